Source: an optimization exercise on an open RTL-to-GDS flow (aim: small area). Production flows keep margins and buffers that such runs may drop. Where RTL was checked, it was by simulation tests only, not by an equivalence proof against the original. Runs are listed by start time; runs that overlapped did not see each other's results, and the first one shown may already differ from the original design. The series may have gaps, and a smaller design here may also do less where the tests do not look. No functional check of the RTL was part of runs 1 and 2. Power is estimated from default activity; no workload was simulated. The flow treats the clock pin as an ideal source, which a real chip does not have.

**design/flow/run.sh**
```bash
#!/bin/bash
# synth_recipe.tcl (not shown) runs the flow's synth.tcl, then flattens the netlist and writes it again
# the make line also repeats each setting of config.mk as NAME=value (left out here)
make -C /OpenROAD-flow-scripts/flow DESIGN_CONFIG=/design/flow/config.mk WORK_HOME=/design/flow/orfs CLKGATE_MAP_FILE= SYNTH_SCRIPT=/design/flow/synth_recipe.tcl finish
```
**design/flow/config.mk**
```make
export PLATFORM = sky130hd
export DESIGN_NAME = framecodec_rx
export DESIGN_NICKNAME = framecodec_rx
export VERILOG_FILES = /design/flow/design.v
export SDC_FILE = /design/flow/constraint.sdc
export NUM_CORES = 4
export LEC_CHECK = 0
export CAP_MARGIN = 20
export CORE_MARGIN = 2
export CORE_UTILIZATION = 40
export SLEW_MARGIN = 20
```
**design/flow/constraint.sdc**
```tcl
create_clock -name core_clock -period 10.0 [get_ports {clk}]
set_input_delay 2.0000 -clock core_clock [delete_from_list [all_inputs] [get_ports {clk}]]
set_output_delay 2.0000 -clock core_clock [all_outputs]
set_load 0.01 [all_outputs]
```
**design/flow/design.v**
```verilog
module fc_crc16_step (
    input  wire [15:0] crc_in,
    input  wire [7:0]  data,
    output reg  [15:0] crc_out
);
    integer k;
    always @(*) begin
        crc_out = crc_in ^ {8'h00, data};
        for (k = 0; k < 8; k = k + 1) begin
            if (crc_out[0])
                crc_out = (crc_out >> 1) ^ 16'h8408;
            else
                crc_out = crc_out >> 1;
        end
    end
endmodule
module fc_rx_uart (
    input  wire       clk,
    input  wire       rst,         
    input  wire       rxd,         
    input  wire       baud_sel,
    input  wire [7:0] gap_bits,    
    output wire       char_valid,  
    output wire [7:0] char_data,
    output wire       char_stop_ok,
    output wire       line_gap     
);
    localparam S_IDLE  = 2'd0;
    localparam S_START = 2'd1;
    localparam S_DATA  = 2'd2;
    localparam S_STOP  = 2'd3;
    reg       rxd_meta, rxd_s;
    reg [1:0] state;
    reg [4:0] cnt;
    reg [2:0] bitn;
    reg [7:0] shreg;
    reg       armed;      
    reg [4:0] gap_div;
    reg [7:0] gap_cnt;
    wire [4:0] bit_last  = baud_sel ? 5'd15 : 5'd31;
    wire [4:0] half_last = baud_sel ? 5'd7  : 5'd15;
    always @(posedge clk) begin
        if (rst) begin
            rxd_meta <= 1'b1;
            rxd_s    <= 1'b1;
        end else begin
            rxd_meta <= rxd;
            rxd_s    <= rxd_meta;
        end
    end
    always @(posedge clk) begin
        if (rst) begin
            state <= S_IDLE;
            cnt   <= 5'd0;
            bitn  <= 3'd0;
            shreg <= 8'h00;
            armed <= 1'b0;
        end else begin
            case (state)
                S_IDLE: begin
                    cnt <= 5'd0;
                    if (!armed) begin
                        if (rxd_s)
                            armed <= 1'b1;
                    end else if (!rxd_s) begin
                        state <= S_START;
                    end
                end
                S_START: begin
                    if (cnt == half_last) begin
                        cnt  <= 5'd0;
                        bitn <= 3'd0;
                        state <= rxd_s ? S_IDLE : S_DATA;
                    end else begin
                        cnt <= cnt + 5'd1;
                    end
                end
                S_DATA: begin
                    if (cnt == bit_last) begin
                        cnt   <= 5'd0;
                        shreg <= {rxd_s, shreg[7:1]};
                        bitn  <= bitn + 3'd1;
                        if (bitn == 3'd7)
                            state <= S_STOP;
                    end else begin
                        cnt <= cnt + 5'd1;
                    end
                end
                S_STOP: begin
                    if (cnt == bit_last) begin
                        cnt   <= 5'd0;
                        armed <= rxd_s;
                        state <= S_IDLE;
                    end else begin
                        cnt <= cnt + 5'd1;
                    end
                end
            endcase
        end
    end
    assign char_valid   = (state == S_STOP) && (cnt == bit_last);
    assign char_data    = shreg;
    assign char_stop_ok = rxd_s;
    always @(posedge clk) begin
        if (rst || state != S_IDLE || !armed) begin
            gap_div <= 5'd0;
            gap_cnt <= 8'd0;
        end else if (gap_div == bit_last) begin
            gap_div <= 5'd0;
            if (gap_cnt != 8'hFF)
                gap_cnt <= gap_cnt + 8'd1;
        end else begin
            gap_div <= gap_div + 5'd1;
        end
    end
    wire [7:0] gap_limit = (gap_bits == 8'd0) ? 8'd1 : gap_bits;
    assign line_gap = (gap_cnt >= gap_limit);
endmodule
module framecodec_rx (
    input  wire        clk,
    input  wire        rst,          
    input  wire        bus_req,
    input  wire        bus_we,
    input  wire [11:0] bus_addr,
    input  wire [31:0] bus_wdata,
    output reg  [31:0] bus_rdata,
    output reg         bus_err,
    input  wire        rxd,
    output wire        irq
);
    localparam RXBUF_SIZE = 262;
    localparam RX_IDLE       = 2'd0;
    localparam RX_COLLECTING = 2'd1;
    localparam RX_READY      = 2'd2;
    reg        rx_en;
    reg        baud_sel;
    reg  [2:0] ie;           
    reg        err_rx_ovf;
    reg        err_rx_ferr;
    reg  [7:0] rx_gap;
    reg  [1:0] rx_state;
    reg  [8:0] rx_count;
    reg  [15:0] crc_part;    
    reg  [7:0] last1;        
    reg  [7:0] last2;        
    reg  [7:0] rxbuf [0:RXBUF_SIZE-1];
    wire [9:0] word = bus_addr[11:2];
    wire aligned = (bus_addr[1:0] == 2'b00);
    wire sel_ctrl   = aligned && word == 10'h000;
    wire sel_status = aligned && word == 10'h001;
    wire sel_ie     = aligned && word == 10'h002;
    wire sel_err    = aligned && word == 10'h003;
    wire sel_rxctrl = aligned && word == 10'h00C;
    wire sel_rxcnt  = aligned && word == 10'h00D;
    wire sel_calc   = aligned && word == 10'h00E;
    wire sel_recv   = aligned && word == 10'h00F;
    wire sel_gap    = aligned && word == 10'h010;
    wire sel_rxbuf  = aligned && word >= 10'h100 && word < 10'h100 + RXBUF_SIZE;
    wire [8:0] buf_idx = word[8:0] - 9'h100;
    wire mapped = sel_ctrl | sel_status | sel_ie | sel_err | sel_rxctrl |
                  sel_rxcnt | sel_calc | sel_recv | sel_gap | sel_rxbuf;
    wire wr = bus_req && bus_we && mapped;
    wire rd = bus_req && !bus_we && mapped;
    wire soft_reset = wr && sel_ctrl && bus_wdata[31];
    wire do_reset   = rst || soft_reset;
    wire wr_ctrl    = wr && sel_ctrl && !bus_wdata[31];
    wire wr_ie      = wr && sel_ie;
    wire wr_err     = wr && sel_err;
    wire wr_gap     = wr && sel_gap;
    wire release_rx = wr && sel_rxctrl && bus_wdata[0];
    wire       char_valid;
    wire [7:0] char_data;
    wire       char_stop_ok;
    wire       line_gap;
    fc_rx_uart u_uart (
        .clk          (clk),
        .rst          (do_reset),
        .rxd          (rxd),
        .baud_sel     (baud_sel),
        .gap_bits     (rx_gap),
        .char_valid   (char_valid),
        .char_data    (char_data),
        .char_stop_ok (char_stop_ok),
        .line_gap     (line_gap)
    );
    wire [15:0] crc_next;
    fc_crc16_step u_crc (
        .crc_in  (crc_part),
        .data    (last2),
        .crc_out (crc_next)
    );
    wire       rx_en_now    = wr_ctrl ? bus_wdata[0] : rx_en;
    wire [1:0] state_now    = release_rx ? RX_IDLE : rx_state;
    wire [8:0] count_now    = release_rx ? 9'd0 : rx_count;
    wire       accept       = char_valid && rx_en_now;
    wire       store        = accept && state_now != RX_READY && count_now != RXBUF_SIZE;
    wire       drop         = accept && !store;
    always @(posedge clk) begin
        if (do_reset) begin
            rx_en       <= 1'b0;
            baud_sel    <= 1'b0;
            ie          <= 3'b000;
            err_rx_ovf  <= 1'b0;
            err_rx_ferr <= 1'b0;
            rx_gap      <= 8'd20;
            rx_state    <= RX_IDLE;
            rx_count    <= 9'd0;
            crc_part    <= 16'h0000;
            last1       <= 8'h00;
            last2       <= 8'h00;
        end else begin
            if (wr_ctrl) begin
                rx_en    <= bus_wdata[0];
                baud_sel <= bus_wdata[1];
            end
            if (wr_ie)
                ie <= bus_wdata[2:0];
            if (wr_gap)
                rx_gap <= bus_wdata[7:0];
            err_rx_ovf  <= (err_rx_ovf  && !(wr_err && bus_wdata[3])) || drop;
            err_rx_ferr <= (err_rx_ferr && !(wr_err && bus_wdata[4])) ||
                           (accept && !char_stop_ok);
            if (store) begin
                rx_state <= RX_COLLECTING;
                rx_count <= count_now + 9'd1;
                last1    <= char_data;
                last2    <= last1;
                if (release_rx)
                    crc_part <= 16'h0000;
                else if (rx_count >= 9'd2)
                    crc_part <= crc_next;
            end else if (release_rx) begin
                rx_state <= RX_IDLE;
                rx_count <= 9'd0;
                crc_part <= 16'h0000;
            end else if (line_gap && rx_state == RX_COLLECTING) begin
                rx_state <= RX_READY;
            end
        end
    end
    always @(posedge clk) begin
        if (!do_reset && store)
            rxbuf[count_now] <= char_data;
    end
    wire ready  = (rx_state == RX_READY);
    wire n_ge2  = (rx_count >= 9'd2);
    wire [15:0] crc_calc = (ready && n_ge2) ? crc_part : 16'h0000;
    wire [15:0] crc_recv = (ready && n_ge2) ? {last1, last2} : 16'h0000;
    wire crc_ok  = ready && n_ge2 && (crc_calc == crc_recv);
    wire sync_ok = ready && (rxbuf[0] == 8'h02);
    wire addr_ok = ready && n_ge2 && (rxbuf[1] == 8'h03);
    wire len_ok  = ready && (rx_count >= 9'd6) &&
                   ((rx_count <= 9'd250) ? (rxbuf[2] == rx_count[7:0])
                                         : (rxbuf[2] == 8'h00));
    wire err_any = err_rx_ovf | err_rx_ferr;
    assign irq = (ready && ie[1]) || (err_any && ie[2]);
    reg [31:0] rdata;
    always @(*) begin
        rdata = 32'h0000_0000;
        if (sel_ctrl)   rdata = {30'd0, baud_sel, rx_en};
        if (sel_status) rdata = {22'd0, irq, err_any, len_ok, addr_ok, sync_ok,
                                 crc_ok, rx_state == RX_COLLECTING, ready, 2'b00};
        if (sel_ie)     rdata = {29'd0, ie};
        if (sel_err)    rdata = {27'd0, err_rx_ferr, err_rx_ovf, 3'b000};
        if (sel_rxcnt)  rdata = {23'd0, rx_count};
        if (sel_calc)   rdata = {16'd0, crc_calc};
        if (sel_recv)   rdata = {16'd0, crc_recv};
        if (sel_gap)    rdata = {24'd0, rx_gap};
        if (sel_rxbuf && buf_idx < rx_count)
            rdata = {24'd0, rxbuf[buf_idx]};
    end
    always @(posedge clk) begin
        if (rst) begin
            bus_rdata <= 32'h0000_0000;
            bus_err   <= 1'b0;
        end else begin
            bus_rdata <= rd ? rdata : 32'h0000_0000;
            bus_err   <= bus_req && !mapped;
        end
    end
endmodule
```
==> impl_results.md, run 1 <==
- DIE WIDTH: 473 µm
- Non-Filler Cell Area, Final: 99600 µm²
- DRC Markers: 0
- Min Hold Slack: 0.409 ns
- Synth-to-Final Area Change: 13.0%
- CP Max Fanout: 18
- Clock skew: 0.0400 ns
- Worst-path clk slew: 0.06 ns
- CP Launch Type: input pin
- Cell Area, Synth: 88100 µm²
- Power share of the sequential group: 0.535
- Slowest-stage cell, CP: or4b_1
- Final std cells w/o fill: 7946
- Initial Util: 0.402
- WHS Path Cells: 1
- Crit path kind: input pin to register
- Slew Viols, Final: 0
- Internal: 14800 µW
- Mapped Cells: 4716
- Drt first-iter violations: 6371
- Hpwl dp: 151 mm
- Leak: 0.0315 µW
- Final hold viol count: 0
- Synth Area per Inst: 18.7 µm²
- First-pass GRT wire length: 351 mm
- #FFs+latches synth: 2221
- Final setup viols: 0
- Total Neg Setup Slack: 0 ns
- Most Frequent Cell on Critical Path: nand2_1
- Minimum clock period: 7.01 ns
- Setup bufs post-CTS: 0
- Routed len/inst: 31.4 µm
- Kind of end point of the critical path: register
- Final Wtd Congestion: 0.894
- Clk network pwr share: 0.425
- Initial antenna violation count: 12
- Via count: 47500
- Ys Warns: 3
- Largest net degree at the start of global routing: 210
- Die area: 224000 µm²
- Antenna Nets Post-Route: 0
- CTS Buf Count: 214
- Total core area: 219000 µm²
- Vias in the first global route: 46400
- Fmax achieved: 143 MHz
- Most frequent cells in the layout: 2112 x edfxtp_1, 448 x mux4_2, 303 x nor2_1, 257 x nand2_1, 222 x clkbuf_16
- CTS tree: built
- Crit path required time: 10.46 ns
- Total gr overflow: 0
- EDFF count, synth: 2112
- Ys flop type: edfxtp_1
- Crit path DAT: 7.47 ns
- Clk buf depth: 3
- Commonest non-fill, non-tap cell in the layout: edfxtp_1
- Post-synthesis async set-or-reset flop share: 0
- Pwr Density: 188 nW/µm²
- Clock Tree Root: clkbuf_16
- Total GRT Usage: 0.219
- Htree depth: 4
- Drt pass-1 iters: 5
- Seq/Total Area, Yosys: 0.744
- Site Rows: 172
- Fraction of layout cells with a size suffix above 1: 0.198
- Crit path cell chain: clkdlybuf4s50_1 > or4_1 > nor4_1 > nand2_1 > buf_4 > nand2_1 > inv_1 > ha_1 > and3b_1 > a41o_1 > a21bo_2 > nand2_1 > or4b_1 > nor2_1
- Die Ht: 473 µm
- Sw Ratio: 0.210
- VDD IR max: 187 µV
- Sw power: 3930 µW
- Clock sink count: 2221
- Max_cap viols: 0
- Hold bufs inserted after CTS: 0
- Crit share post-route: 0.701
- Worst skew pair latency: 0.85 ns
- Port buffer count: 43
- Gate power share: 0.040
- WL final: 249 mm
- Hold WC Path Type: register to register
- CTS resizes: 0
- Vias/cell: 5.97
- Final core utilization: 0.454
- Worst rel slew slack: 0.155
- Dpl cells: 7546
- RSZ-0062 raised after global routing: false
- Cell count of the worst reg-to-reg path: 6
- Synth unique cells: 89
- Outcome: no timing/DRC/antenna violations
- Io pins: 83
- CP max stage delay: 1.13 ns
- Placed Area: 92700 µm²
- Actual slew at the worst max-slew pin: 1.27 ns
- NumNets Final: 4971
[logic make-up after synthesis]
logic type | after synthesis | synth area share
XOR/XNOR | 64 | 0.00636
AND/OR/NAND/NOR | 898 | 0.0471
adder cells (fa/ha/maj) | 29 | 0.00412
other | 1 | 0.0000425
AO/OA/AOI/OAI | 494 | 0.0403
buffers and inverters | 327 | 0.0164
multiplexers | 682 | 0.141
flip-flops | 2221 | 0.744
[Yosys cell counts (7+ instances only)]
| master | count | share of area |
|---|---|---|
| nand4_1 | 19 | 0.0013 |
| o31ai_1 | 9 | 0.00077 |
| nor4_1 | 34 | 0.0024 |
| a211oi_1 | 32 | 0.0027 |
| edfxtp_1 | 2112 | 0.72 |
| o22ai_1 | 32 | 0.0023 |
| o22a_1 | 10 | 0.00099 |
| nand4b_1 | 7 | 0.00070 |
| nor2_1 | 308 | 0.013 |
| mux2i_1 | 212 | 0.024 |
| a221oi_1 | 12 | 0.0012 |
| nor3_1 | 102 | 0.0058 |
| a31oi_1 | 20 | 0.0014 |
| inv_1 | 30 | 0.0013 |
| mux2_2 | 21 | 0.0027 |
| o21ai_0 | 32 | 0.0018 |
| xor2_1 | 24 | 0.0024 |
| clkbuf_1 | 157 | 0.0067 |
| nand2b_1 | 22 | 0.0016 |
| a211o_1 | 7 | 0.00070 |
| xnor2_1 | 40 | 0.0040 |
| nor2b_1 | 17 | 0.0012 |
| and3_1 | 10 | 0.00071 |
| buf_2 | 71 | 0.0040 |
| ha_1 | 29 | 0.0041 |
| or2_2 | 7 | 0.00050 |
| a2111oi_0 | 14 | 0.0014 |
| and2_1 | 8 | 0.00057 |
| nand2_1 | 257 | 0.011 |
| nand3_1 | 61 | 0.0035 |
| buf_4 | 29 | 0.0025 |
| a22o_1 | 24 | 0.0024 |
| or3_1 | 7 | 0.00050 |
| mux4_2 | 448 | 0.11 |
| dfxtp_1 | 109 | 0.025 |
| a22oi_1 | 107 | 0.0091 |
| o211ai_1 | 12 | 0.0010 |
| a221o_1 | 7 | 0.00080 |
| a21oi_1 | 92 | 0.0052 |
| buf_1 | 34 | 0.0014 |
| o221ai_1 | 23 | 0.0023 |
[per-layer routing]
| layer | vias to the layer above | track usage | wire length [µm] |
|---|---|---|---|
| met5 | - | 0 | 55 |
| met3 | 407 | 0.0459 | 22900 |
| met1 | 25200 | 0.311 | 102000 |
| li1 | 19500 | - | - |
| met2 | 2311 | 0.339 | 116000 |
| met4 | 8 | 0.0720 | 8490 |
[through the flow]
step,setup slack [ns],power [µW]
floorplan,3.55,10700
global placement,2.37,11000
detailed placement,2.28,11000
CTS,3.16,18800
global route,2.68,19200
finish,2.99,18700
[path summary, 6_finish.rpt]
path | slack (ns) | startpoint | endpoint
max | 2.99 | bus_addr[1] | rxbuf[51][3]
min | 0.41 | u_uart.rxd_meta | u_uart.rxd_s
max reg2reg | 5.29 | baud_sel | rxbuf[128][4]
min reg2reg | 0.41 | u_uart.rxd_meta | u_uart.rxd_s
[power by group through the flow]
stage,sequential [µW],clock (µW),combinational (µW)
detailed placement,10200,0,750
finish,10000,7960,754
CTS,10000,8070,752
floorplan,10200,0,451
global placement,10200,0,749
global route,10000,8430,778
[state kept, by name (all words and copies together), names as in the netlist, 5 cells and up, named ones only]
signal / cells
rxbuf: 2112
bus_rdata: 16
crc_part: 16
u_uart.cnt: 5
rx_gap: 8
rx_count: 9
last1: 8
u_uart.shreg: 8
last2: 8
u_uart.gap_div: 5
u_uart.gap_cnt: 8
[layout make-up]
cell class,instances,area [µm²]
sequential,2221,65600
inverter,33,126
antenna,4,10.0
timing repair buffer,232,2080
fill,18500,120000
clock buffer,282,5780
tap,2871,3590
clock inverter,112,1010
multi-input combinational,2191,21300
[worst max-delay path, delay by kind of cell]
kind,cells,cell delay [ns]
and+or+nand+nor,8,3.85
buffers and inverters,3,0.82
AOI/OAI and AO/OA,2,0.45
adders and majority gates,1,0.33
==> inputs of run 2 (changes only) <==
--- a/design/flow/design.v
+++ b/design/flow/design.v
@@ -16,103 +16,25 @@
 endmodule
-module fc_rx_uart (
-    input  wire       clk,
-    input  wire       rst,         
-    input  wire       rxd,         
-    input  wire       baud_sel,
-    input  wire [7:0] gap_bits,    
-    output wire       char_valid,  
-    output wire [7:0] char_data,
-    output wire       char_stop_ok,
-    output wire       line_gap     
+module fc_aoi222 (
+    input  wire a0, b0, a1, b1, a2, b2,
+    output wire y
 );
-    localparam S_IDLE  = 2'd0;
-    localparam S_START = 2'd1;
-    localparam S_DATA  = 2'd2;
-    localparam S_STOP  = 2'd3;
-    reg       rxd_meta, rxd_s;
-    reg [1:0] state;
-    reg [4:0] cnt;
-    reg [2:0] bitn;
-    reg [7:0] shreg;
-    reg       armed;      
-    reg [4:0] gap_div;
-    reg [7:0] gap_cnt;
-    wire [4:0] bit_last  = baud_sel ? 5'd15 : 5'd31;
-    wire [4:0] half_last = baud_sel ? 5'd7  : 5'd15;
-    always @(posedge clk) begin
-        if (rst) begin
-            rxd_meta <= 1'b1;
-            rxd_s    <= 1'b1;
-        end else begin
-            rxd_meta <= rxd;
-            rxd_s    <= rxd_meta;
-        end
-    end
-    always @(posedge clk) begin
-        if (rst) begin
-            state <= S_IDLE;
-            cnt   <= 5'd0;
-            bitn  <= 3'd0;
-            shreg <= 8'h00;
-            armed <= 1'b0;
-        end else begin
-            case (state)
-                S_IDLE: begin
-                    cnt <= 5'd0;
-                    if (!armed) begin
-                        if (rxd_s)
-                            armed <= 1'b1;
-                    end else if (!rxd_s) begin
-                        state <= S_START;
-                    end
-                end
-                S_START: begin
-                    if (cnt == half_last) begin
-                        cnt  <= 5'd0;
-                        bitn <= 3'd0;
-                        state <= rxd_s ? S_IDLE : S_DATA;
-                    end else begin
-                        cnt <= cnt + 5'd1;
-                    end
-                end
-                S_DATA: begin
-                    if (cnt == bit_last) begin
-                        cnt   <= 5'd0;
-                        shreg <= {rxd_s, shreg[7:1]};
-                        bitn  <= bitn + 3'd1;
-                        if (bitn == 3'd7)
-                            state <= S_STOP;
-                    end else begin
-                        cnt <= cnt + 5'd1;
-                    end
-                end
-                S_STOP: begin
-                    if (cnt == bit_last) begin
-                        cnt   <= 5'd0;
-                        armed <= rxd_s;
-                        state <= S_IDLE;
-                    end else begin
-                        cnt <= cnt + 5'd1;
-                    end
-                end
-            endcase
-        end
-    end
-    assign char_valid   = (state == S_STOP) && (cnt == bit_last);
-    assign char_data    = shreg;
-    assign char_stop_ok = rxd_s;
-    always @(posedge clk) begin
-        if (rst || state != S_IDLE || !armed) begin
-            gap_div <= 5'd0;
-            gap_cnt <= 8'd0;
-        end else if (gap_div == bit_last) begin
-            gap_div <= 5'd0;
-            if (gap_cnt != 8'hFF)
-                gap_cnt <= gap_cnt + 8'd1;
-        end else begin
-            gap_div <= gap_div + 5'd1;
-        end
-    end
-    wire [7:0] gap_limit = (gap_bits == 8'd0) ? 8'd1 : gap_bits;
-    assign line_gap = (gap_cnt >= gap_limit);
+    assign y = ~((a0 & b0) | (a1 & b1) | (a2 & b2));
+endmodule
+module fc_aoi22 (
+    input  wire a0, b0, a1, b1,
+    output wire y
+);
+    assign y = ~((a0 & b0) | (a1 & b1));
+endmodule
+module fc_nand4 (
+    input  wire a, b, c, d,
+    output wire y
+);
+    assign y = ~(a & b & c & d);
+endmodule
+module fc_nor2 (
+    input  wire a, b,
+    output wire y
+);
+    assign y = ~(a | b);
 endmodule
@@ -131,2 +53,4 @@
     localparam RXBUF_SIZE = 262;
+    localparam RING       = 131;
+    localparam NG         = 44;      
     localparam RX_IDLE       = 2'd0;
@@ -134,2 +58,6 @@
     localparam RX_READY      = 2'd2;
+    localparam S_IDLE  = 2'd0;
+    localparam S_START = 2'd1;
+    localparam S_DATA  = 2'd2;
+    localparam S_STOP  = 2'd3;
     reg        rx_en;
@@ -145,3 +73,13 @@
     reg  [7:0] last2;        
-    reg  [7:0] rxbuf [0:RXBUF_SIZE-1];
+    reg        sync_b0;      
+    reg        addr_b1;      
+    reg  [7:0] len_b2;       
+    reg  [7:0] rot;          
+    reg  [8*RING-1:0] ring0;   
+    reg  [8*RING-1:0] ring1;   
+    reg        rxd_meta, rxd_s;
+    reg  [1:0] u_state;
+    reg  [4:0] u_cnt;        
+    reg  [7:0] u_shreg;      
+    reg        u_armed;      
     wire [9:0] word = bus_addr[11:2];
@@ -170,17 +108,77 @@
     wire release_rx = wr && sel_rxctrl && bus_wdata[0];
-    wire       char_valid;
-    wire [7:0] char_data;
-    wire       char_stop_ok;
-    wire       line_gap;
-    fc_rx_uart u_uart (
-        .clk          (clk),
-        .rst          (do_reset),
-        .rxd          (rxd),
-        .baud_sel     (baud_sel),
-        .gap_bits     (rx_gap),
-        .char_valid   (char_valid),
-        .char_data    (char_data),
-        .char_stop_ok (char_stop_ok),
-        .line_gap     (line_gap)
-    );
+    wire [4:0] bit_last  = baud_sel ? 5'd15 : 5'd31;
+    wire [4:0] half_last = baud_sel ? 5'd7  : 5'd15;
+    wire       bit_end   = (u_cnt == bit_last);
+    always @(posedge clk) begin
+        if (do_reset) begin
+            rxd_meta <= 1'b1;
+            rxd_s    <= 1'b1;
+        end else begin
+            rxd_meta <= rxd;
+            rxd_s    <= rxd_meta;
+        end
+    end
+    always @(posedge clk) begin
+        if (do_reset) begin
+            u_state <= S_IDLE;
+            u_cnt   <= 5'd0;
+            u_shreg <= 8'h00;
+            u_armed <= 1'b0;
+        end else begin
+            case (u_state)
+                S_IDLE: begin
+                    if (!u_armed) begin
+                        u_cnt   <= 5'd0;
+                        u_shreg <= 8'h00;
+                        if (rxd_s)
+                            u_armed <= 1'b1;
+                    end else begin
+                        if (bit_end && u_shreg != 8'hFF)
+                            u_shreg <= u_shreg + 8'd1;
+                        if (!rxd_s) begin
+                            u_cnt   <= 5'd0;
+                            u_state <= S_START;
+                        end else begin
+                            u_cnt <= bit_end ? 5'd0 : u_cnt + 5'd1;
+                        end
+                    end
+                end
+                S_START: begin
+                    if (u_cnt == half_last) begin
+                        u_cnt   <= 5'd0;
+                        u_shreg <= rxd_s ? 8'h00 : 8'h80;
+                        u_state <= rxd_s ? S_IDLE : S_DATA;
+                    end else begin
+                        u_cnt   <= u_cnt + 5'd1;
+                        u_shreg <= 8'h00;
+                    end
+                end
+                S_DATA: begin
+                    if (bit_end) begin
+                        u_cnt   <= 5'd0;
+                        u_shreg <= {rxd_s, u_shreg[7:1]};
+                        if (u_shreg[0])
+                            u_state <= S_STOP;
+                    end else begin
+                        u_cnt <= u_cnt + 5'd1;
+                    end
+                end
+                S_STOP: begin
+                    if (bit_end) begin
+                        u_cnt   <= 5'd0;
+                        u_shreg <= 8'h00;
+                        u_armed <= rxd_s;
+                        u_state <= S_IDLE;
+                    end else begin
+                        u_cnt <= u_cnt + 5'd1;
+                    end
+                end
+            endcase
+        end
+    end
+    wire       char_valid   = (u_state == S_STOP) && bit_end;
+    wire [7:0] char_data    = u_shreg;
+    wire       char_stop_ok = rxd_s;
+    wire [7:0] gap_limit = (rx_gap == 8'd0) ? 8'd1 : rx_gap;
+    wire       line_gap  = !u_state[1] && (u_shreg >= gap_limit);
     wire [15:0] crc_next;
@@ -241,5 +239,70 @@
     always @(posedge clk) begin
-        if (!do_reset && store)
-            rxbuf[count_now] <= char_data;
+        if (store && count_now == 9'd0)
+            sync_b0 <= (char_data == 8'h02);
+        if (store && count_now == 9'd1)
+            addr_b1 <= (char_data == 8'h03);
+        if (store && count_now == 9'd2)
+            len_b2 <= char_data;
     end
+    wire [8:0] wr_idx = rx_count - 9'd1;       
+    wire       ins    = (rot == wr_idx[8:1]);
+    wire       ins0   = ins && !wr_idx[0];
+    wire       ins1   = ins &&  wr_idx[0];
+    always @(posedge clk) begin
+        if (rst)
+            rot <= 8'd0;
+        else
+            rot <= (rot == RING - 1) ? 8'd0 : rot + 8'd1;
+        ring0 <= {ins0 ? last1 : ring0[7:0], ring0[8*RING-1:8]};
+        ring1 <= {ins1 ? last1 : ring1[7:0], ring1[8*RING-1:8]};
+    end
+    wire [7:0] rd_slot = buf_idx[8:1];
+    wire [8:0] rd_diff = {1'b0, rd_slot} - {1'b0, rot};
+    wire [7:0] rd_pos  = rd_diff[8] ? rd_diff[7:0] + RING : rd_diff[7:0];
+    wire [15:0] lo_n  = ~(16'd1 << rd_pos[3:0]);
+    wire [8:0]  hi    = 9'd1 << rd_pos[7:4];
+    wire [8:0]  hi0_n = ~(buf_idx[0] ? 9'd0 : hi);
+    wire [8:0]  hi1_n = ~(buf_idx[0] ? hi : 9'd0);
+    wire [3*NG-1:0] sel0, sel1;    
+    genvar g, b;
+    generate
+        for (g = 0; g < RING; g = g + 1) begin : g_sel
+            fc_nor2 u_s0 (.a(hi0_n[g >> 4]), .b(lo_n[g & 15]), .y(sel0[g]));
+            fc_nor2 u_s1 (.a(hi1_n[g >> 4]), .b(lo_n[g & 15]), .y(sel1[g]));
+        end
+        assign sel0[3*NG-1:RING] = 0;
+        assign sel1[3*NG-1:RING] = 0;
+    endgenerate
+    wire [7:0] ring_rd;
+    generate
+        for (b = 0; b < 8; b = b + 1) begin : g_bit
+            wire [2*NG-1:0] t_n;        
+            wire [2*NG/4-1:0] q;        
+            for (g = 0; g < NG - 1; g = g + 1) begin : g_grp
+                fc_aoi222 u_a0 (
+                    .a0(sel0[3*g]),   .b0(ring0[8*(3*g)   + b]),
+                    .a1(sel0[3*g+1]), .b1(ring0[8*(3*g+1) + b]),
+                    .a2(sel0[3*g+2]), .b2(ring0[8*(3*g+2) + b]),
+                    .y(t_n[g]));
+                fc_aoi222 u_a1 (
+                    .a0(sel1[3*g]),   .b0(ring1[8*(3*g)   + b]),
+                    .a1(sel1[3*g+1]), .b1(ring1[8*(3*g+1) + b]),
+                    .a2(sel1[3*g+2]), .b2(ring1[8*(3*g+2) + b]),
+                    .y(t_n[NG + g]));
+            end
+            fc_aoi22 u_l0 (
+                .a0(sel0[3*(NG-1)]),   .b0(ring0[8*(3*(NG-1))   + b]),
+                .a1(sel0[3*(NG-1)+1]), .b1(ring0[8*(3*(NG-1)+1) + b]),
+                .y(t_n[NG-1]));
+            fc_aoi22 u_l1 (
+                .a0(sel1[3*(NG-1)]),   .b0(ring1[8*(3*(NG-1))   + b]),
+                .a1(sel1[3*(NG-1)+1]), .b1(ring1[8*(3*(NG-1)+1) + b]),
+                .y(t_n[2*NG-1]));
+            for (g = 0; g < 2*NG/4; g = g + 1) begin : g_nand
+                fc_nand4 u_n (.a(t_n[4*g]), .b(t_n[4*g+1]), .c(t_n[4*g+2]),
+                              .d(t_n[4*g+3]), .y(q[g]));
+            end
+            assign ring_rd[b] = |q;
+        end
+    endgenerate
     wire ready  = (rx_state == RX_READY);
@@ -249,7 +312,7 @@
     wire crc_ok  = ready && n_ge2 && (crc_calc == crc_recv);
-    wire sync_ok = ready && (rxbuf[0] == 8'h02);
-    wire addr_ok = ready && n_ge2 && (rxbuf[1] == 8'h03);
+    wire sync_ok = ready && sync_b0;
+    wire addr_ok = ready && n_ge2 && addr_b1;
     wire len_ok  = ready && (rx_count >= 9'd6) &&
-                   ((rx_count <= 9'd250) ? (rxbuf[2] == rx_count[7:0])
-                                         : (rxbuf[2] == 8'h00));
+                   ((rx_count <= 9'd250) ? (len_b2 == rx_count[7:0])
+                                         : (len_b2 == 8'h00));
     wire err_any = err_rx_ovf | err_rx_ferr;
@@ -269,3 +332,3 @@
         if (sel_rxbuf && buf_idx < rx_count)
-            rdata = {24'd0, rxbuf[buf_idx]};
+            rdata = {24'd0, (buf_idx == wr_idx) ? last1 : ring_rd};
     end
==> design/flow/flow/run.sh (new file) <==
#!/bin/bash
# Own layout flow: the standard ORFS flow (standard.sh, unchanged synthesis,
# floorplan, power grid and tap cells), with two changes:
#  - clock tree: no dummy loads, sink clusters of up to 24 flip-flops within
#    60 um, clkbuf_16 buffers (the default tree balances with hundreds of
#    dummy loads and small clusters);
#  - port buffers: every input and output port still gets a buffer, of the
#    smallest buffer cell.
# Each step's full output goes to a log of its own in this folder.
set -euo pipefail
export CTS_ARGS="-sink_clustering_enable -repair_clock_nets -dont_use_dummy_load -sink_clustering_size 24 -sink_clustering_max_diameter 60 -buf_list sky130_fd_sc_hd__clkbuf_16"
export BUFFER_PORTS_ARGS="-buffer_cell sky130_fd_sc_hd__buf_1"
for step in synth floorplan place cts route finish; do
    bash standard.sh "$step" > "flow_$step.log" 2>&1
done
test -f out/final.def
==> design/flow/standard.sh (new file) <==
#!/bin/bash
# synth_recipe.tcl (not shown) runs the flow's synth.tcl, then flattens the netlist and writes it again
# the make line also repeats each setting of config.mk as NAME=value (left out here)
make -C /OpenROAD-flow-scripts/flow DESIGN_CONFIG=/design/flow/config.mk WORK_HOME=/design/flow/orfs CLKGATE_MAP_FILE= SYNTH_SCRIPT=/design/flow/synth_recipe.tcl "${@:-finish}"
--- a/design/flow/config.mk
+++ b/design/flow/config.mk
@@ -9,3 +9,5 @@
 export CORE_MARGIN = 2
-export CORE_UTILIZATION = 40
+export CORE_UTILIZATION = 60
 export SLEW_MARGIN = 20
+export SYNTH_HIERARCHICAL = 1
+export SYNTH_MINIMUM_KEEP_SIZE = 0
removed: design/flow/run.sh
==> impl_results.md, run 2 <==
- Total GRT Usage: 0.282 (+0.0627)
- Crit path kind: input pin to register
- Max_cap viols: 0 (unchanged)
- Largest family of logic cells by synthesized area: compound AO/OA/AOI/OAI gates
- Post-synthesis compound-gate area fraction: 0.139 (+0.0991)
- Critical Path Start: bus_addr[3]
- Total core area: 98300 µm² (-55%)
- WL final: 146 mm (-41%)
- Final Wtd Congestion: 0.875 (-2.2%)
- Final hold viol count: 0 (unchanged)
- Pwr Density: 215 nW/µm² (+14%)
- CTS tree: built
- Clock skew: 0.0731 ns (+0.0331 ns)
- Routed len/inst: 25.6 µm (-18%)
- Synth cell count leaders: 2197 x dfxtp_1, 688 x a222oi_1, 365 x nor2_1, 211 x nand4_1, 108 x nand2_1
- Crit share post-route: 0.873 (+0.172)
- Kind of end point of the critical path: register
- Minimum clock period: 8.73 ns (+1.72 ns)
- Worst rel slew slack: 0.206 (+0.0508)
- Fillers: 7452 (-60%)
- Actual slew at the worst max-slew pin: 1.19 ns (-0.0790 ns)
- VDD IR max: 166 µV (-11%)
- Dpl cells: 5586 (-26%)
- Site Rows: 115 (-33%)
- Ys Warns: 8 (+5)
- Synth Area per Inst: 14.0 µm² (-25%)
- Io pins: 83 (unchanged)
- Min-delay src: ring1[1030]
- Leading registers by flop count: ring0: 1048 flops, ring1: 1048 flops
- EDFF count, synth: 10 (-99.5%)
- Top-area cell type share of the netlist area: 0.740 (+0.0200)
- #FFs+latches synth: 2207 (-0.63%)
- Ys flop type: dfxtp_1
- Synth-to-Final Area Change: 8.25%
- First-pass GRT wire length: 221 mm (-37%)
- Total gr overflow: 0 (unchanged)
- Die Ht: 319 µm (-33%)
- Synth unique cells: 85 (-4.5%)
- Crit Reg-Reg Startpoint: rot[0]
- Worst-path clk slew: 0.09 ns (+0.03 ns)
- ANT cells: 0 (-4)
- CP Launch Type: input pin
- Slew Viols, Final: 0 (unchanged)
- Drt pass-1 iters: 10 (+5)
- DIE WIDTH: 319 µm (-33%)
- Clk buf depth: 3 (unchanged)
- NumNets Final: 4510 (-9.3%)
- End point of the worst hold path: ring1[1022]
- Final core utilization: 0.655 (+0.201)
- Post-synthesis mux area share: 0.00894 (-0.132)
- Most frequent cell after synthesis: dfxtp_1
- Min Hold Slack: 0.311 ns (-0.0984 ns)
- Largest area contributor in the netlist: dfxtp_1
- Initial antenna violation count: 1 (-11)
- Simple-Gate Fraction of Synth Area: 0.0727 (+0.0257)
- CP Max Fanout: 16 (-2)
- Antenna Nets Post-Route: 0 (unchanged)
- Hpwl dp: 102 mm (-32%)
- Commonest non-fill, non-tap cell in the layout: dfxtp_1
- R2r setup slk: 2.41 ns (-2.88 ns)
- Port buffer count: 43 (unchanged)
- Most frequent cells in the layout: 2197 x dfxtp_1, 688 x a222oi_1, 365 x nor2_1, 211 x nand4_1, 121 x clkbuf_16
- Area contributors post-synth: dfxtp_1 74%, a222oi_1 12%, nor2_1 2.3%, nand4_1 2.2%, xnor2_1 0.87%
- Outcome: no timing/DRC/antenna violations
- CTS Buf Count: 121 (-43%)
- Via count: 36700 (-23%)
- Reg2reg end: bus_rdata[0]
- Hold bufs inserted after CTS: 0 (unchanged)
- Cell Area, Synth: 59500 µm² (-33%)
- Crit path required time: 10.53 ns (+0.07 ns)
- Crit path DAT: 9.26 ns (+1.79 ns)
- Total power: 13800 µW (-26%)
- Total Neg Setup Slack: 0 ns (unchanged)
- Clock Tree Root: clkbuf_16
- CTS resizes: 0 (unchanged)
- Die area: 102000 µm² (-55%)
- Post-synthesis async set-or-reset flop share: 0 (unchanged)
- WHS Path Cells: 0 (-1)
- DRC Markers: 0 (unchanged)
- Xor/xnor cell area share of the yosys netlist: 0.0178 (+0.0114)
- Setup bufs post-CTS: 0 (unchanged)
- Vias/cell: 6.43 (+7.7%)
- Fraction of layout cells with a size suffix above 1: 0.0525 (-0.145)
- Final std cells w/o fill: 5708 (-28%)
- Final setup viols: 0 (unchanged)
- Largest net degree at the start of global routing: 46 (-78%)
- RSZ-0062 raised after global routing: false
- Cell count of the worst reg-to-reg path: 18 (+12)
- Clock sink count: 2207 (-0.63%)
- Fmax achieved: 115 MHz (-20%)
- Worst skew pair latency: 0.73 ns (-0.12 ns)
- Drt first-iter violations: 5320 (-16%)
- Seq/Total Area, Yosys: 0.745 (about the same)
- Mapped Cells: 4252 (-9.8%)
- Leak: 0.0233 µW (-26%)
- Vias in the first global route: 35800 (-23%)
- Hold WC Path Type: register to register
- Htree depth: 3 (-1)
- Initial Util: 0.605 (+0.203)
- Adder-Cell Fraction of Synth Area: 0.00812 (+0.00400)
[run 2: changes by cell type after synthesis, moves of 63 or more]
cell / before / now
a222oi_1: 4 / 688
edfxtp_1: 2112 / 10
buf_2: 71 / 8
nor3_1: 102 / 21
nand4_1: 19 / 211
clkbuf_1: 157 / 27
mux4_2: 448 / 0
nand2_1: 257 / 108
dfxtp_1: 109 / 2197
mux2i_1: 212 / 34
a22oi_1: 107 / 11
[run 2: per-module statistics from Yosys, one instance, submodules excluded]
module	cells	area, µm²
fc_nor2	1	3.75
fc_aoi22	1	12.5
fc_nand4	1	6.26
framecodec_rx	3085	49900
fc_crc16_step	25	380
fc_aoi222	1	10.0
[run 2: logic make-up after synthesis]
logic type,Yosys count
flops,2207
xor+xnor,100
simple gates,868
other cells,1
compound gates,884
buf+inv,103
fa+ha+maj,38
mux,51
[run 2: critical path, cell delays in order]
cell and delay, ns:
buf_1 0.09, inv_1 0.22, ha_1 0.22, inv_1 0.05, fa_1 0.42, a21oi_1 0.19, o22ai_1 0.18, o41a_1 0.51
nor4_1 0.54, xor2_1 0.35, nor3_4 0.15, nand4_1 0.62, nor2_1 0.40, a222oi_1 0.47, nand4_1 0.32, nor4_1 0.94
nand4_1 0.47, or4_1 0.60, mux2i_1 0.32, o22ai_1 0.17
[run 2: per-stage QoR]
stage / setup slack, ns / instance area, µm²
6_report: 1.27 / 64400
5_1_grt: 1.09 / 64400
4_1_cts: 1.53 / 64400
3_5_place_dp: 0.810 / 61300
3_3_place_gp: 0.915 / 61300
2_1_floorplan: 3.51 / 59500
[run 2: metal layers]
layer,global-route usage,wire (µm),vias up
met5,0,0,-
met4,0.0867,4470,0
met3,0.0314,8290,232
met2,0.444,66100,1185
met1,0.412,67200,18200
li1,-,-,17100
[run 2: area by class of cell]
class / instances / area [µm²] / share of cell area
inverter: 45 / 169 / 0.00262
sequential: 2207 / 44300 / 0.688
timing repair buffer: 91 / 536 / 0.00832
multi-input combinational: 1957 / 14700 / 0.229
tap: 1287 / 1610 / 0.0250
clock buffer: 121 / 3030 / 0.0470
[run 2: worst max-delay path by stage]
stage,end
finish,bus_rdata[0]
global placement,bus_rdata[0]
CTS,bus_rdata[0]
floorplan,bus_rdata[3]
global route,bus_rdata[0]
detailed placement,bus_rdata[0]
[run 2: power breakdown]
group,switching [µW],internal [µW],total (µW)
clock network,2590,2130,4720
logic,257,65.6,322
registers,4.83,8790,8790
==> inputs of run 3 (changes only) <==
--- a/design/flow/design.v
+++ b/design/flow/design.v
@@ -99,4 +99,4 @@
                   sel_rxcnt | sel_calc | sel_recv | sel_gap | sel_rxbuf;
-    wire wr = bus_req && bus_we && mapped;
-    wire rd = bus_req && !bus_we && mapped;
+    wire wr = bus_req && bus_we;
+    wire rd = bus_req && !bus_we;
     wire soft_reset = wr && sel_ctrl && bus_wdata[31];
@@ -181,4 +181,3 @@
     wire       char_stop_ok = rxd_s;
-    wire [7:0] gap_limit = (rx_gap == 8'd0) ? 8'd1 : rx_gap;
-    wire       line_gap  = !u_state[1] && (u_shreg >= gap_limit);
+    wire       line_gap  = !u_state[1] && (u_shreg >= rx_gap) && (u_shreg != 8'd0);
     wire [15:0] crc_next;
==> design/flow/flow/run.sh (replaced) <==
#!/bin/bash
# Own layout flow: the standard ORFS flow (standard.sh, unchanged synthesis,
# floorplan, power grid and tap cells), with two changes:
#  - clock tree: no dummy loads, sink clusters of up to 30 flip-flops within
#    80 um, clkbuf_16 buffers (the default tree balances with hundreds of
#    dummy loads and small clusters);
#  - port buffers: every input and output port still gets a buffer, of the
#    smallest buffer cell.
# Each step's full output goes to a log of its own in this folder.
set -euo pipefail
export CTS_ARGS="-sink_clustering_enable -repair_clock_nets -dont_use_dummy_load -sink_clustering_size 30 -sink_clustering_max_diameter 80 -buf_list sky130_fd_sc_hd__clkbuf_16"
export BUFFER_PORTS_ARGS="-buffer_cell sky130_fd_sc_hd__buf_1"
for step in synth floorplan place cts route finish; do
    bash standard.sh "$step" > "flow_$step.log" 2>&1
done
test -f out/final.def
--- a/design/flow/config.mk
+++ b/design/flow/config.mk
@@ -9,3 +9,3 @@
 export CORE_MARGIN = 2
-export CORE_UTILIZATION = 60
+export CORE_UTILIZATION = 70
 export SLEW_MARGIN = 20
==> impl_results.md, run 3 <==
- Drt first-iter violations: 6134 (+15%)
- Antenna Nets Post-Route: 0 (unchanged)
- Clk buf depth: 3 (unchanged)
- Seq/Total Area, Yosys: 0.746 (+0.00149)
- Hpwl dp: 101 mm (-1.6%)
- DIE WIDTH: 295 µm (-7.4%)
- Most frequent cells in the layout: 2197 x dfxtp_1, 694 x a222oi_1, 355 x nor2_1, 202 x nand4_1, 95 x nand2_1
- CTS Buf Count: 84 (-31%)
- Port buffer count: 43 (unchanged)
- Synth cell count leaders: 2197 x dfxtp_1, 694 x a222oi_1, 355 x nor2_1, 202 x nand4_1, 97 x nand2_1
- Outcome: no timing/DRC/antenna violations
- Crit path kind: input pin to register
- CP Launch Type: input pin
- Crit path cell chain: buf_1 > inv_1 > ha_1 > inv_1 > fa_1 > a211oi_2 > o21ai_0 > a21o_1 > nor4_1 > xor2_1 > nor2_1 > nand4_1 > buf_4 > nor2_1 > a222oi_1 > nand4_1 > nor4_1 > nand4_1 > or4_1 > mux2i_1 > o21ai_1
- Top delay family on crit path: simple AND/OR/NAND/NOR gates
- CP Max Fanout: 12 (-4)
- End point of the worst hold path: ring0[808]
- Setup bufs post-CTS: 0 (unchanged)
- CTS resizes: 0 (unchanged)
- CP Depth: 21 (+5.0%)
- Cell count of the worst reg-to-reg path: 19 (+1)
- Total Neg Setup Slack: 0 ns (unchanged)
- CP max stage delay: 0.77 ns (-0.17 ns)
- Leak: 0.0227 µW (-2.4%)
- CTS tree: built
- Crit path DAT: 8.87 ns (-0.39 ns)
- Most frequent cell after synthesis: dfxtp_1
- Clock Tree Root: clkbuf_16
- Synth-to-Final Area Change: 6.44%
- Power share of the sequential group: 0.673 (+0.037)
- Io pins: 83 (unchanged)
- Final Worst Setup Slack: 1.62 ns (+0.350 ns)
- FF+latch area: 44300 µm² (unchanged)
- Die area: 87100 µm² (-14%)
- Min-delay src: ring0[816]
- Clock sink count: 2207 (unchanged)
- Crit path buffers/inverters: 4 (+1)
- Final Wtd Congestion: 0.923 (+5.5%)
- Drt pass-1 iters: 9 (-1)
- DRC Markers: 0 (unchanged)
- Slew Viols, Final: 0 (unchanged)
- NumNets Final: 4448 (-1.4%)
- Worst skew pair latency: 0.69 ns (-0.04 ns)
- Fillers: 5534 (-26%)
- Crit Reg-Reg Startpoint: rot[0]
- Post-Place Worst Slack: 1.28 ns (+0.465 ns)
- Min Hold Slack: 0.300 ns (-0.0111 ns)
- Sw power: 2700 µW (-5.3%)
- Slowest-stage cell, CP: nor4_1
- Vias/cell: 6.81 (+5.9%)
- Final setup viols: 0 (unchanged)
- Worst-path clk slew: 0.11 ns (+0.02 ns)
- Htree depth: 3 (unchanged)
- Top-area cell type share of the netlist area: 0.741 (+0.00148)
- Hold WC Path Type: register to register
- Crit path required time: 10.49 ns (-0.04 ns)
- Total GRT Usage: 0.331 (+0.0484)
- Area contributors post-synth: dfxtp_1 74%, a222oi_1 12%, nor2_1 2.2%, nand4_1 2.1%, xnor2_1 1.0%
- Kind of end point of the critical path: register
- Post-synthesis async set-or-reset flop share: 0 (unchanged)
- Ys Warns: 8 (unchanged)
- Internal: 10400 µW (-5.5%)
- Vias in the first global route: 36200 (+0.92%)
- Largest area contributor in the netlist: dfxtp_1
- Synth unique cells: 82 (-3.5%)
- Sw Ratio: 0.206 (+0.000401)
- Leading registers by flop count: ring0: 1048 flops, ring1: 1048 flops
- Final hold viol count: 0 (unchanged)
- Clock skew: 0.0684 ns (-0.00465 ns)
- Largest net degree at the start of global routing: 38 (-17%)
- VDD IR max: 176 µV (+6.5%)
- Pwr Density: 207 nW/µm² (-3.7%)
- Clk network pwr share: 0.303 (-0.038)
- Actual slew at the worst max-slew pin: 1.24 ns (+0.0541 ns)
- Site Rows: 106 (-7.8%)
- Commonest non-fill, non-tap cell in the layout: dfxtp_1
- Initial antenna violation count: 5 (+4)
- Reg2reg end: bus_rdata[5]
- Crit share post-route: 0.838 (-0.0350)
- Most Frequent Cell on Critical Path: nand4_1
- Total core area: 83800 µm² (-15%)
- Mapped Cells: 4225 (-0.63%)
- Hold bufs inserted after CTS: 0 (unchanged)
- Synth Area per Inst: 14.0 µm² (+0.44%)
- Gate power share: 0.024 (about the same)
- Max_cap viols: 0 (unchanged)
- Cell Area, Synth: 59300 µm² (-0.20%)
- WHS Path Cells: 0 (unchanged)
- R2r setup slk: 2.80 ns (+0.39 ns)
- First-pass GRT wire length: 220 mm (-0.28%)
- #FFs+latches synth: 2207 (unchanged)
- Total gr overflow: 0 (unchanged)
- Die Ht: 295 µm (-7.4%)
- WL final: 146 mm (+0.28%)
- Initial Util: 0.708 (+0.103)
- Area of the multi-input gates: 14700 µm² (-0.45%)
- Routed len/inst: 26.7 µm (+4.2%)
- RSZ-0062 raised after global routing: false
- Minimum clock period: 8.38 ns (-0.350 ns)
- EDFF count, synth: 10 (unchanged)
- Ys flop type: dfxtp_1
- Via count: 37400 (+1.9%)
- Fmax achieved: 119 MHz (+4.2%)
- Fraction of layout cells with a size suffix above 1: 0.0450 (-0.00750)
- Worst rel slew slack: 0.170 (-0.0362)
==> run 3: changes by cell type after synthesis, sizes merged, moves of 6 or more <==
cell | previous run | this run
a21oi | 61 | 46
nor2 | 367 | 355
xnor2 | 63 | 75
xor2 | 27 | 15
nand2 | 108 | 97
nand3 | 23 | 32
o21ai | 27 | 36
nand4 | 211 | 204
a222oi | 688 | 694
and3 | 7 | 13
==> run 3: through the flow <==
step           instance area, µm²  power, µW  instances  utilization
3_5_place_dp                61100       9300       5408        0.729
3_3_place_gp                61000       9300       5407        0.728
5_1_grt                     63200      13400       5492        0.754
6_report                    63200      13100       5493        0.754
2_1_floorplan               59400       9150       4240            -
4_1_cts                     63200      13100       5492        0.754
==> run 3: per-layer routing <==
layer	track usage	part of all wire	vias to the layer above
li1	-	-	16900
met1	0.462	0.42	18500
met2	0.523	0.46	1729
met3	0.0499	0.082	317
met4	0.129	0.043	6
met5	0	0.00033	-
==> run 3: power by group through the flow <==
stage | clock network, µW | logic [µW] | registers [µW]
final | 3960 | 318 | 8800
after global routing | 4300 | 328 | 8800
after CTS | 4000 | 304 | 8800
after detailed placement | 0 | 303 | 9000
after global placement | 0 | 299 | 9000
after floorplan | 0 | 151 | 9000
==> run 3: how the worst max path moves through the flow <==
stage | startpoint | slack [ns] | endpoint
floorplan | bus_addr[3] | 3.25 | bus_rdata[4]
global placement | bus_addr[3] | 1.31 | bus_rdata[5]
detailed placement | bus_addr[3] | 1.28 | bus_rdata[5]
CTS | bus_addr[3] | 1.94 | bus_rdata[5]
global route | bus_addr[3] | 1.46 | bus_rdata[4]
finish | bus_addr[3] | 1.62 | bus_rdata[5]
==> run 3: logic make-up after synthesis <==
logic type                 share of synthesized area
adders and majority gates                    0.00835
and+or+nand+nor                               0.0722
buffers and inverters                        0.00776
muxes                                        0.00894
xor gates and xnor gates                      0.0174
other                                      0.0000632
DFF                                            0.746
AOI/OAI and AO/OA                              0.139
==> run 3: layout make-up <==
cell class | count | area share
timing repair buffer | 90 | 0.00826
antenna | 1 | 0.0000396
tap | 1134 | 0.0225
inverter | 44 | 0.00261
sequential | 2207 | 0.701
clock buffer | 84 | 0.0333
multi-input combinational | 1933 | 0.232
==> run 3: Yosys stat by module (local to each module, per instance) <==
module         flops+latches  copies in the design  area, µm²  cells inside
fc_aoi222                  0                   688       10.0             1
fc_nor2                    0                   262       3.75             1
fc_crc16_step              0                     1        380            25
framecodec_rx           2207                     1      49800          3058
fc_aoi22                   0                    16       12.5             1
fc_nand4                   0                   176       6.26             1
==> run 3: worst reg2reg max path: cells and delay by family, from the launching register on <==
family                   cells  cell delay [ns]
adder cells (fa/ha/maj)      2             0.64
XOR/XNOR                     1             0.64
multiplexers                 1             0.23
AO/OA/AOI/OAI                5             1.41
AND/OR/NAND/NOR              8             3.35
buffers and inverters        2             0.32
flip-flops                   1             0.49
==> inputs of run 4 (changes only) <==
--- a/design/flow/design.v
+++ b/design/flow/design.v
@@ -22,7 +22,7 @@
 endmodule
-module fc_aoi22 (
-    input  wire a0, b0, a1, b1,
+module fc_nand2 (
+    input  wire a, b,
     output wire y
 );
-    assign y = ~((a0 & b0) | (a1 & b1));
+    assign y = ~(a & b);
 endmodule
@@ -54,3 +54,2 @@
     localparam RING       = 131;
-    localparam NG         = 44;      
     localparam RX_IDLE       = 2'd0;
@@ -205,4 +204,2 @@
             crc_part    <= 16'h0000;
-            last1       <= 8'h00;
-            last2       <= 8'h00;
         end else begin
@@ -222,4 +219,2 @@
                 rx_count <= count_now + 9'd1;
-                last1    <= char_data;
-                last2    <= last1;
                 if (release_rx)
@@ -238,2 +233,6 @@
     always @(posedge clk) begin
+        if (!do_reset && store) begin
+            last1 <= char_data;
+            last2 <= last1;
+        end
         if (store && count_now == 9'd0)
@@ -245,6 +244,6 @@
     end
-    wire [8:0] wr_idx = rx_count - 9'd1;       
-    wire       ins    = (rot == wr_idx[8:1]);
-    wire       ins0   = ins && !wr_idx[0];
-    wire       ins1   = ins &&  wr_idx[0];
+    wire [7:0] rot_inc = rot + 8'd1;
+    wire       ins     = ((rx_count[0] ? rot : rot_inc) == rx_count[8:1]);
+    wire       ins0    = ins &&  rx_count[0];
+    wire       ins1    = ins && !rx_count[0];
     always @(posedge clk) begin
@@ -253,3 +252,3 @@
         else
-            rot <= (rot == RING - 1) ? 8'd0 : rot + 8'd1;
+            rot <= (rot == RING - 1) ? 8'd0 : rot_inc;
         ring0 <= {ins0 ? last1 : ring0[7:0], ring0[8*RING-1:8]};
@@ -257,2 +256,5 @@
     end
+    wire [9:0] rd_left  = {1'b0, rx_count} + {1'b0, ~buf_idx};
+    wire       rd_valid = rd_left[9];
+    wire       rd_last  = rd_left[9] && (rd_left[8:0] == 9'd0);
     wire [7:0] rd_slot = buf_idx[8:1];
@@ -264,3 +266,6 @@
     wire [8:0]  hi1_n = ~(buf_idx[0] ? hi : 9'd0);
-    wire [3*NG-1:0] sel0, sel1;    
+    localparam NE = 2 * RING;              
+    localparam NA = NE / 3;                
+    localparam NT = NA + 1;                
+    wire [NE-1:0] sel;
     genvar g, b;
@@ -268,7 +273,5 @@
         for (g = 0; g < RING; g = g + 1) begin : g_sel
-            fc_nor2 u_s0 (.a(hi0_n[g >> 4]), .b(lo_n[g & 15]), .y(sel0[g]));
-            fc_nor2 u_s1 (.a(hi1_n[g >> 4]), .b(lo_n[g & 15]), .y(sel1[g]));
+            fc_nor2 u_s0 (.a(hi0_n[g >> 4]), .b(lo_n[g & 15]), .y(sel[g]));
+            fc_nor2 u_s1 (.a(hi1_n[g >> 4]), .b(lo_n[g & 15]), .y(sel[RING + g]));
         end
-        assign sel0[3*NG-1:RING] = 0;
-        assign sel1[3*NG-1:RING] = 0;
     endgenerate
@@ -277,25 +280,18 @@
         for (b = 0; b < 8; b = b + 1) begin : g_bit
-            wire [2*NG-1:0] t_n;        
-            wire [2*NG/4-1:0] q;        
-            for (g = 0; g < NG - 1; g = g + 1) begin : g_grp
-                fc_aoi222 u_a0 (
-                    .a0(sel0[3*g]),   .b0(ring0[8*(3*g)   + b]),
-                    .a1(sel0[3*g+1]), .b1(ring0[8*(3*g+1) + b]),
-                    .a2(sel0[3*g+2]), .b2(ring0[8*(3*g+2) + b]),
+            wire [NE-1:0] d;
+            wire [NT-1:0] t_n;          
+            wire [NT/4-1:0] q;          
+            for (g = 0; g < RING; g = g + 1) begin : g_d
+                assign d[g]        = ring0[8*g + b];
+                assign d[RING + g] = ring1[8*g + b];
+            end
+            for (g = 0; g < NA; g = g + 1) begin : g_grp
+                fc_aoi222 u_a (
+                    .a0(sel[3*g]),   .b0(d[3*g]),
+                    .a1(sel[3*g+1]), .b1(d[3*g+1]),
+                    .a2(sel[3*g+2]), .b2(d[3*g+2]),
                     .y(t_n[g]));
-                fc_aoi222 u_a1 (
-                    .a0(sel1[3*g]),   .b0(ring1[8*(3*g)   + b]),
-                    .a1(sel1[3*g+1]), .b1(ring1[8*(3*g+1) + b]),
-                    .a2(sel1[3*g+2]), .b2(ring1[8*(3*g+2) + b]),
-                    .y(t_n[NG + g]));
             end
-            fc_aoi22 u_l0 (
-                .a0(sel0[3*(NG-1)]),   .b0(ring0[8*(3*(NG-1))   + b]),
-                .a1(sel0[3*(NG-1)+1]), .b1(ring0[8*(3*(NG-1)+1) + b]),
-                .y(t_n[NG-1]));
-            fc_aoi22 u_l1 (
-                .a0(sel1[3*(NG-1)]),   .b0(ring1[8*(3*(NG-1))   + b]),
-                .a1(sel1[3*(NG-1)+1]), .b1(ring1[8*(3*(NG-1)+1) + b]),
-                .y(t_n[2*NG-1]));
-            for (g = 0; g < 2*NG/4; g = g + 1) begin : g_nand
+            fc_nand2 u_l (.a(sel[NE-1]), .b(d[NE-1]), .y(t_n[NT-1]));
+            for (g = 0; g < NT/4; g = g + 1) begin : g_nand
                 fc_nand4 u_n (.a(t_n[4*g]), .b(t_n[4*g+1]), .c(t_n[4*g+2]),
@@ -330,4 +326,4 @@
         if (sel_gap)    rdata = {24'd0, rx_gap};
-        if (sel_rxbuf && buf_idx < rx_count)
-            rdata = {24'd0, (buf_idx == wr_idx) ? last1 : ring_rd};
+        if (sel_rxbuf && rd_valid)
+            rdata = {24'd0, rd_last ? last1 : ring_rd};
     end
==> impl_results.md, run 4 <==
- #FFs+latches synth: 2207 (unchanged)
- WL final: 143 mm (-2.5%)
- Antenna Nets Post-Route: 0 (unchanged)
- Final hold viol count: 0 (unchanged)
- RSZ-0062 raised after global routing: false
- Clock Tree Root: clkbuf_16
- Die area: 86900 µm² (-0.21%)
- Commonest non-fill, non-tap cell in the layout: dfxtp_1
- Clock skew: 0.0708 ns (+0.00243 ns)
- Setup bufs post-CTS: 0 (unchanged)
- EDFF count, synth: 26 (+16)
- Crit path DAT: 9.16 ns (+0.29 ns)
- Final Wtd Congestion: 0.912 (-1.2%)
- Largest net degree at the start of global routing: 31 (-18%)
- Kind of end point of the critical path: register
- Seq/Total Area, Yosys: 0.750 (+0.00431)
- Slew Viols, Final: 0 (unchanged)
- Total GRT Usage: 0.325 (-0.00506)
- Non-Filler Cell Area, Final: 63000 µm² (-0.31%)
- Placed Area: 60900 µm² (-0.31%)
- DIE WIDTH: 295 µm (-0.11%)
- CTS tree: built
- CP Launch Type: input pin
- Vias in the first global route: 35600 (-1.5%)
- Crit share post-route: 0.866 (+0.0282)
- Area contributors post-synth: dfxtp_1 74%, a222oi_1 12%, nor2_1 2.2%, nand4_1 2.2%, edfxtp_1 1.3%
- Die Ht: 295 µm (-0.11%)
- Area of the multi-input gates: 14400 µm² (-1.9%)
- Ys flop type: dfxtp_1
- Slowest-stage cell, CP: nor4_1
- Ys Warns: 8 (unchanged)
- Pwr Density: 210 nW/µm² (+1.5%)
- DRC Markers: 0 (unchanged)
- Total Neg Setup Slack: 0 ns (unchanged)
- Final setup viols: 0 (unchanged)
- Synth cell count leaders: 2181 x dfxtp_1, 700 x a222oi_1, 349 x nor2_1, 204 x nand4_1, 115 x nand2_1
- Most frequent cells in the layout: 2181 x dfxtp_1, 700 x a222oi_1, 349 x nor2_1, 204 x nand4_1, 115 x nand2_1
- CTS resizes: 0 (unchanged)
- Clk buf depth: 3 (unchanged)
- Post-synthesis async set-or-reset flop share: 0 (unchanged)
- Site Rows: 106 (unchanged)
- Top-area cell type share of the netlist area: 0.737 (-0.00381)
- CP Max Fanout: 16 (+4)
- Max_cap viols: 0 (unchanged)
- Fmax achieved: 115 MHz (-3.3%)
- Synth Area per Inst: 14.1 µm² (about the same)
- Worst-path clk slew: 0.10 ns (about the same)
- Hold bufs inserted after CTS: 0 (unchanged)
- Leading registers by flop count: ring0: 1048 flops, ring1: 1048 flops
- Drt pass-1 iters: 8 (-1)
- Crit path kind: input pin to register
- Fraction of layout cells with a size suffix above 1: 0.0387 (-0.00626)
- Hold WC Path Type: register to register
- CP max stage delay: 0.67 ns (-0.10 ns)
- Total gr overflow: 0 (unchanged)
- Via count: 36900 (-1.4%)
- Actual slew at the worst max-slew pin: 1.14 ns (-0.0990 ns)
- Vias/cell: 6.74 (-1.0%)
- Worst rel slew slack: 0.236 (+0.0662)
- Minimum clock period: 8.66 ns (+0.282 ns)
- VDD IR max: 197 µV (+12%)
- Initial Util: 0.708 (about the same)
- Initial antenna violation count: 3 (-2)
- Io pins: 83 (unchanged)
- Routed len/inst: 26.1 µm (-2.1%)
- Total power: 13200 µW (+1.2%)
- Worst skew pair latency: 0.68 ns (about the same)
- ANT cells: 0 (-1)
- Most frequent cell after synthesis: dfxtp_1
- Total core area: 83700 µm² (-0.16%)
- CTS Buf Count: 84 (unchanged)
- Hpwl dp: 100 mm (-0.43%)
- Htree depth: 3 (unchanged)
- FF+latch area: 44400 µm² (+0.36%)
- Synth unique cells: 78 (-4.9%)
- Leak: 0.0227 µW (+0.18%)
- Synth-to-Final Area Change: 6.34% (about the same)
- NumNets Final: 4428 (-0.45%)
- Clock sink count: 2207 (unchanged)
- Crit path cell chain: buf_1 > buf_4 > inv_1 > ha_1 > inv_1 > fa_1 > a211oi_1 > o21ai_1 > a21o_1 > a211oi_2 > or4b_1 > and4_1 > nand3_1 > nor2_1 > a222oi_1 > nand4_1 > nor4_1 > nand4_1 > or4_1 > a21oi_1 > o32ai_1
- Outcome: no timing/DRC/antenna violations
- Port buffer count: 43 (unchanged)
- First-pass GRT wire length: 215 mm (-2.1%)
- Crit path required time: 10.50 ns (about the same)
- Drt first-iter violations: 5641 (-8.0%)
- Mapped Cells: 4213 (-0.28%)
- Cell Area, Synth: 59200 µm² (-0.22%)
- Fillers: 5383 (-2.7%)
- Largest area contributor in the netlist: dfxtp_1
run 4: changes by cell type after synthesis, sizes merged, moves of 8 or more:
cell / before / now
xnor2: 75 / 49
mux2i: 35 / 14
nand2: 97 / 115
dfxtp: 2197 / 2181
edfxtp: 10 / 26
a22oi: 32 / 18
xor2: 15 / 28
o21ai: 36 / 25
buf: 32 / 22
a211oi: 4 / 12
o22ai: 11 / 3
run 4: modules after synthesis (local to each module, per instance):
module	flip-flops and latches	copies in the design	cells inside
fc_nand4	0	176	1
fc_aoi222	0	696	1
fc_nand2	0	8	1
fc_nor2	0	262	1
framecodec_rx	2207	1	3046
fc_crc16_step	0	1	25
run 4: kinds of logic (layout without fill, tap and decap cells):
logic type | Yosys count | count (layout) | synth area share
other cells | 1 | 16 | 0.0000633
xor+xnor | 86 | 86 | 0.0155
buf+inv | 98 | 209 | 0.00735
fa+ha+maj | 38 | 38 | 0.00828
mux | 33 | 33 | 0.00598
simple gates | 859 | 859 | 0.0717
flops | 2207 | 2207 | 0.750
compound gates | 891 | 891 | 0.141
run 4: final cells by class:
class	instances	area share
multi-input cells	1923	0.229
well taps	1134	0.0225
repair buffers	80	0.00697
inverters	45	0.00268
flip-flops and latches	2207	0.706
clock buffers	84	0.0334
run 4: per-layer routing:
layer / share of wire / vias to the layer above / global-route usage
met5: 0.00011 / - / 0
met4: 0.038 / 2 / 0.115
met3: 0.079 / 271 / 0.0458
met2: 0.45 / 1525 / 0.512
met1: 0.43 / 18200 / 0.464
li1: - / 16900 / -
run 4: power breakdown:
| group | total (µW) | switching [µW] | leakage (µW) | internal (µW) |
|---|---|---|---|---|
| combinational | 339 | 266 | 0.00387 | 72.7 |
| clock | 3950 | 2430 | 0.00104 | 1520 |
| sequential | 8950 | 53.0 | 0.0178 | 8890 |
| total | 13200 | 2750 | 0.0227 | 10500 |
run 4: path summary, 6_finish.rpt:
check / slack (ns) / from / cells past startpoint / to
min reg2reg: 0.29 / ring0[811] / 0 / ring0[803]
max: 1.34 / bus_addr[3] / 21 / bus_rdata[3]
max reg2reg: 2.83 / rot[0] / 18 / bus_rdata[3]
min: 0.29 / ring0[811] / 0 / ring0[803]
run 4: worst max-delay path, delay by kind of cell:
family	cells	cell delay, ns
AO/OA/AOI/OAI	7	2.02
AND/OR/NAND/NOR	8	3.84
adder cells (fa/ha/maj)	2	0.64
buffers and inverters	4	0.66
run 4: stage by stage:
| step | hold slack, ns | std cells | setup slack [ns] | utilization |
|---|---|---|---|---|
| 4_1_cts | 0.291 | 5473 | 1.64 | 0.753 |
| 3_5_place_dp | 0.335 | 5389 | 0.979 | 0.727 |
| 2_1_floorplan | 0.330 | 4228 | 3.02 | - |
| 5_1_grt | 0.295 | 5473 | 1.12 | 0.753 |
| 6_report | 0.291 | 5473 | 1.34 | 0.753 |
| 3_3_place_gp | 0.331 | 5389 | 0.983 | 0.727 |
==> inputs of run 5 (changes only) <==
==> design/flow/flow/run.sh (replaced) <==
#!/bin/bash
# Own layout flow: the standard ORFS flow (standard.sh, unchanged synthesis,
# floorplan, power grid and tap cells), with two changes:
#  - clock tree: no dummy loads, sink clusters of up to 27 flip-flops within
#    80 um, driven by buf_12 (as strong as clkbuf_16 at these loads, and
#    smaller), clkbuf_16 at the root (the default tree balances with
#    hundreds of dummy loads and small clusters);
#  - port buffers: every input and output port still gets a buffer, of the
#    smallest buffer cell.
# Each step's full output goes to a log of its own in this folder.
set -euo pipefail
export CTS_ARGS="-sink_clustering_enable -repair_clock_nets -dont_use_dummy_load -sink_clustering_size 27 -sink_clustering_max_diameter 80 -buf_list sky130_fd_sc_hd__buf_12 -root_buf sky130_fd_sc_hd__clkbuf_16"
export BUFFER_PORTS_ARGS="-buffer_cell sky130_fd_sc_hd__buf_1"
for step in synth floorplan place cts route finish; do
    bash standard.sh "$step" > "flow_$step.log" 2>&1
done
test -f out/final.def
==> impl_results.md, run 5 <==
- Outcome: no timing/DRC/antenna violations
- Total core area: 83700 µm² (unchanged)
- Clk buf depth: 3 (unchanged)
- Fraction of layout cells with a size suffix above 1: 0.0405 (+0.00177)
- Crit path kind: input pin to register
- Internal: 10400 µW (-0.63%)
- Routed len/inst: 26.1 µm (about the same)
- Area contributors post-synth: dfxtp_1 74%, a222oi_1 12%, nor2_1 2.2%, nand4_1 2.2%, edfxtp_1 1.3%
- Synth Area per Inst: 14.1 µm² (unchanged)
- Die Ht: 295 µm (unchanged)
- Clk network pwr share: 0.299 (about the same)
- EDFF count, synth: 26 (unchanged)
- CTS tree: built
- Crit Reg-Reg Startpoint: rot[0]
- Power share of the sequential group: 0.676 (about the same)
- NumNets Final: 4436 (+0.18%)
- Slew Viols, Final: 0 (unchanged)
- Kind of end point of the critical path: register
- Worst rel slew slack: 0.258 (+0.0219)
- #FFs+latches synth: 2207 (unchanged)
- First-pass GRT wire length: 215 mm (about the same)
- Synth cell count leaders: 2181 x dfxtp_1, 700 x a222oi_1, 349 x nor2_1, 204 x nand4_1, 115 x nand2_1
- End point of the worst hold path: ring0[1008]
- Total GRT Usage: 0.326 (about the same)
- Port buffer count: 43 (unchanged)
- Critical Path Start: bus_addr[3]
- Vias/cell: 6.75 (about the same)
- Drt pass-1 iters: 9 (+1)
- Gate power share: 0.026 (about the same)
- Most frequent cell after synthesis: dfxtp_1
- Leading registers by flop count: ring0: 1048 flops, ring1: 1048 flops
- Largest net degree at the start of global routing: 28 (-9.7%)
- CTS Buf Count: 92 (+9.5%)
- Cell Area, Synth: 59200 µm² (unchanged)
- Max_cap viols: 0 (unchanged)
- Reg2reg end: bus_rdata[4]
- Commonest non-fill, non-tap cell in the layout: dfxtp_1
- Drt first-iter violations: 5656 (+0.27%)
- Ys flop type: dfxtp_1
- Most frequent cells in the layout: 2181 x dfxtp_1, 700 x a222oi_1, 349 x nor2_1, 204 x nand4_1, 115 x nand2_1
- Initial antenna violation count: 1 (-2)
- Leak: 0.0226 µW (-0.63%)
- Final std cells w/o fill: 5483 (+0.18%)
- Crit path DAT: 9.15 ns (about the same)
- Antenna Nets Post-Route: 0 (unchanged)
- VDD IR max: 180 µV (-8.4%)
- Die area: 86900 µm² (unchanged)
- Htree depth: 3 (unchanged)
- Sw power: 2820 µW (+2.6%)
- Worst skew pair latency: 0.68 ns (about the same)
- Largest area contributor in the netlist: dfxtp_1
- Crit share post-route: 0.866 (about the same)
- Clock sink count: 2207 (unchanged)
- Top-area cell type share of the netlist area: 0.737 (unchanged)
- Post-synthesis async set-or-reset flop share: 0 (unchanged)
- Fmax achieved: 115 MHz (about the same)
- Worst-path clk slew: 0.10 ns (about the same)
- Actual slew at the worst max-slew pin: 1.11 ns (-0.0327 ns)
- Io pins: 83 (unchanged)
- Setup bufs post-CTS: 0 (unchanged)
- Mapped Cells: 4213 (unchanged)
- Final hold viol count: 0 (unchanged)
- Ys Warns: 8 (unchanged)
- Hold WC Path Type: register to register
- Cell count of the worst reg-to-reg path: 18 (unchanged)
- Top Usage Layer GRT: met2
- WL final: 143 mm (+0.21%)
- Clock skew: 0.0779 ns (+0.00709 ns)
- Seq/Total Area, Yosys: 0.750 (unchanged)
- Min-delay src: ring0[1016]
- DRC Markers: 0 (unchanged)
- Routing usage on met2: 0.517 (+0.00505)
- Dpl cells: 5389 (unchanged)
- Final Wtd Congestion: 0.912 (unchanged)
- RSZ-0062 raised after global routing: false
- WHS Path Cells: 0 (unchanged)
- Synth-to-Final Area Change: 5.99%
- Total Neg Setup Slack: 0 ns (unchanged)
- GR Util met3: 0.0419 (-0.00385)
- Site Rows: 106 (unchanged)
- Minimum clock period: 8.66 ns (-0.000320 ns)
- CP Max Fanout: 16 (unchanged)
- Met1 usage in global routing: 0.465 (+0.00108)
- Crit path required time: 10.49 ns (about the same)
- CP Launch Type: input pin
- Final setup viols: 0 (unchanged)
- Initial Util: 0.708 (unchanged)
- Via count: 37000 (+0.25%)
- CTS resizes: 0 (unchanged)
- DIE WIDTH: 295 µm (unchanged)
- R2r setup slk: 2.81 ns (-0.02 ns)
- Pwr Density: 211 nW/µm² (+0.37%)
- Total gr overflow: 0 (unchanged)
- Hold bufs inserted after CTS: 0 (unchanged)
- Synth unique cells: 78 (unchanged)
- Clock Tree Root: clkbuf_16
- Sw Ratio: 0.213 (+0.00527)
- Vias in the first global route: 35600 (+0.076%)
- Hpwl dp: 100 mm (unchanged)
run 5: layout make-up:
cell class / count / area (µm²)
repair buffers: 80 / 439
fillers: 5437 / 20900
inverters: 45 / 169
well taps: 1134 / 1420
flip-flops and latches: 2207 / 44400
multi-input cells: 1923 / 14400
diodes: 2 / 5.00
clock buffers: 92 / 1890
run 5: cells by family after synthesis:
| logic type | synth area share |
|---|---|
| and+or+nand+nor | 0.0717 |
| xor gates and xnor gates | 0.0155 |
| AOI/OAI and AO/OA | 0.141 |
| muxes | 0.00598 |
| other | 0.0000633 |
| buffers and inverters | 0.00735 |
| adders and majority gates | 0.00828 |
| DFF | 0.750 |
run 5: stage by stage:
step | total power (µW) | setup slack, ns | cell area, µm² | util | hold slack [ns]
detailed placement | 9470 | 0.979 | 60900 | 0.727 | 0.335
CTS | 13300 | 1.59 | 62800 | 0.750 | 0.295
finish | 13200 | 1.34 | 62800 | 0.750 | 0.301
global route | 13600 | 1.18 | 62800 | 0.750 | 0.316
global placement | 9460 | 0.983 | 60900 | 0.727 | 0.331
floorplan | 9290 | 3.02 | 59300 | - | 0.330
run 5: worst max-delay path by stage:
stage	to	depth (start not counted)
after floorplan	bus_rdata[3]	19
after global placement	bus_rdata[4]	21
after detailed placement	bus_rdata[4]	21
after CTS	bus_rdata[4]	21
after global routing	bus_rdata[3]	21
final	bus_rdata[4]	21
run 5: power groups by stage:
stage                     logic (µW)  clock network (µW)  registers, µW
final                            339                3960           8940
after global routing             347                4290           8950
after CTS                        325                4000           8940
after detailed placement         324                   0           9140
after global placement           321                   0           9140
after floorplan                  160                   0           9120
run 5: critical path, stage by stage:
cell	delay, ns
buf_1	0.07
buf_4	0.18
inv_1	0.35
ha_1	0.24
inv_1	0.06
fa_1	0.40
a211oi_1	0.36
o21ai_1	0.16
a21o_1	0.22
a211oi_2	0.35
or4b_1	0.56
and4_1	0.37
nand3_1	0.56
nor2_1	0.30
a222oi_1	0.51
nand4_1	0.19
nor4_1	0.89
nand4_1	0.54
or4_1	0.57
a21oi_1	0.15
o22ai_1	0.09
run 5: modules after synthesis, one instance, submodules excluded:
module	cell area, µm²	flip-flops and latches	cells inside	times used
framecodec_rx	49800	2207	3046	1
fc_crc16_step	380	0	25	1
fc_aoi222	10.0	0	1	696
fc_nand4	6.26	0	1	176
fc_nand2	3.75	0	1	8
fc_nor2	3.75	0	1	262
run 5: per-layer routing:
layer / vias up / wire length [µm]
li1: 16900 / -
met1: 18300 / 61100
met2: 1575 / 65700
met3: 275 / 11000
met4: 2 / 5260
met5: - / 11
==> inputs of run 6 (changes only) <==
--- a/design/flow/config.mk
+++ b/design/flow/config.mk
@@ -9,3 +9,3 @@
 export CORE_MARGIN = 2
-export CORE_UTILIZATION = 70
+export CORE_UTILIZATION = 80
 export SLEW_MARGIN = 20
==> impl_results.md, run 6 <==
- Outcome: no timing/DRC/antenna violations
- Setup bufs post-CTS: 0 (unchanged)
- Placed Area: 60700 µm² (-0.36%)
- CP Launch Type: input pin
- Port buffer count: 43 (unchanged)
- Slowest-stage cell, CP: nor4_1
- Crit path kind: input pin to register
- Synth unique cells: 78 (unchanged)
- Most frequent cells in the layout: 2181 x dfxtp_1, 700 x a222oi_1, 349 x nor2_1, 204 x nand4_1, 115 x nand2_1
- DRC Markers: 0 (unchanged)
- Htree depth: 3 (unchanged)
- Final setup viols: 0 (unchanged)
- Actual slew at the worst max-slew pin: 1.15 ns (+0.0368 ns)
- Drt pass-1 iters: 9 (unchanged)
- Ys flop type: dfxtp_1
- Largest area contributor in the netlist: dfxtp_1
- Worst rel slew slack: 0.234 (-0.0246)
- Synth-to-Final Area Change: 5.60%
- Worst skew pair latency: 0.68 ns (about the same)
- Clock Tree Root: clkbuf_16
- Io pins: 83 (unchanged)
- Routed len/inst: 28.5 µm (+9.1%)
- Area contributors post-synth: dfxtp_1 74%, a222oi_1 12%, nor2_1 2.2%, nand4_1 2.2%, edfxtp_1 1.3%
- WHS Path Cells: 0 (unchanged)
- Via count: 38900 (+5.2%)
- Synth Area per Inst: 14.1 µm² (unchanged)
- RSZ-0062 raised after global routing: false
- Crit path required time: 10.49 ns (about the same)
- Hpwl dp: 102 mm (+1.4%)
- Kind of end point of the critical path: register
- Initial antenna violation count: 5 (+4)
- Cell Area, Synth: 59200 µm² (unchanged)
- CP max stage delay: 0.73 ns (-0.16 ns)
- Final hold viol count: 0 (unchanged)
- Crit share post-route: 0.837 (-0.0295)
- Total core area: 73100 µm² (-13%)
- Clk buf depth: 3 (unchanged)
- CTS Buf Count: 91 (-1.1%)
- Non-Filler Cell Area, Final: 62500 µm² (-0.37%)
- Clock skew: 0.0641 ns (-0.0139 ns)
- Max_cap viols: 0 (unchanged)
- Clock sink count: 2207 (unchanged)
- CTS tree: built
- Vias in the first global route: 37500 (+5.4%)
- End point of the worst hold path: ring1[63]
- Leak: 0.0226 µW (about the same)
- CTS resizes: 0 (unchanged)
- Reg2reg end: bus_rdata[2]
- Total GRT Usage: 0.386 (+0.0609)
- Drt first-iter violations: 6996 (+24%)
- Total gr overflow: 0 (unchanged)
- Minimum clock period: 8.37 ns (-0.295 ns)
- CP Max Fanout: 16 (unchanged)
- Hold bufs inserted after CTS: 0 (unchanged)
- Most Frequent Cell on Critical Path: nand4_1
- DIE WIDTH: 276 µm (-6.4%)
- Crit path DAT: 8.86 ns (-0.29 ns)
- Total Neg Setup Slack: 0 ns (unchanged)
- Mapped Cells: 4213 (unchanged)
- Worst-path clk slew: 0.10 ns (about the same)
- Initial Util: 0.810 (+0.103)
- Largest net degree at the start of global routing: 28 (unchanged)
- NumNets Final: 4434 (-0.045%)
- WL final: 151 mm (+5.6%)
- Fraction of layout cells with a size suffix above 1: 0.0400 (-0.000442)
- Top-area cell type share of the netlist area: 0.737 (unchanged)
- Post-Place Worst Slack: 1.24 ns (+0.258 ns)
- Metal3 WL: 16.2 mm (+46%)
- Pwr Density: 211 nW/µm² (+0.25%)
- Final Worst Setup Slack: 1.63 ns (+0.295 ns)
- Commonest non-fill, non-tap cell in the layout: dfxtp_1
- Fillers: 3630 (-33%)
- Most frequent cell after synthesis: dfxtp_1
- Metal2 WL: 69.3 mm (+5.5%)
- Vias/cell: 7.33 (+8.6%)
- First-pass GRT wire length: 227 mm (+5.5%)
- Leading registers by flop count: ring0: 1048 flops, ring1: 1048 flops
- Critical Path Start: bus_addr[3]
- Die Ht: 276 µm (-6.4%)
- EDFF count, synth: 26 (unchanged)
- Ys Warns: 8 (unchanged)
- Met1 Wirelength: 57.5 mm (-5.9%)
- Hold WC Path Type: register to register
- Top routing layer in use: met5
- Crit Reg-Reg Startpoint: rot[0]
- Cell count of the worst reg-to-reg path: 18 (unchanged)
- Die area: 76200 µm² (-12%)
- Fmax achieved: 120 MHz (+3.5%)
- Seq/Total Area, Yosys: 0.750 (unchanged)
- Final Wtd Congestion: 0.924 (+1.4%)
- Crit path cell chain: buf_1 > buf_4 > inv_1 > ha_1 > inv_1 > fa_1 > a211oi_1 > o21ai_1 > a21o_1 > a211oi_2 > or4b_1 > and4_1 > nand4_1 > nor2_1 > a222oi_1 > nand4_1 > nor4_1 > nand4_1 > or4_1 > a21oi_1 > o22ai_1
- #FFs+latches synth: 2207 (unchanged)
- Final core utilization: 0.856 (+0.106)
- Post-synthesis async set-or-reset flop share: 0 (unchanged)
- Slew Viols, Final: 0 (unchanged)
- VDD IR max: 199 µV (+11%)
- Synth cell count leaders: 2181 x dfxtp_1, 700 x a222oi_1, 349 x nor2_1, 204 x nand4_1, 115 x nand2_1
- Site Rows: 99 (-6.6%)
- R2r setup slk: 2.82 ns (about the same)
- Min-delay src: ring1[71]
- Antenna Nets Post-Route: 0 (unchanged)
==> run 6: changes by cell type in the layout (fill, tap and decap cells not counted) <==
cell      before  now
clkbuf_2       0    1
buf_4         37   34
diode_2        2    4
==> run 6: kinds of logic (layout without fill, tap and decap cells) <==
family,Yosys count,in the layout,synth area share
other,1,20,0.0000633
AO/OA/AOI/OAI,891,891,0.141
XOR/XNOR,86,86,0.0155
multiplexers,33,33,0.00598
adder cells (fa/ha/maj),38,38,0.00828
flip-flops,2207,2207,0.750
AND/OR/NAND/NOR,859,859,0.0717
buffers and inverters,98,215,0.00735
==> run 6: through the flow <==
stage                     total power (µW)  hold WS, ns  cells
after floorplan                       9290        0.330   4228
after global placement                9450        0.331   5212
final                                13200        0.302   5308
after global routing                 13500        0.316   5304
after detailed placement              9460        0.335   5212
after CTS                            13200        0.304   5303
==> run 6: area by class of cell <==
cell class                 instances  area (µm²)  share of cell area
sequential                      2207       44400               0.711
clock buffer                      91        1870              0.0299
tap                              959        1200              0.0192
antenna                            4        10.0            0.000160
multi-input combinational       1923       14400               0.230
timing repair buffer              79         442             0.00706
inverter                          45         169             0.00270
==> run 6: per-layer routing <==
metal / vias up / global-route usage
met1: 19200 / 0.530
li1: 16900 / -
met3: 460 / 0.0653
met2: 2368 / 0.606
met4: 2 / 0.186
met5: - / 0.00125
==> run 6: Yosys stat by module, one instance, submodules excluded <==
| module | area [µm²] | flops+latches | times used |
|---|---|---|---|
| fc_nand2 | 3.75 | 0 | 8 |
| fc_nand4 | 6.26 | 0 | 176 |
| fc_nor2 | 3.75 | 0 | 262 |
| fc_crc16_step | 380 | 0 | 1 |
| framecodec_rx | 49800 | 2207 | 1 |
| fc_aoi222 | 10.0 | 0 | 696 |
==> run 6: how the worst max path moves through the flow <==
stage,cells after the start,slack [ns],end
finish,21,1.63,bus_rdata[2]
global route,21,1.32,bus_rdata[3]
CTS,21,1.82,bus_rdata[2]
detailed placement,21,1.24,bus_rdata[2]
global placement,21,1.40,bus_rdata[2]
floorplan,19,3.02,bus_rdata[3]
==> run 6: report_power, final <==
| part | switching, µW | leakage [µW] | internal (µW) | total (µW) |
|---|---|---|---|---|
| sequential | 59.7 | 0.0178 | 8890 | 8950 |
| combinational | 263 | 0.00387 | 73.1 | 336 |
| clock | 2500 | 0.000881 | 1440 | 3940 |
| total | 2820 | 0.0226 | 10400 | 13200 |
==> run 6: worst max-delay path: cells and delay by family <==
kind | cells | cell delay, ns
buffers and inverters | 4 | 0.42
AOI/OAI and AO/OA | 7 | 1.83
adders and majority gates | 2 | 0.60
and+or+nand+nor | 8 | 4.00
==> inputs of run 7 (changes only) <==
--- a/design/flow/flow/run.sh
+++ b/design/flow/flow/run.sh
@@ -3,3 +3,3 @@
 # floorplan, power grid and tap cells), with two changes:
-#  - clock tree: no dummy loads, sink clusters of up to 27 flip-flops within
+#  - clock tree: no dummy loads, sink clusters of up to 28 flip-flops within
 #    80 um, driven by buf_12 (as strong as clkbuf_16 at these loads, and
@@ -11,3 +11,3 @@
 set -euo pipefail
-export CTS_ARGS="-sink_clustering_enable -repair_clock_nets -dont_use_dummy_load -sink_clustering_size 27 -sink_clustering_max_diameter 80 -buf_list sky130_fd_sc_hd__buf_12 -root_buf sky130_fd_sc_hd__clkbuf_16"
+export CTS_ARGS="-sink_clustering_enable -repair_clock_nets -dont_use_dummy_load -sink_clustering_size 28 -sink_clustering_max_diameter 80 -buf_list sky130_fd_sc_hd__buf_12 -root_buf sky130_fd_sc_hd__clkbuf_16"
 export BUFFER_PORTS_ARGS="-buffer_cell sky130_fd_sc_hd__buf_1"
--- a/design/flow/config.mk
+++ b/design/flow/config.mk
@@ -9,3 +9,3 @@
 export CORE_MARGIN = 2
-export CORE_UTILIZATION = 80
+export CORE_UTILIZATION = 70
 export SLEW_MARGIN = 20
==> impl_results.md, run 7 <==
- Cell Area, Synth: 59200 µm² (unchanged)
- Area of the multi-input gates: 14400 µm² (unchanged)
- Drt first-iter violations: 5548 (-21%)
- CTS Buf Count: 89 (-2.2%)
- Max_cap viols: 0 (unchanged)
- DRC Markers: 0 (unchanged)
- Crit path required time: 10.48 ns (about the same)
- Ys flop type: dfxtp_1
- Final core utilization: 0.749 (-0.106)
- Internal: 10400 µW (-0.30%)
- Routed len/inst: 26.1 µm (-8.4%)
- Vias in the first global route: 35600 (-5.3%)
- Via count: 36900 (-5.0%)
- Sw power: 2800 µW (-0.69%)
- Fillers: 5443 (+50%)
- Final Wtd Congestion: 0.912 (-1.4%)
- R2r setup slk: 2.90 ns (+0.08 ns)
- WHS Path Cells: 0 (unchanged)
- Crit path DAT: 9.08 ns (+0.22 ns)
- Io pins: 83 (unchanged)
- Post-synthesis async set-or-reset flop share: 0 (unchanged)
- Gate power share: 0.026 (about the same)
- Final setup viols: 0 (unchanged)
- Pwr Density: 210 nW/µm² (-0.65%)
- Most frequent cell after synthesis: dfxtp_1
- Htree depth: 3 (unchanged)
- Sw Ratio: 0.212 (-0.000666)
- Fraction of layout cells with a size suffix above 1: 0.0398 (-0.000221)
- Leading registers by flop count: ring0: 1048 flops, ring1: 1048 flops
- Kind of end point of the critical path: register
- Mapped Cells: 4213 (unchanged)
- Fmax achieved: 116 MHz (-2.8%)
- Total GRT Usage: 0.325 (-0.0618)
- Port buffer count: 43 (unchanged)
- Crit share post-route: 0.860 (+0.0238)
- Die area: 86900 µm² (+14%)
- Total core area: 83700 µm² (+15%)
- Synth-to-Final Area Change: 5.88%
- Crit path kind: input pin to register
- Setup bufs post-CTS: 0 (unchanged)
- Hold bufs inserted after CTS: 0 (unchanged)
- Clock skew: 0.0763 ns (+0.0122 ns)
- Power share of the sequential group: 0.679 (+0.002)
- Clock Tree Root: clkbuf_16
- Seq/Total Area, Yosys: 0.750 (unchanged)
- Largest area contributor in the netlist: dfxtp_1
- Commonest non-fill, non-tap cell in the layout: dfxtp_1
- Total gr overflow: 0 (unchanged)
- Slew Viols, Final: 0 (unchanged)
- Worst rel slew slack: 0.216 (-0.0176)
- EDFF count, synth: 26 (unchanged)
- Crit Reg-Reg Startpoint: rot[0]
- Hpwl dp: 100 mm (-1.4%)
- Actual slew at the worst max-slew pin: 1.17 ns (+0.0263 ns)
- Drt pass-1 iters: 7 (-2)
- VDD IR max: 183 µV (-7.9%)
- Initial antenna violation count: 4 (-1)
- Antenna Nets Post-Route: 0 (unchanged)
- Critical Path Start: bus_addr[3]
- First-pass GRT wire length: 215 mm (-5.5%)
- Die Ht: 295 µm (+6.8%)
- NumNets Final: 4433 (-0.023%)
- Area contributors post-synth: dfxtp_1 74%, a222oi_1 12%, nor2_1 2.2%, nand4_1 2.2%, edfxtp_1 1.3%
- Most frequent cells in the layout: 2181 x dfxtp_1, 700 x a222oi_1, 349 x nor2_1, 204 x nand4_1, 115 x nand2_1
- CTS tree: built
- Ys Warns: 8 (unchanged)
- Worst-path clk slew: 0.11 ns (about the same)
- Cell count of the worst reg-to-reg path: 18 (unchanged)
- Synth Area per Inst: 14.1 µm² (unchanged)
- Outcome: no timing/DRC/antenna violations
- Clk network pwr share: 0.295 (-0.003)
- Site Rows: 106 (+7.1%)
- Clk buf depth: 3 (unchanged)
- #FFs+latches synth: 2207 (unchanged)
- Worst skew pair latency: 0.66 ns (-0.02 ns)
- Total Neg Setup Slack: 0 ns (unchanged)
- CP Launch Type: input pin
- Top-area cell type share of the netlist area: 0.737 (unchanged)
- Min-delay src: ring1[65]
- WL final: 143 mm (-5.5%)
- Initial Util: 0.708 (-0.103)
- CTS resizes: 0 (unchanged)
- Reg2reg end: bus_rdata[3]
- Synth cell count leaders: 2181 x dfxtp_1, 700 x a222oi_1, 349 x nor2_1, 204 x nand4_1, 115 x nand2_1
- Final hold viol count: 0 (unchanged)
- Leak: 0.0226 µW (about the same)
- FF+latch area: 44400 µm² (unchanged)
- Minimum clock period: 8.60 ns (+0.238 ns)
- Synth unique cells: 78 (unchanged)
- DIE WIDTH: 295 µm (+6.8%)
- CP Max Fanout: 16 (unchanged)
- RSZ-0062 raised after global routing: false
- Clock sink count: 2207 (unchanged)
- Hold WC Path Type: register to register
- End point of the worst hold path: ring1[57]
- Vias/cell: 6.74 (-8.0%)
- Largest net degree at the start of global routing: 29 (+3.6%)
-- run 7: worst max-delay path by stage --
stage | to | cells after the start
2_1_floorplan | bus_rdata[3] | 19
5_1_grt | bus_rdata[4] | 21
3_5_place_dp | bus_rdata[4] | 21
3_3_place_gp | bus_rdata[4] | 21
6_report | bus_rdata[3] | 21
4_1_cts | bus_rdata[0] | 21
-- run 7: layer usage --
| metal | track usage | up-vias | share of wire |
|---|---|---|---|
| met5 | 0 | - | 0 |
| met3 | 0.0460 | 266 | 0.081 |
| met4 | 0.111 | 0 | 0.035 |
| li1 | - | 16900 | - |
| met1 | 0.462 | 18300 | 0.42 |
| met2 | 0.513 | 1531 | 0.46 |
-- run 7: power by group through the flow --
stage	logic [µW]	clock network [µW]	registers [µW]
floorplan	160	0	9120
global placement	321	0	9140
detailed placement	324	0	9140
CTS	325	3950	8940
global route	348	4240	8950
finish	339	3890	8940
-- run 7: logic make-up (layout without fill, tap and decap cells) --
family,Yosys count,after routing,synth area share
xor gates and xnor gates,86,86,0.0155
DFF,2207,2207,0.750
adders and majority gates,38,38,0.00828
other,1,17,0.0000633
muxes,33,33,0.00598
buffers and inverters,98,214,0.00735
and+or+nand+nor,859,859,0.0717
AOI/OAI and AO/OA,891,891,0.141
-- run 7: metrics by stage --
step           cell area (µm²)  cells  total power [µW]  hold WS [ns]  worst slack (ns)
2_1_floorplan            59300   4228              9290         0.330              3.02
3_3_place_gp             60900   5389              9460         0.331             0.983
3_5_place_dp             60900   5389              9470         0.335             0.979
4_1_cts                  62700   5478             13200         0.299              1.61
5_1_grt                  62700   5479             13500         0.321              1.10
6_report                 62700   5479             13200         0.305              1.40
-- run 7: final cells by class --
cell class | instances | area share
sequential | 2207 | 0.709
antenna | 1 | 0.0000399
multi-input combinational | 1923 | 0.230
tap | 1134 | 0.0226
clock buffer | 89 | 0.0291
timing repair buffer | 80 | 0.00700
inverter | 45 | 0.00269
-- run 7: worst max-delay path, stage by stage --
cell and delay [ns]:
buf_1 0.07, buf_4 0.18, inv_1 0.34, ha_1 0.24, inv_1 0.06, fa_1 0.40
a211oi_1 0.36, o21ai_1 0.16, a21o_1 0.23, a211oi_2 0.35, or4b_1 0.56, o211a_1 0.25
nand4_1 0.56, nor2_1 0.31, a222oi_1 0.49, nand4_1 0.29, nor4_1 0.80, nand4_1 0.51
or4_1 0.56, a21oi_1 0.23, o32ai_1 0.12
-- run 7: Yosys stat by module, one instance, submodules excluded --
module,area [µm²],copies in the design,flops+latches,cells
fc_aoi222,10.0,696,0,1
fc_crc16_step,380,1,0,25
fc_nand2,3.75,8,0,1
fc_nand4,6.26,176,0,1
fc_nor2,3.75,262,0,1
framecodec_rx,49800,1,2207,3046
==> inputs of run 8 (changes only) <==
--- a/design/flow/flow/run.sh
+++ b/design/flow/flow/run.sh
@@ -3,3 +3,3 @@
 # floorplan, power grid and tap cells), with two changes:
-#  - clock tree: no dummy loads, sink clusters of up to 28 flip-flops within
+#  - clock tree: no dummy loads, sink clusters of up to 30 flip-flops within
 #    80 um, driven by buf_12 (as strong as clkbuf_16 at these loads, and
@@ -11,3 +11,3 @@
 set -euo pipefail
-export CTS_ARGS="-sink_clustering_enable -repair_clock_nets -dont_use_dummy_load -sink_clustering_size 28 -sink_clustering_max_diameter 80 -buf_list sky130_fd_sc_hd__buf_12 -root_buf sky130_fd_sc_hd__clkbuf_16"
+export CTS_ARGS="-sink_clustering_enable -repair_clock_nets -dont_use_dummy_load -sink_clustering_size 30 -sink_clustering_max_diameter 80 -buf_list sky130_fd_sc_hd__buf_12 -root_buf sky130_fd_sc_hd__clkbuf_16"
 export BUFFER_PORTS_ARGS="-buffer_cell sky130_fd_sc_hd__buf_1"
==> impl_results.md, run 8 <==
- Placed Area: 60900 µm² (unchanged)
- Power share of the sequential group: 0.683 (+0.004)
- Minimum clock period: 8.76 ns (+0.160 ns)
- Clk buf depth: 3 (unchanged)
- Synth cell count leaders: 2181 x dfxtp_1, 700 x a222oi_1, 349 x nor2_1, 204 x nand4_1, 115 x nand2_1
- Port buffer count: 43 (unchanged)
- Total Neg Setup Slack: 0 ns (unchanged)
- Fmax achieved: 114 MHz (-1.8%)
- CP Launch Type: input pin
- Outcome: no timing/DRC/antenna violations
- Largest area contributor in the netlist: dfxtp_1
- Clk network pwr share: 0.291 (-0.004)
- Final setup viols: 0 (unchanged)
- Routed len/inst: 26.1 µm (about the same)
- Dpl cells: 5389 (unchanged)
- Die area: 86900 µm² (unchanged)
- Kind of end point of the critical path: register
- CP max stage delay: 1.05 ns (+0.25 ns)
- Largest net degree at the start of global routing: 31 (+6.9%)
- Hold WC Path Type: register to register
- Fraction of layout cells with a size suffix above 1: 0.0387 (-0.00111)
- Synth unique cells: 78 (unchanged)
- Final std cells w/o fill: 5476 (-0.055%)
- Mapped Cells: 4213 (unchanged)
- Initial antenna violation count: 2 (-2)
- Setup bufs post-CTS: 0 (unchanged)
- Sw power: 2790 µW (-0.26%)
- Drt first-iter violations: 5664 (+2.1%)
- Worst skew pair latency: 0.65 ns (about the same)
- Clock sink count: 2207 (unchanged)
- Slowest-stage cell, CP: nor4_1
- Crit path required time: 10.52 ns (+0.04 ns)
- Vias in the first global route: 35600 (-0.0056%)
- CTS Buf Count: 84 (-5.6%)
- WL final: 143 mm (about the same)
- Clock Tree Root: clkbuf_16
- Final Wtd Congestion: 0.912 (unchanged)
- Synth-to-Final Area Change: 5.72%
- Final hold viol count: 0 (unchanged)
- Total GRT Usage: 0.325 (about the same)
- Worst rel slew slack: 0.180 (-0.0359)
- Slew Viols, Final: 0 (unchanged)
- Site Rows: 106 (unchanged)
- Seq/Total Area, Yosys: 0.750 (unchanged)
- Sw Ratio: 0.213 (+0.000785)
- Ys flop type: dfxtp_1
- Non-Filler Cell Area, Final: 62600 µm² (-0.15%)
- Max_cap viols: 0 (unchanged)
- Drt pass-1 iters: 9 (+2)
- Fillers: 5445 (+0.037%)
- NumNets Final: 4428 (-0.11%)
- CTS resizes: 0 (unchanged)
- Htree depth: 3 (unchanged)
- Clock skew: 0.0650 ns (-0.0113 ns)
- Pwr Density: 209 nW/µm² (-0.48%)
- RSZ-0062 raised after global routing: false
- Vias/cell: 6.74 (about the same)
- Worst-path clk slew: 0.12 ns (about the same)
- Io pins: 83 (unchanged)
- Actual slew at the worst max-slew pin: 1.22 ns (+0.0455 ns)
- Internal: 10300 µW (-0.73%)
- Synth Area per Inst: 14.1 µm² (unchanged)
- DRC Markers: 0 (unchanged)
- DIE WIDTH: 295 µm (unchanged)
- Crit share post-route: 0.876 (+0.0160)
- Crit path DAT: 9.28 ns (+0.20 ns)
- First-pass GRT wire length: 215 mm (about the same)
- Crit path cell chain: buf_1 > buf_4 > inv_1 > ha_1 > inv_1 > fa_1 > a211oi_1 > o21ai_1 > a21o_1 > a211oi_2 > or4b_1 > and4_1 > nand3_1 > nor2_1 > a222oi_1 > nand4_1 > nor4_1 > nand4_1 > or4_1 > a21oi_1 > o22ai_1
- Total gr overflow: 0 (unchanged)
- Cell Area, Synth: 59200 µm² (unchanged)
- Top-area cell type share of the netlist area: 0.737 (unchanged)
- Hold bufs inserted after CTS: 0 (unchanged)
- Top delay family on crit path: simple AND/OR/NAND/NOR gates
- Leading registers by flop count: ring0: 1048 flops, ring1: 1048 flops
- CTS tree: built
- Die Ht: 295 µm (unchanged)
- VDD IR max: 202 µV (+10%)
- Hpwl dp: 100 mm (unchanged)
- Crit path buffers/inverters: 4 (unchanged)
- Most frequent cells in the layout: 2181 x dfxtp_1, 700 x a222oi_1, 349 x nor2_1, 204 x nand4_1, 115 x nand2_1
- #FFs+latches synth: 2207 (unchanged)
- Post-synthesis async set-or-reset flop share: 0 (unchanged)
- CP Max Fanout: 16 (unchanged)
- Leak: 0.0225 µW (-0.21%)
- EDFF count, synth: 26 (unchanged)
- Final core utilization: 0.748 (-0.00114)
- Crit path kind: input pin to register
- Via count: 36900 (-0.11%)
- Initial Util: 0.708 (unchanged)
- Ys Warns: 8 (unchanged)
- Antenna Nets Post-Route: 0 (unchanged)
- Most frequent cell after synthesis: dfxtp_1
- Area contributors post-synth: dfxtp_1 74%, a222oi_1 12%, nor2_1 2.2%, nand4_1 2.2%, edfxtp_1 1.3%
- Gate power share: 0.026 (about the same)
- Total core area: 83700 µm² (unchanged)
- Commonest non-fill, non-tap cell in the layout: dfxtp_1
run 8: area by class of cell:
type / instances / area, µm² / area share
sequential: 2207 / 44400 / 0.710
multi-input combinational: 1923 / 14400 / 0.230
clock buffer: 84 / 1730 / 0.0276
tap: 1134 / 1420 / 0.0227
timing repair buffer: 80 / 439 / 0.00701
inverter: 45 / 169 / 0.00270
antenna: 3 / 7.51 / 0.000120
run 8: worst paths after layout:
check | start | to | slack (ns) | cells past startpoint
min reg2reg | ring0[795] | ring0[787] | 0.29 | 0
max reg2reg | rot[0] | bus_rdata[4] | 2.72 | 18
max | bus_addr[3] | bus_rdata[4] | 1.24 | 21
min | ring0[795] | ring0[787] | 0.29 | 0
run 8: Yosys stat by module, one instance, submodules excluded:
module,flops+latches,cells,copies in the design,cell area [µm²]
fc_nand4,0,1,176,6.26
fc_nor2,0,1,262,3.75
fc_aoi222,0,1,696,10.0
fc_nand2,0,1,8,3.75
fc_crc16_step,0,25,1,380
framecodec_rx,2207,3046,1,49800
run 8: power by group through the flow:
| stage | Clock (µW) | Combinational (µW) | Sequential (µW) |
|---|---|---|---|
| after floorplan | 0 | 160 | 9120 |
| after global placement | 0 | 321 | 9140 |
| after detailed placement | 0 | 324 | 9140 |
| after CTS | 3850 | 325 | 8940 |
| after global routing | 4140 | 348 | 8950 |
| final | 3810 | 340 | 8940 |
run 8: metrics by stage:
stage | hold slack [ns] | setup slack [ns] | power, µW
2_1_floorplan | 0.330 | 3.02 | 9290
3_3_place_gp | 0.331 | 0.983 | 9460
3_5_place_dp | 0.335 | 0.979 | 9470
4_1_cts | 0.298 | 1.63 | 13100
5_1_grt | 0.298 | 1.05 | 13400
6_report | 0.295 | 1.24 | 13100
run 8: per-layer routing:
layer	up-vias	wire [µm]	GRT usage
li1	16900	-	-
met1	18300	60900	0.463
met2	1495	65100	0.510
met3	285	11400	0.0482
met4	2	5370	0.112
met5	-	12	0
run 8: logic make-up (layout without fill, tap and decap cells):
family	count (synthesis)	after routing	share of synthesized area
adder cells (fa/ha/maj)	38	38	0.00828
XOR/XNOR	86	86	0.0155
other	1	19	0.0000633
AO/OA/AOI/OAI	891	891	0.141
buffers and inverters	98	209	0.00735
AND/OR/NAND/NOR	859	859	0.0717
flip-flops	2207	2207	0.750
multiplexers	33	33	0.00598
==> inputs of run 9 (changes only) <==
--- a/design/flow/config.mk
+++ b/design/flow/config.mk
@@ -9,3 +9,3 @@
 export CORE_MARGIN = 2
-export CORE_UTILIZATION = 70
+export CORE_UTILIZATION = 80
 export SLEW_MARGIN = 20
==> impl_results.md, run 9 <==
- Outcome: no timing/DRC/antenna violations
- Seq/Total Area, Yosys: 0.750 (unchanged)
- Slowest-stage cell, CP: nor4_1
- Drt first-iter violations: 7000 (+24%)
- #FFs+latches synth: 2207 (unchanged)
- Non-Filler Cell Area, Final: 62400 µm² (-0.35%)
- Crit path kind: input pin to register
- Synth cell count leaders: 2181 x dfxtp_1, 700 x a222oi_1, 349 x nor2_1, 204 x nand4_1, 115 x nand2_1
- Clk buf depth: 3 (unchanged)
- Crit path DAT: 8.90 ns (-0.38 ns)
- Cell Area, Synth: 59200 µm² (unchanged)
- Vias/cell: 7.30 (+8.3%)
- Post-synthesis mux area share: 0.00598 (unchanged)
- Total core area: 73100 µm² (-13%)
- Max_cap viols: 0 (unchanged)
- Io pins: 83 (unchanged)
- Largest net degree at the start of global routing: 31 (unchanged)
- NumNets Final: 4426 (-0.045%)
- Via count: 38700 (+4.8%)
- Final setup viols: 0 (unchanged)
- Placed Area: 60700 µm² (-0.36%)
- R2r setup slk: 2.77 ns (+0.05 ns)
- Antenna Nets Post-Route: 0 (unchanged)
- Leading registers by flop count: ring0: 1048 flops, ring1: 1048 flops
- Total gr overflow: 0 (unchanged)
- DRC Markers: 0 (unchanged)
- Synth unique cells: 78 (unchanged)
- Drt pass-1 iters: 10 (+1)
- Reg2reg end: bus_rdata[3]
- CTS resizes: 0 (unchanged)
- Vias in the first global route: 37400 (+5.3%)
- Most frequent cell after synthesis: dfxtp_1
- Final core utilization: 0.854 (+0.106)
- Clock sink count: 2207 (unchanged)
- Crit Reg-Reg Startpoint: rot[0]
- Initial Util: 0.810 (+0.103)
- First-pass GRT wire length: 226 mm (+5.2%)
- Synth-to-Final Area Change: 5.36%
- Hpwl dp: 102 mm (+1.4%)
- Ys Warns: 8 (unchanged)
- VDD IR max: 186 µV (-7.9%)
- CP max stage delay: 0.82 ns (-0.23 ns)
- Leak: 0.0225 µW (about the same)
- Worst skew pair latency: 0.67 ns (+0.02 ns)
- Top-area cell type share of the netlist area: 0.737 (unchanged)
- Cell count of the worst reg-to-reg path: 18 (unchanged)
- Fillers: 3616 (-34%)
- Adder-Cell Fraction of Synth Area: 0.00828 (unchanged)
- Hold WC Path Type: register to register
- Routed len/inst: 28.4 µm (+8.8%)
- Ys flop type: dfxtp_1
- CTS tree: built
- Largest area contributor in the netlist: dfxtp_1
- RSZ-0062 raised after global routing: false
- Mapped Cells: 4213 (unchanged)
- Simple-Gate Fraction of Synth Area: 0.0717 (unchanged)
- Slew Viols, Final: 0 (unchanged)
- Post-synthesis async set-or-reset flop share: 0 (unchanged)
- Htree depth: 3 (unchanged)
- Pwr Density: 210 nW/µm² (+0.43%)
- Most frequent cells in the layout: 2181 x dfxtp_1, 700 x a222oi_1, 349 x nor2_1, 204 x nand4_1, 115 x nand2_1
- Post-synthesis compound-gate area fraction: 0.141 (unchanged)
- CTS Buf Count: 84 (unchanged)
- WHS Path Cells: 0 (unchanged)
- Actual slew at the worst max-slew pin: 1.21 ns (-0.0132 ns)
- Total Neg Setup Slack: 0 ns (unchanged)
- Clock Tree Root: clkbuf_16
- CP Launch Type: input pin
- Final hold viol count: 0 (unchanged)
- CP Max Fanout: 16 (unchanged)
- Die Ht: 276 µm (-6.4%)
- Synth Area per Inst: 14.1 µm² (unchanged)
- Largest family of logic cells by synthesized area: compound AO/OA/AOI/OAI gates
- Worst-path clk slew: 0.11 ns (about the same)
- Crit share post-route: 0.839 (-0.0378)
- Area contributors post-synth: dfxtp_1 74%, a222oi_1 12%, nor2_1 2.2%, nand4_1 2.2%, edfxtp_1 1.3%
- Fraction of layout cells with a size suffix above 1: 0.0385 (-0.000213)
- Minimum clock period: 8.39 ns (-0.378 ns)
- Worst rel slew slack: 0.194 (+0.0143)
- Final Wtd Congestion: 0.924 (+1.4%)
- Site Rows: 99 (-6.6%)
- Die area: 76200 µm² (-12%)
- Clock skew: 0.0889 ns (+0.0239 ns)
- Hold bufs inserted after CTS: 0 (unchanged)
- DIE WIDTH: 276 µm (-6.4%)
- Commonest non-fill, non-tap cell in the layout: dfxtp_1
- Crit path cell chain: buf_1 > buf_4 > inv_1 > ha_1 > inv_1 > fa_1 > a211oi_1 > o21ai_1 > a21o_1 > a21o_1 > nor4_1 > nor3_1 > nand3_1 > nor2_1 > a222oi_1 > nand4_1 > nor4_1 > nand4_1 > or4_1 > a21oi_1 > o32ai_1
- WL final: 150 mm (+5.3%)
- Crit path required time: 10.52 ns (about the same)
- EDFF count, synth: 26 (unchanged)
- End point of the worst hold path: ring1[42]
- Port buffer count: 43 (unchanged)
- Kind of end point of the critical path: register
- Xor/xnor cell area share of the yosys netlist: 0.0155 (unchanged)
- Min-delay src: ring1[50]
- Setup bufs post-CTS: 0 (unchanged)
- Total GRT Usage: 0.384 (+0.0596)
- Initial antenna violation count: 8 (+6)
- Fmax achieved: 119 MHz (+4.5%)
-- run 9: cell counts after synthesis --
No cell type changed its count.
-- run 9: layout make-up --
type                       instances  area, µm²  share of cell area
inverter                          45        169             0.00271
antenna                            2       5.00           0.0000802
timing repair buffer              78        437             0.00700
tap                              959       1200              0.0192
clock buffer                      84       1730              0.0277
multi-input combinational       1923      14400               0.231
sequential                      2207      44400               0.712
-- run 9: report_power, final --
group	internal (µW)	switching [µW]
clock network	1340	2480
logic	73.0	262
registers	8890	58.4
total	10300	2800
-- run 9: Yosys stat by module, one instance, submodules excluded --
module / cell area, µm² / copies in the design
fc_aoi222: 10.0 / 696
fc_nand2: 3.75 / 8
framecodec_rx: 49800 / 1
fc_nand4: 6.26 / 176
fc_nor2: 3.75 / 262
fc_crc16_step: 380 / 1
-- run 9: layer usage --
metal  routed length, µm  vias up  global-route usage
met1               57800    19000               0.528
li1                    -    16900                   -
met2               68500     2324               0.608
met4                8640        4               0.178
met5                  37        -                   0
met3               15400      486              0.0612
-- run 9: worst max-delay path by stage --
| stage | startpoint | end | slack [ns] | cells past startpoint |
|---|---|---|---|---|
| 2_1_floorplan | bus_addr[3] | bus_rdata[3] | 3.02 | 19 |
| 3_3_place_gp | bus_addr[3] | bus_rdata[2] | 1.40 | 21 |
| 3_5_place_dp | bus_addr[3] | bus_rdata[2] | 1.24 | 21 |
| 4_1_cts | bus_addr[3] | bus_rdata[2] | 1.84 | 21 |
| 5_1_grt | bus_addr[3] | bus_rdata[3] | 1.34 | 21 |
| 6_report | bus_addr[3] | bus_rdata[3] | 1.61 | 21 |
-- run 9: cells by family after synthesis --
kind of cell	Yosys count
multiplexers	33
AO/OA/AOI/OAI	891
XOR/XNOR	86
flip-flops	2207
other	1
buffers and inverters	98
adder cells (fa/ha/maj)	38
AND/OR/NAND/NOR	859
-- run 9: critical path, delay by kind of cell --
kind | cells | cell delay [ns]
adders and majority gates | 2 | 0.59
AOI/OAI and AO/OA | 7 | 1.90
and+or+nand+nor | 8 | 3.95
buffers and inverters | 4 | 0.43
-- run 9: stage by stage --
stage               hold slack, ns  cells  setup WS (ns)  power (µW)
CTS                          0.303   5296           1.84       13100
finish                       0.295   5298           1.61       13100
global placement             0.331   5212           1.40        9450
global route                 0.305   5297           1.34       13400
detailed placement           0.335   5212           1.24        9460
floorplan                    0.330   4228           3.02        9290

[what the ideal ports hide]
In the flow no input, the clock included, has a driving cell. The finished layouts below were timed again as built, in two steps. Step 1 assumes that a clkbuf_16 drives the clock port and a buf_2 every other input. Step 2 times the ports against the registers' clock, not the clock port: input delays grow and output delays shrink by t, the midpoint of the rising clock arrivals with the driver on. a / b / c = ideal / step 1 / step 2; a / b = the first two.
run	shift t [ns]	slack for setup (ns)	worst setup path at the end	latest minus earliest clock arrival (ns)	worst register clock-pin slew, ns
run 1	0.922	2.988 / 3.053 / 2.131	input to register	0.043 / 0.043	0.07 / 0.07
run 2	0.770	1.271 / 1.326 / 0.555	input to register	0.074 / 0.075	0.09 / 0.09
run 3	0.726	1.621 / 1.672 / 0.946	input to register	0.082 / 0.081	0.11 / 0.11
run 4	0.707	1.339 / 1.382 / 0.675	input to register	0.076 / 0.076	0.11 / 0.11
run 5	0.704	1.339 / 1.385 / 0.681	input to register	0.080 / 0.080	0.11 / 0.11
run 6	0.712	1.634 / 1.684 / 0.972	input to register	0.067 / 0.066	0.11 / 0.11
run 7	0.695	1.396 / 1.441 / 0.746	input to register	0.081 / 0.081	0.11 / 0.11
run 8	0.692	1.236 / 1.281 / 0.589	input to register	0.079 / 0.080	0.12 / 0.12
run 9	0.699	1.614 / 1.664 / 0.965	input to register	0.091 / 0.090	0.12 / 0.12
After both steps setup and hold are still met in every run listed. The setup slack of run 1, which loses most, moves by +0.065 ns with the drivers and by -0.857 ns with both steps.
